Context: an optimization exercise on an open-source flow, tuned for small area, a short achievable clock period and few clock cycles. The choices shown serve that exercise and are no tape-out recipe. Only simulation tests tie the RTL to the original design; equivalence was not proved. Runs are listed by start time; runs that overlapped did not see each other's results, and the first one shown may already differ from the original design. Some runs may be left out. An edit can pass the tests and still lose a function that they never use.

<file path="design/flow/config.mk">
export PLATFORM = sky130hd
export DESIGN_NAME = gf127_unit
export DESIGN_NICKNAME = gf127_unit
export VERILOG_FILES = /design/flow/design.v
export SDC_FILE = /design/flow/constraint.sdc
export NUM_CORES = 4
export LEC_CHECK = 0
export CAP_MARGIN = 20
export CORE_MARGIN = 2
export CORE_UTILIZATION = 30
export PLACE_DENSITY = 0.5
export SLEW_MARGIN = 20
</file>
<file path="design/flow/constraint.sdc">
create_clock -name core_clock -period 11.0 [get_ports {clk}]
set_input_delay 2.2000 -clock core_clock [delete_from_list [all_inputs] [get_ports {clk}]]
set_output_delay 2.2000 -clock core_clock [all_outputs]
set_load 0.01 [all_outputs]
</file>
<file path="design/flow/design.v">
module gf127_unit (
    input  wire         clk,
    input  wire         rst,
    input  wire         in_valid,
    output wire         in_ready,
    input  wire [1:0]   in_op,
    input  wire [126:0] in_a,
    input  wire [126:0] in_b,
    output reg          out_valid,
    output reg  [126:0] out_data,
    output reg          out_err
);
    localparam [1:0] OP_MUL  = 2'd0;
    localparam [1:0] OP_INV  = 2'd1;
    localparam [1:0] OP_ADD  = 2'd2;
    localparam [1:0] OP_MULX = 2'd3;
    localparam [1:0] S_IDLE = 2'd0;
    localparam [1:0] S_MUL  = 2'd1;
    localparam [1:0] S_INV  = 2'd2;
    localparam [127:0] POLY = {1'b1, 63'd0, 1'b1, 62'd0, 1'b1};
    function [126:0] fmulx;
        input [126:0] v;
        begin
            fmulx = {v[125:0], 1'b0};
            if (v[126])
                fmulx = fmulx ^ {63'd0, 1'b1, 62'd0, 1'b1};
        end
    endfunction
    function [126:0] reduce;
        input [252:0] r;
        reg   [125:0] hi;
        reg   [61:0]  hi2;
        begin
            hi  = r[252:127];
            hi2 = hi[125:64];
            reduce = r[126:0] ^ {1'b0, hi} ^ {hi[63:0], 63'd0}
                   ^ {65'd0, hi2} ^ {2'b0, hi2, 63'd0};
        end
    endfunction
    function [6:0] deg;
        input [127:0] p;
        integer i;
        begin
            deg = 7'd0;
            for (i = 0; i < 128; i = i + 1)
                if (p[i]) deg = i[6:0];
        end
    endfunction
    reg [1:0]   fsm;
    reg [126:0] acc, t, b;      
    reg [6:0]   cnt;
    reg [127:0] u, v;           
    reg [126:0] c, d;
    assign in_ready = (fsm == S_IDLE);
    wire accept = in_valid && in_ready;
    wire [6:0]   du   = deg(u);
    wire [6:0]   dv   = deg(v);
    wire         swap = du < dv;
    wire [127:0] uu   = swap ? v : u;
    wire [127:0] vv   = swap ? u : v;
    wire [126:0] cc   = swap ? d : c;
    wire [126:0] dd   = swap ? c : d;
    wire [6:0]   j    = (swap ? dv : du) - (swap ? du : dv);
    wire [127:0] u_n  = uu ^ (vv << j);
    wire [126:0] c_n  = cc ^ reduce({126'd0, dd} << j);
    always @(posedge clk) begin
        if (rst) begin
            fsm       <= S_IDLE;
            out_valid <= 1'b0;
            out_data  <= 127'd0;
            out_err   <= 1'b0;
        end else begin
            out_valid <= 1'b0;
            case (fsm)
                S_IDLE: begin
                    if (accept) begin
                        case (in_op)
                            OP_MUL: begin
                                acc <= 127'd0;
                                t   <= in_a;
                                b   <= in_b;
                                cnt <= 7'd0;
                                fsm <= S_MUL;
                            end
                            OP_INV: begin
                                if (in_a == 127'd0) begin
                                    out_valid <= 1'b1;
                                    out_data  <= 127'd0;
                                    out_err   <= 1'b1;
                                end else begin
                                    u   <= {1'b0, in_a};
                                    v   <= POLY;
                                    c   <= 127'd1;
                                    d   <= 127'd0;
                                    fsm <= S_INV;
                                end
                            end
                            OP_ADD: begin
                                out_valid <= 1'b1;
                                out_data  <= in_a ^ in_b;
                                out_err   <= 1'b0;
                            end
                            OP_MULX: begin
                                out_valid <= 1'b1;
                                out_data  <= fmulx(in_a);
                                out_err   <= 1'b0;
                            end
                        endcase
                    end
                end
                S_MUL: begin
                    if (b[0])
                        acc <= acc ^ t;
                    t   <= fmulx(t);
                    b   <= b >> 1;
                    cnt <= cnt + 7'd1;
                    if (cnt == 7'd126) begin
                        out_valid <= 1'b1;
                        out_data  <= b[0] ? (acc ^ t) : acc;
                        out_err   <= 1'b0;
                        fsm       <= S_IDLE;
                    end
                end
                S_INV: begin
                    if (du == 7'd0) begin
                        out_valid <= 1'b1;
                        out_data  <= c;
                        out_err   <= 1'b0;
                        fsm       <= S_IDLE;
                    end else begin
                        u <= u_n;
                        v <= vv;
                        c <= c_n;
                        d <= dd;
                    end
                end
                default: fsm <= S_IDLE;
            endcase
        end
    end
endmodule
</file>
<file path="design/flow/run.sh">
#!/bin/bash
# synth_recipe.tcl (not shown) runs the flow's synth.tcl, then flattens the netlist and writes it again
# the make line also repeats each setting of config.mk as NAME=value (left out here)
make -C /OpenROAD-flow-scripts/flow DESIGN_CONFIG=/design/flow/config.mk WORK_HOME=/design/flow/orfs CLKGATE_MAP_FILE= SYNTH_SCRIPT=/design/flow/synth_recipe.tcl finish
</file>
==> notes.md, run 1 <==
- Number of enable-type register cells in the synthesized netlist: 898
- Global routing finished with a remaining overflow of 0.
- Post-cts gate resize count: 0
- Post-CTS setup buffer count: 0
- For hold timing, the worst endpoint is out_data[74].
- The tool flagged a number of max-cap violations equal to 0.
* Highest cell delay on the worst timing path: roughly 0.87 ns
* Overall routed net length: 419000 um
* Top cells by count, synth: sky130_fd_sc_hd__mux2i_1 (1339), sky130_fd_sc_hd__nor2_1 (906), sky130_fd_sc_hd__edfxtp_1 (898), sky130_fd_sc_hd__nand2_1 (628), sky130_fd_sc_hd__mux2_2 (546)
* CP Capture Type: register
- Summing over every cut layer, the via total after detailed routing is 71032.
* Post-synth net total: 8304
- Data required, critical path: about 12 ns
- Hold crit path type: reg2reg
- In the final design database the tool counted 8686 nets.
- CTS clock-pin slew for the worst setup and hold paths: 0.06 ns
* Worst Path Class, Setup: reg2reg
- Peak clock frequency supported by timing: 97.3 MHz
* Cells on Worst Hold Path: 2
* First-pass GRT wire length: 567000 um
- Share of synthesized cell area in full adder, half adder and majority cells: 0.287%
* Worst-Skew Late Latency: 0.84 ns
- Of the cells placed in the final design, the portion with a size suffix greater than 1 is 15.4%.
* # port buffers: 388
- In this run, synthesis produced a sequential element count of 1029.
- Final standard cell area without fillers: 0.0925 mm2
- Count leader, synth: sky130_fd_sc_hd__mux2i_1
- The synthesized netlist contains 101 unique library cells.
* Floorplan die height: 515 um
- Routability-driven placement finished with a final weighted congestion of 1.05.
- After synthesis, the largest family of logic cells by area is multiplexers.
* Antenna violations before repair: 31
* R2R depth: 25
- Remaining DRCs: 0
* Origin of the critical flop-to-flop path: u[7]
- In this run the standard cell core region covers about 0.26 mm2.
- In this run the tightest slew margin relative to its limit is 14.0%.
* Synthesized netlist cell count: 8027
- Reg-to-reg slack, setup: 0.73 ns
* Cell area after placement: 0.0881 mm2
* Multiplexer share of the synthesized area: 25.5%
* Total setup violations reported at the end of the flow: 0
- TritonCTS clock tree: done
- Average footprint of a synthesized cell: 9.76 um2
* Total clock buffers created by CTS: about 130
- The number of hold buffers added after CTS was 0.
* Top flip-flop cell by instance count after synthesis: sky130_fd_sc_hd__edfxtp_1
- The first TritonRoute pass finished after 6 iterations.
- The tree built by TritonCTS fans out to roughly 1000 sinks.
* Worst reg2reg endpoint: u[47]
* Critical Path Start: u[7]
- The longest clock path from root to sink contains 3 buffers.
- Std-Cell Rows: 187
- After the first detailed-routing iteration, the DRC count stood at 9281.
- The number of global-route vias before repair was 66964.
- Of all flip-flops after synthesis, the portion carrying an async set or reset was 0%.
- Cell types occupying the most area after synthesis: sky130_fd_sc_hd__edfxtp_1 (34%), sky130_fd_sc_hd__mux2i_1 (17%), sky130_fd_sc_hd__mux2_2 (7.8%)
- Arr. time, crit path: 10.83 ns
- Post-synth top area cell: sky130_fd_sc_hd__edfxtp_1
* Layout Area Growth over Synthesis: 18.1%
* Initial Utilization: around 30%
- Critical Path Start Type: register
- Measured along the x axis, the die boundary spans 515 um.
- Portion of synthesized cell area occupied by the leading cell type: about a third
* Post-synthesis sequential area ratio: between 30% and 40%
* Outcome: complete, no violations
- Synth Cell Area: between 0.07 and 0.08 mm2
- Setup repair after global routing left no endpoint under its margin.
- Fill cells in the final layout number 26449.
- Overall die area: 0.265 mm2
* Compound-gate portion of the synthesized area: 12.5%
- Xor/xnor cell area share of the yosys netlist: under 10%
* Critical-path top delay cell: sky130_fd_sc_hd__a31oi_1
- Overall fraction of global-route tracks in use: 30.4%
- Entering global routing, the biggest net connects between 150 and 200 pins.
- CTS built an H-tree with a depth of 4.
- Synthesized-area fraction occupied by and/or/nand/nor cells: 11.9%
- Boundary pin count: just under 400
- Sum of net half-perimeters after detailed placement: about 320000 um
- Across the routed clock network, the largest skew measured is 0.0639 ns.
* Min Clock Period, post-route: 10.27 ns
* Number of hold violations in the final report: 0
- Total number of yosys warnings: 1
- The count of nets left with antenna violations once routing finished came out at 0.
- Root Buffer Master: sky130_fd_sc_hd__clkbuf_16
- Average wire per cell in the routed design: 35.1 um
* Worst hold path startpoint: out_data[74]
- Via-to-Cell Ratio: 5.95
- Maximum fanout encountered on the critical timing path: 51
- Transition time at the pin with the least slew margin: 1.28 ns
- Final critical-path share of the clock period: 93.4%
- Pins over their slew limit: 0
-- area by class of cell --
type                    instances  area [um2]  share of cell area (%)
diodes                         20        50.0                  0.0541
clock buffers                 195        3700                    4.00
clock inverters                53         637                   0.688
inverters                     203         777                   0.840
multi-input cells            6186       45700                    49.4
flip-flops and latches       1029       29600                    32.0
well taps                    3402        4260                    4.60
repair buffers                855        7840                    8.47
-- cell usage in the layout (no fill, tap or decap), drive strengths merged, types with 34 or more instances in the layout --
cell type and n:
a211oi 51, a21oi 365, a221oi 141, a311oi 135, and2 34, buf 469
clkbuf 195, clkdlybuf4s50 386, clkinv 37, dfxtp 131, edfxtp 898, inv 211
mux2 551, mux2i 1341, nand2 629, nand3 147, nand4 37, nor2 907
nor3 117, nor4 115, o211ai 85, o21ai 317, o22ai 55, xnor2 407
xor2 248
-- sequential cells by signal, indices dropped and copies added, names as in the netlist --
signal     count
u            128
v            128
acc          127
b            127
c            127
d            127
out_data     127
t            127
cnt            7
fsm            2
out_err        1
out_valid      1
-- routing by layer --
| layer | track usage [%] | routed length (um) |
|---|---|---|
| met5 | 0 | 152 |
| met4 | 13.9 | 21300 |
| met3 | 7.24 | 39700 |
| met2 | 43.5 | 173000 |
| met1 | 42.8 | 185000 |
-- critical path: cells and delay by family, from the launching register on --
family	cells	cell delay, ns
AO/OA/AOI/OAI	12	5.13
XOR/XNOR	1	0.06
adder cells (fa/ha/maj)	1	0.64
buffers and inverters	3	1.25
flip-flops	1	0.50
multiplexers	3	1.13
AND/OR/NAND/NOR	5	1.20
-- stage by stage --
step	setup TNS, ns	std cells	util [%]	setup WS, ns	hold slack [ns]
floorplan	-3213.16	8027	-	-4.27	0.498
global placement	0	11673	33.9	0.823	0.471
detailed placement	0	11675	33.9	1.20	0.480
CTS	0	11923	35.6	1.16	0.496
global route	0	11929	35.6	0.454	0.514
finish	0	11943	35.6	0.727	0.497
-- cells by family after synthesis --
logic type	count (synthesis)
AOI/OAI and AO/OA	1451
xor gates and xnor gates	671
adders and majority gates	18
buffers and inverters	812
DFF	1029
muxes	1907
and+or+nand+nor	2139
-- worst max-delay path by stage --
stage / to / slack [ns] / cells after the start
floorplan: c[0] / -4.27 / 6
global placement: u[91] / 0.82 / 24
detailed placement: u[90] / 1.20 / 24
CTS: u[90] / 1.16 / 24
global route: u[47] / 0.45 / 25
finish: u[47] / 0.73 / 25
Testbench counts, summed over its fixed seeds: cycles 146,315.
Power of run 1 is not shown: the default activity estimate is doubtful for this run.
==> run 2: changes to the inputs <==
==> design/flow/design.v (replaced) <==
module gf127_unit (
    input  wire         clk,
    input  wire         rst,
    input  wire         in_valid,
    output wire         in_ready,
    input  wire [1:0]   in_op,
    input  wire [126:0] in_a,
    input  wire [126:0] in_b,
    output reg          out_valid,
    output wire [126:0] out_data,
    output wire         out_err
);
    localparam [1:0] OP_MUL  = 2'd0;
    localparam [1:0] OP_INV  = 2'd1;
    localparam [1:0] OP_ADD  = 2'd2;
    localparam [1:0] OP_MULX = 2'd3;
    localparam integer K    = 4;             
    localparam [6:0]   NMUL = 128 / K - 1;   
    localparam [6:0]   NINV = 256 / K - 1;
    localparam [127:0] POLY = {1'b1, 63'd0, 1'b1, 62'd0, 1'b1};
    localparam [126:0] XM126 = {62'd0, 1'b1, 62'd0, 2'b11};    
    function [126:0] fmulx;
        input [126:0] v;
        begin
            fmulx = {v[125:0], 1'b0} ^ {63'd0, v[126], 62'd0, v[126]};
        end
    endfunction
    function [126:0] fdivx;
        input [126:0] v;
        begin
            fdivx = {v[0], v[126:1]} ^ {64'd0, v[0], 62'd0};
        end
    endfunction
    function [126:0] fdivxk;
        input [126:0] v;
        integer i;
        begin
            fdivxk = v;
            for (i = 0; i < K; i = i + 1)
                fdivxk = fdivx(fdivxk);
        end
    endfunction
    reg         busy;
    reg [6:0]   cnt;
    reg         sel_u;
    reg [127:0] R, S;
    reg [126:0] U, V;
    reg [8:0]   c;               
    assign in_ready = ~busy;
    assign out_data = sel_u ? U : V;
    assign out_err  = sel_u & R[0];
    reg [127:0] r_s, s_s, s_x;
    reg [126:0] u_s, v_s, v_x;
    reg [8:0]   c_s;
    reg         g, sw;
    integer     t;
    always @* begin
        r_s = R; s_s = S; u_s = U; v_s = V; c_s = c;
        for (t = 0; t < K; t = t + 1) begin
            g   = s_s[127];
            sw  = g & r_s[127] & ~c_s[8];
            s_x = s_s ^ (g ? r_s : 128'd0);
            v_x = v_s ^ (g ? u_s : 127'd0);
            if (sw) begin
                r_s = s_s;
                u_s = v_s;
                c_s = ~c_s;
            end else begin
                c_s = c_s + 9'd1;
            end
            s_s = {s_x[126:0], 1'b0};
            v_s = fmulx(v_x);
        end
    end
    wire is_mul  = in_op == OP_MUL;
    wire is_inv  = in_op == OP_INV;
    wire is_add  = in_op == OP_ADD;
    wire is_mulx = in_op == OP_MULX;
    always @(posedge clk) begin
        if (busy) begin
            R <= r_s;
            S <= s_s;
            U <= u_s;
            V <= v_s;
            c <= c_s;
            cnt <= cnt - 7'd1;
        end else begin
            R <= is_inv ? POLY : 128'd0;
            S <= is_inv  ? {in_a, 1'b0} :
                 is_mul  ? {1'b0, in_b} :
                 is_add  ? (128'd1 << (128 - K)) :
                           (128'd1 << (129 - K));
            U <= is_inv ? 127'd0 : fdivx(in_a);
            V <= is_inv ? XM126 : is_add ? fdivxk(in_b) : 127'd0;
            c <= 9'd0;
            cnt <= is_mul ? NMUL : is_inv ? NINV : 7'd0;
            sel_u <= is_inv;
        end
        if (rst) begin
            busy      <= 1'b0;
            out_valid <= 1'b0;
        end else begin
            busy      <= busy ? (cnt != 7'd0) : in_valid;
            out_valid <= busy && (cnt == 7'd0);
        end
    end
endmodule
==> run 2 against run 1 <==
Against the previous run:
- still clean on timing, DRC and antenna
- first-iteration DRC count shrank 75%
- non-clock buffer count shrank 421
- cell count shrank 38%
- worst setup slack gained 4.0 ns
- sequential cell count shrank 500
- clock-buffer cell count shrank 90
- design area shrank 46%
- worst hold slack lost 0.032 ns
- register-to-register slack gained 4.0 ns
- core utilization shrank 0.14 points
- largest cell class unchanged
==> notes.md, run 2 <==
- At the pin with the least slew margin, the transition time is 1.17 ns.
- In this run the biggest area consumer among cell types represents 24.7% of the synthesized area.
- Across all hold checks on the routed design, the worst slack comes to 0.464 ns.
- Critical Path Start Type: register
- The worst setup path is captured at a register.
- Cell types occupying the most area after synthesis: sky130_fd_sc_hd__dfxtp_1 (25%), sky130_fd_sc_hd__mux2i_1 (21%), sky130_fd_sc_hd__xor2_1 (16%)
- Root Buffer Master: sky130_fd_sc_hd__clkbuf_16
* Number of enable-type register cells in the synthesized netlist: 1
- The worst setup path is of the reg2reg kind.
* Reg-to-reg slack, setup: 4.68 ns
* Count of max-cap constraint violations: 0
* Boundary pin count: 389
- The initial utilization of the core area, before any placement, comes to 30.3%.
- Overall routed net length: ~160000 um
- Synth Cell Area: 0.0428 mm2
- The library cell used most frequently in the layout, excluding fill and tap cells, is sky130_fd_sc_hd__nand2_1.
- Data required, critical path: around 12 ns
* Total clock buffers created by CTS: 72
- For the worst setup path, the data arrival time is 6.89 ns.
- For the final database, setup skew stands at 0.0264 ns.
* Max transition margin: 22.2%
- In this run the worst path has a maximum fanout of 54.
* CTS clock-pin slew for the worst setup and hold paths: ~0.060 ns
- Number of nets still failing antenna checks after routing: 0
- The congestion estimate from routability-driven global placement came to 0.808.
- Via-to-Cell Ratio: around 5.1
- Sink Count: roughly 530
* Total number of yosys warnings: 1
- Overall fraction of global-route tracks in use: approximately a fifth
- Post-synth top area cell: sky130_fd_sc_hd__dfxtp_1
- Worst-Skew Late Latency: 0.67 ns
* Outcome: complete, no violations
- At the end of the flow the core is filled with cells to 35.5%.
* Vias in the first global route: 39087
* Total setup violations reported at the end of the flow: 0
* Count leader, synth: sky130_fd_sc_hd__nand2_1
* Total core area: 0.142 mm2
- By count the netlist is led by sky130_fd_sc_hd__nand2_1 (1157), sky130_fd_sc_hd__mux2i_1 (886), sky130_fd_sc_hd__xor2_1 (761), sky130_fd_sc_hd__dfxtp_1 (528), sky130_fd_sc_hd__nor2_1 (523).
- The synthesized netlist contains 70 unique library cells.
- Subtracting the final worst setup slack from the clock period gives around 6.3 ns.
* First-pass DRT Iterations: 7
* First-pass GRT wire length: 239000 um
* Total Nets Final: 5735
- Vias: 38041
- Compared with the post-synthesis result, the final layout area differs by 17.3%.
- In this run, synthesis produced a sequential element count of 529.
- For the final routed database, the setup TNS stands at 0 ns.
- Peak clock frequency supported by timing: 158 MHz
* Number of hold violations in the final report: 0
- The detailed router put a total of 72400 um of wire on met1.
- Once layout is done, the placed cells without fillers occupy 0.0503 mm2.
- Largest buffer count on any clock path: 3
- Buffers inserted to repair hold after CTS numbered 0.
* First DRT Iteration DRCs: 2339
* R2R depth: 13
- The largest registers in the layout are R x128, S x128.
- The final-report max-slew violation count was 0.
* Cell area after placement: 0.0480 mm2
* Post-CTS setup buffer count: 0
- Summed over all nets, wire length on met3 after detailed routing comes to roughly 9400 um.
- The die is between 300 and 400 um wide.
- Std-Cell Rows: 138
- Post-synth net total: ~5600
* Post-synthesis sequential area ratio: about a quarter
- Once the clock tree was built, the resizer swapped 0 gates to a different size.
- Counting instances, the worst hold path has a depth of 1.
* Average wire per cell in the routed design: 21.1 um
* Number of fill cells: ~15000
* Uppermost metal layer occupied by signal nets: met5
- Setup repair after global routing left no endpoint under its margin.
* # port buffers: 388
- The library cells used most frequently in the layout, excluding fill and tap cells, are sky130_fd_sc_hd__nand2_1 (1157), sky130_fd_sc_hd__mux2i_1 (884), sky130_fd_sc_hd__xor2_1 (758).
- Aggregate global routing overflow: 0
- A synthesized cell averages 7.99 um2.
* Antenna violations before repair: 19
- Of the cells placed in the final design, the portion with a size suffix greater than 1 is ~5.7%.
- In the synthesized netlist, the number of instances is 5361.
- Pin count of the biggest net entering global routing: 188
* Floorplan die height: around 380 um
- The routed design uses 71200 um of met2 wire.
* TritonCTS clock tree: done
* Number of levels in the clock H-tree: 3
- Fraction of registers with async set/reset: 0%
- Remaining DRCs: 0
- Overall die area: roughly 0.15 mm2
- Hold crit path type: reg2reg
- Detailed placement finished with a half-perimeter wire length of 96100 um.
* Final critical-path share of the clock period: 57.5%
- Among all flip-flop cells after synthesis, the most frequent one is sky130_fd_sc_hd__dfxtp_1.
run 2: cell count changes after synthesis, moves of 154 or more:
cell,previous run,this run
sky130_fd_sc_hd__edfxtp_1,898,1
sky130_fd_sc_hd__nand2_1,628,1157
sky130_fd_sc_hd__xor2_1,248,761
sky130_fd_sc_hd__mux2i_1,1339,886
sky130_fd_sc_hd__mux2_2,546,129
sky130_fd_sc_hd__dfxtp_1,131,528
sky130_fd_sc_hd__nor2_1,906,523
sky130_fd_sc_hd__a21oi_1,363,28
sky130_fd_sc_hd__inv_1,201,11
sky130_fd_sc_hd__o21ai_0,302,148
run 2: routing by layer:
layer	vias up	track usage [%]
li1	18183	-
met1	18634	27.9
met2	1028	34.0
met3	178	4.03
met4	18	4.93
met5	-	0
run 2: critical path, cell delays in order (launching register included):
cell	delay, ns
sky130_fd_sc_hd__dfxtp_4	0.76
sky130_fd_sc_hd__nand3b_1	0.75
sky130_fd_sc_hd__o21ai_0	0.48
sky130_fd_sc_hd__ha_1	0.32
sky130_fd_sc_hd__nand2_1	0.09
sky130_fd_sc_hd__o311a_1	0.37
sky130_fd_sc_hd__a221oi_2	0.43
sky130_fd_sc_hd__mux2i_4	0.76
sky130_fd_sc_hd__buf_4	0.70
sky130_fd_sc_hd__buf_4	0.73
sky130_fd_sc_hd__mux2i_1	0.34
sky130_fd_sc_hd__nor2_1	0.08
sky130_fd_sc_hd__xor2_1	0.18
sky130_fd_sc_hd__o21ai_0	0.17
run 2: path summary, 6_finish.rpt:
check	start	end
max reg2reg	S[127]	V[54]
max	S[127]	V[54]
min reg2reg	cnt[0]	cnt[0]
min	cnt[0]	cnt[0]
run 2: final cells by class:
type	instances	area [um2]	share of cell area, %
clock buffer	105	2100	4.17
tap	1890	2360	4.71
clock inverter	19	170	0.339
multi-input combinational	4422	30600	60.9
inverter	12	52.6	0.105
antenna	6	15.0	0.0299
sequential	529	10600	21.1
timing repair buffer	434	4340	8.63
run 2: stage by stage:
stage               setup WS [ns]  instances
floorplan                    6.93       5361
global placement             4.78       7287
detailed placement           4.68       7287
CTS                          4.64       7411
global route                 4.24       7417
finish                       4.68       7417
run 2: kinds of logic after synthesis:
logic type,share of synthesized area (%)
muxes,24.1
and+or+nand+nor,17.9
adders and majority gates,0.146
xor gates and xnor gates,21.4
DFF,24.7
buffers and inverters,4.06
AOI/OAI and AO/OA,7.64
Testbench counts for the RTL of run 2, summed over its fixed seeds: cycles 56,494.
Power of run 2 is not shown: the default activity estimate is doubtful for this run.
==> run 3: changes to the inputs <==
==> design/flow/design.v (replaced) <==
module gf127_unit (
    input  wire         clk,
    input  wire         rst,
    input  wire         in_valid,
    output wire         in_ready,
    input  wire [1:0]   in_op,
    input  wire [126:0] in_a,
    input  wire [126:0] in_b,
    output reg          out_valid,
    output wire [126:0] out_data,
    output wire         out_err
);
    localparam [1:0] OP_MUL  = 2'd0;
    localparam [1:0] OP_INV  = 2'd1;
    localparam [1:0] OP_ADD  = 2'd2;
    localparam [1:0] OP_MULX = 2'd3;
    localparam integer K    = 4;
    localparam [6:0]   NMUL = 7'd31;      
    localparam [6:0]   NINV = 7'd63;
    localparam [127:0] POLY  = 128'h80000000000000008000000000000001;
    localparam [126:0] XM127 = 127'h4000000000000000c000000000000001;    
    function [126:0] fmulx;
        input [126:0] v;
        begin
            fmulx = {v[125:0], 1'b0} ^ {63'd0, v[126], 62'd0, v[126]};
        end
    endfunction
    function [126:0] fdivx;
        input [126:0] v;
        begin
            fdivx = {v[0], v[126:1]} ^ {64'd0, v[0], 62'd0};
        end
    endfunction
    function [126:0] fdivxn;
        input [126:0] v;
        input integer n;
        integer i;
        begin
            fdivxn = v;
            for (i = 0; i < n; i = i + 1)
                fdivxn = fdivx(fdivxn);
        end
    endfunction
    reg         busy;
    reg [6:0]   cnt;
    reg         fin;             
    reg         zero;            
    reg [127:0] R, S;
    reg [126:0] U, V;
    reg [8:0]   c;
    assign in_ready = ~busy;
    assign out_data = V;
    assign out_err  = zero;
    wire [8:0] cb = {~c[8], c[7:0]};    
    reg clem1;
    reg cle0;
    reg cle1;
    reg cge0;
    reg cge1;
    reg cge2;
    reg cge3;
    wire qlem5 = cb <= 9'd251;    
    wire qlem4 = cb <= 9'd252;    
    wire qlem3 = cb <= 9'd253;    
    wire qlem2 = cb <= 9'd254;    
    wire qlem1 = cb <= 9'd255;    
    wire qle0 = cb <= 9'd256;    
    wire qle1 = cb <= 9'd257;    
    wire qle2 = cb <= 9'd258;    
    wire qle3 = cb <= 9'd259;    
    wire qle4 = cb <= 9'd260;    
    wire qle5 = cb <= 9'd261;    
    wire qgem3 = cb >= 9'd259;    
    wire qgem2 = cb >= 9'd258;    
    wire qgem1 = cb >= 9'd257;    
    wire qge0 = cb >= 9'd256;    
    wire qge1 = cb >= 9'd255;    
    wire qge2 = cb >= 9'd254;    
    wire qge3 = cb >= 9'd253;    
    wire qge4 = cb >= 9'd252;    
    wire qge5 = cb >= 9'd251;    
    wire qge6 = cb >= 9'd250;    
    wire qge7 = cb >= 9'd249;    
    wire [8:0] cnm4 = ~c + 9'd509;
    wire [8:0] cnm2 = ~c + 9'd511;
    wire [8:0] cn0 = ~c + 9'd1;
    wire [8:0] cn2 = ~c + 9'd3;
    wire [8:0] cpm2 = c + 9'd510;
    wire [8:0] cp0 = c + 9'd0;
    wire [8:0] cp4 = c + 9'd4;
    reg [127:0] r_s, s_s, s_x;
    reg [126:0] u_s, v_s, v_x;
    reg [K-1:0] sw, pos;
    reg         g;
    reg [8:0]   c_n;
    integer     t;
    always @* begin
        r_s = R; s_s = S; u_s = U; v_s = V;
        sw = {K{1'b0}}; pos = {K{1'b0}};
        for (t = 0; t < K; t = t + 1) begin
            if (t == 0)
                pos[0] = (1'b1 & cge0);
            if (t == 1)
                pos[1] = (~sw[0] & cge1);
            if (t == 2)
                pos[2] = (~sw[0] & ~sw[1] & cge2) |
                     (sw[0] & ~sw[1] & cle0);
            if (t == 3)
                pos[3] = (~sw[0] & ~sw[1] & ~sw[2] & cge3) |
                     (sw[0] & ~sw[1] & ~sw[2] & cle1) |
                     (~sw[0] & sw[1] & ~sw[2] & clem1);
            g     = s_s[127] | (t == K - 1 && fin);
            sw[t] = g & r_s[127] & pos[t];
            s_x   = s_s ^ (g ? r_s : 128'd0);
            v_x   = v_s ^ (g ? u_s : 127'd0);
            if (sw[t]) begin
                r_s = s_s;
                u_s = v_s;
            end
            s_s = {s_x[126:0], 1'b0};
            v_s = fmulx(v_x);
        end
        c_n = 9'd0;
        case (1'b1)
            (~sw[0] & ~sw[1] & ~sw[2] & ~sw[3]): c_n = cp4;
            (sw[0] & ~sw[1] & ~sw[2] & ~sw[3]): c_n = cn2;
            (~sw[0] & sw[1] & ~sw[2] & ~sw[3]): c_n = cn0;
            (~sw[0] & ~sw[1] & sw[2] & ~sw[3]): c_n = cnm2;
            (~sw[0] & ~sw[1] & ~sw[2] & sw[3]): c_n = cnm4;
            (sw[0] & ~sw[1] & sw[2] & ~sw[3]): c_n = cp0;
            (sw[0] & ~sw[1] & ~sw[2] & sw[3]): c_n = cpm2;
            (~sw[0] & sw[1] & ~sw[2] & sw[3]): c_n = cp0;
        endcase
    end
    wire fin_n  = (cnt == 7'd1) && R[127];
    wire a_zero = in_a == 127'd0;
    wire is_mul  = in_op == OP_MUL;
    wire is_inv  = in_op == OP_INV;
    wire is_add  = in_op == OP_ADD;
    wire is_mulx = in_op == OP_MULX;
    wire [126:0] a_add  = fdivxn(in_a, K);
    wire [126:0] a_mulx = fdivxn(in_a, K - 1);
    wire [126:0] b_mul  = fdivxn(in_b, 2);
    always @(posedge clk) begin
        if (busy) begin
            R   <= r_s;
            S   <= s_s;
            U   <= u_s;
            V   <= v_s;
            c   <= c_n;
            cnt <= cnt - 7'd1;
            fin <= fin_n;
            clem1 <= (~sw[0] & ~sw[1] & ~sw[2] & ~sw[3] & qlem5) |
            (sw[0] & ~sw[1] & ~sw[2] & ~sw[3] & qgem3) |
            (~sw[0] & sw[1] & ~sw[2] & ~sw[3] & qgem1) |
            (~sw[0] & ~sw[1] & sw[2] & ~sw[3] & qge1) |
            (~sw[0] & ~sw[1] & ~sw[2] & sw[3] & qge3) |
            (sw[0] & ~sw[1] & sw[2] & ~sw[3] & qlem1) |
            (sw[0] & ~sw[1] & ~sw[2] & sw[3] & qle1) |
            (~sw[0] & sw[1] & ~sw[2] & sw[3] & qlem1);
            cle0 <= (~sw[0] & ~sw[1] & ~sw[2] & ~sw[3] & qlem4) |
            (sw[0] & ~sw[1] & ~sw[2] & ~sw[3] & qgem2) |
            (~sw[0] & sw[1] & ~sw[2] & ~sw[3] & qge0) |
            (~sw[0] & ~sw[1] & sw[2] & ~sw[3] & qge2) |
            (~sw[0] & ~sw[1] & ~sw[2] & sw[3] & qge4) |
            (sw[0] & ~sw[1] & sw[2] & ~sw[3] & qle0) |
            (sw[0] & ~sw[1] & ~sw[2] & sw[3] & qle2) |
            (~sw[0] & sw[1] & ~sw[2] & sw[3] & qle0);
            cle1 <= (~sw[0] & ~sw[1] & ~sw[2] & ~sw[3] & qlem3) |
            (sw[0] & ~sw[1] & ~sw[2] & ~sw[3] & qgem1) |
            (~sw[0] & sw[1] & ~sw[2] & ~sw[3] & qge1) |
            (~sw[0] & ~sw[1] & sw[2] & ~sw[3] & qge3) |
            (~sw[0] & ~sw[1] & ~sw[2] & sw[3] & qge5) |
            (sw[0] & ~sw[1] & sw[2] & ~sw[3] & qle1) |
            (sw[0] & ~sw[1] & ~sw[2] & sw[3] & qle3) |
            (~sw[0] & sw[1] & ~sw[2] & sw[3] & qle1);
            cge0 <= (~sw[0] & ~sw[1] & ~sw[2] & ~sw[3] & qge4) |
            (sw[0] & ~sw[1] & ~sw[2] & ~sw[3] & qle2) |
            (~sw[0] & sw[1] & ~sw[2] & ~sw[3] & qle0) |
            (~sw[0] & ~sw[1] & sw[2] & ~sw[3] & qlem2) |
            (~sw[0] & ~sw[1] & ~sw[2] & sw[3] & qlem4) |
            (sw[0] & ~sw[1] & sw[2] & ~sw[3] & qge0) |
            (sw[0] & ~sw[1] & ~sw[2] & sw[3] & qgem2) |
            (~sw[0] & sw[1] & ~sw[2] & sw[3] & qge0);
            cge1 <= (~sw[0] & ~sw[1] & ~sw[2] & ~sw[3] & qge5) |
            (sw[0] & ~sw[1] & ~sw[2] & ~sw[3] & qle3) |
            (~sw[0] & sw[1] & ~sw[2] & ~sw[3] & qle1) |
            (~sw[0] & ~sw[1] & sw[2] & ~sw[3] & qlem1) |
            (~sw[0] & ~sw[1] & ~sw[2] & sw[3] & qlem3) |
            (sw[0] & ~sw[1] & sw[2] & ~sw[3] & qge1) |
            (sw[0] & ~sw[1] & ~sw[2] & sw[3] & qgem1) |
            (~sw[0] & sw[1] & ~sw[2] & sw[3] & qge1);
            cge2 <= (~sw[0] & ~sw[1] & ~sw[2] & ~sw[3] & qge6) |
            (sw[0] & ~sw[1] & ~sw[2] & ~sw[3] & qle4) |
            (~sw[0] & sw[1] & ~sw[2] & ~sw[3] & qle2) |
            (~sw[0] & ~sw[1] & sw[2] & ~sw[3] & qle0) |
            (~sw[0] & ~sw[1] & ~sw[2] & sw[3] & qlem2) |
            (sw[0] & ~sw[1] & sw[2] & ~sw[3] & qge2) |
            (sw[0] & ~sw[1] & ~sw[2] & sw[3] & qge0) |
            (~sw[0] & sw[1] & ~sw[2] & sw[3] & qge2);
            cge3 <= (~sw[0] & ~sw[1] & ~sw[2] & ~sw[3] & qge7) |
            (sw[0] & ~sw[1] & ~sw[2] & ~sw[3] & qle5) |
            (~sw[0] & sw[1] & ~sw[2] & ~sw[3] & qle3) |
            (~sw[0] & ~sw[1] & sw[2] & ~sw[3] & qle1) |
            (~sw[0] & ~sw[1] & ~sw[2] & sw[3] & qlem1) |
            (sw[0] & ~sw[1] & sw[2] & ~sw[3] & qge3) |
            (sw[0] & ~sw[1] & ~sw[2] & sw[3] & qge1) |
            (~sw[0] & sw[1] & ~sw[2] & sw[3] & qge3);
        end else begin
            R <= is_inv ? POLY : 128'd0;
            S <= {(is_inv | is_mul) ? in_a[126:127-K] :
                  is_add ? 4'd2 : 4'd0, in_a[126-K:0], 1'b0};
            U <= is_inv ? 127'd0 : b_mul;
            V <= is_inv ? (a_zero ? 127'd0 : XM127) :
                 is_add ? a_add : is_mulx ? a_mulx : 127'd0;
            c <= 9'd0;
            clem1 <= 1'b0;
            cle0 <= 1'b1;
            cle1 <= 1'b1;
            cge0 <= 1'b1;
            cge1 <= 1'b1;
            cge2 <= 1'b1;
            cge3 <= 1'b1;
            cnt <= is_mul ? NMUL : is_inv ? NINV : 7'd0;
            fin  <= is_inv && NINV == 7'd0;
            zero <= is_inv && a_zero;
        end
        if (rst) begin
            busy      <= 1'b0;
            out_valid <= 1'b0;
        end else begin
            busy      <= busy ? (cnt != 7'd0) : in_valid;
            out_valid <= busy && (cnt == 7'd0);
        end
    end
endmodule
--- a/design/flow/config.mk
+++ b/design/flow/config.mk
@@ -9,4 +9,5 @@
 export CORE_MARGIN = 2
 export CORE_UTILIZATION = 30
 export PLACE_DENSITY = 0.5
+export SETUP_SLACK_MARGIN = 5
 export SLEW_MARGIN = 20
==> run 3 against run 2 <==
Against the previous run:
- still clean
- sequential cell count increased by 6
- core utilization down 0.17 points
- synthesized cell count up 2.1%
- clock-buffer cell count rose by 5
- synthesized area is 2.1% higher
- highest routed layer unchanged
==> notes.md, run 3 <==
- Maximum fanout encountered on the critical timing path: roughly 160
- For this block, the initial DRC count from the detailed router was 2236.
* Aggregate global routing overflow: 0
- Input and output buffers added on the ports amount to just under 400.
- The tree is rooted in a sky130_fd_sc_hd__clkbuf_16.
- After the last flow step, the layout net total stands at slightly below 6000.
* Cell types occupying the most area after synthesis: sky130_fd_sc_hd__dfxtp_1 (24%), sky130_fd_sc_hd__mux2i_1 (20%), sky130_fd_sc_hd__xor2_1 (13%)
- Outcome: complete, no violations
- Synthesized netlist cell count: 5473
* Data required, critical path: 11.50 ns
* Total core area: 0.145 mm2
* Remaining DRCs: 0
- Number of enable-type register cells in the synthesized netlist: 1
- Count of max-cap constraint violations: 0
- Final weighted congestion of routability-driven global placement: a little over 0.8
- The worst setup path is of the reg2reg kind.
- CP Capture Type: register
- The routed design could run at a clock period as short as 5.57 ns.
- Between clock sinks in the finished design, the worst skew comes to approximately 0.033 ns.
* Transition time at the pin with the least slew margin: 1.27 ns
- Worst hold path startpoint: cnt[6]
- Leading cell type in the layout, fill and taps excluded: sky130_fd_sc_hd__nand2_1
* Overall die area: 0.149 mm2
- For this design the top-level I/O count stands at 389.
* Via-to-Cell Ratio: ~5.1
* Fraction of registers with async set/reset: 0%
* Initial Utilization: between 30% and 40%
- The final hold violation count came to 0.
- Final critical-path share of the clock period: 50.7%
- First-pass DRT Iterations: 5
- Top cells by count, synth: sky130_fd_sc_hd__nand2_1 (1169), sky130_fd_sc_hd__mux2i_1 (877), sky130_fd_sc_hd__xor2_1 (637), sky130_fd_sc_hd__dfxtp_1 (534), sky130_fd_sc_hd__nor2_1 (413)
* Register ranked first by flip-flop count: R
* Number of levels in the clock H-tree: 3
- Portion of synthesized cell area occupied by the leading cell type: 24.4%
- Peak clock frequency supported by timing: 179 MHz
- Ratio of cells with drive above 1 in the final layout: 7.51%
- Post-Route Setup TNS: 0 ns
- Number of synthesized register bits: 535
* Overall fraction of global-route tracks in use: a little over a fifth
* R2R depth: 11
- The floorplan step set the die height to 386 um.
* Commonest cells after routing, fill and taps aside: sky130_fd_sc_hd__nand2_1 (1168), sky130_fd_sc_hd__mux2i_1 (877), sky130_fd_sc_hd__xor2_1 (636)
- Post-CTS setup buffer count: 0
- First-pass GRT wire length: 244000 um
- Pins over their slew limit: 0
- Post-cts gate resize count: 0
- The longest clock path from root to sink contains 3 buffers.
* Cells along the critical path: buf_12 -> and3_4 -> buf_4 -> buf_4 -> mux2i_1 -> nor2_1 -> xnor2_1 -> mux2i_1 -> nor2_1 -> xor2_1 -> o22ai_1
- Worst-Skew Late Latency: roughly 0.7 ns
- Along the worst hold path, the cell count comes to 2.
* Arr. time, crit path: 6.07 ns
- The filler cells instantiated in the layout total around 15000.
- Among all flip-flop cells after synthesis, the most frequent one is sky130_fd_sc_hd__dfxtp_1.
* TritonCTS clock tree: done
- Critical Path Start Type: register
* Overall routed net length: 160000 um
* Number of nets still failing antenna checks after routing: 0
- Critical-path top delay cell: sky130_fd_sc_hd__buf_4
* Origin of the critical flop-to-flop path: S[127]
- Synth Cell Area: 0.0437 mm2
- The floorplan has between 100 and 150 rows.
- Grouping stages by cell kind, the critical path spends the most delay in buffers and inverters.
- After synthesis, flip-flops and latches occupy about a quarter of the total area.
- Total number of yosys warnings: 1
- Post-synth net total: around 5700
* Antenna violations before repair: 19
- The endpoint identified for the worst register-to-register timing path is V[121].
* Average footprint of a synthesized cell: about 8.0 um2
- Post-place setup slack: slightly below 5 ns
* Unrepaired setup endpoints after global routing: no
* Sum of net half-perimeters after detailed placement: 103000 um
* Layout Area Growth over Synthesis: 17.3%
- Detailed routing inserted a total of 38539 vias.
* Count leader, synth: sky130_fd_sc_hd__nand2_1
- The number of clock buffers added by TritonCTS is 73.
* CTS clock-pin slew for the worst setup and hold paths: 0.06 ns
* Average wire per cell in the routed design: 21.2 um
* Final Core Density: 35.3%
- For hold timing, the worst endpoint is cnt[6].
- Fin worst setup slack: 5.43 ns
* Synth cell types: 77
- Pin count of the biggest net entering global routing: 186
- Vias in the first global route: 39284
- Critical path buffers and inverters: 3
- Reg-to-reg slack, setup: 5.43 ns
- Setup violations remaining at the end of the flow were counted as 0.
- The register with the most flip-flops in the layout has 128 of them.
- Measured against its own limit, the worst slew margin works out to 15.1%.
* Hold crit path type: reg2reg
- The number of hold buffers added after CTS was 0.
- Highest cell delay on the worst timing path: 0.99 ns
- Post-synth top area cell: sky130_fd_sc_hd__dfxtp_1
- Sink Count: 535
* Die W: 386 um
-- run 3: changes by cell type after synthesis, sizes merged, moves of 27 or more --
cell	delta
xor2	-124
nor4	+33
nand3	+123
xnor2	+118
a21oi	+27
a32o	-119
-- run 3: routing by layer --
metal,part of all wire (%),global-route usage [%]
met3,6.3,4.43
met4,1.8,4.61
met2,47,35.7
met5,0.11,0
met1,44,27.0
-- run 3: per-stage QoR --
step | cell area [um2] | instances | hold WS (ns)
after detailed placement | 48800 | 7431 | 0.452
final | 51300 | 7563 | 0.457
after global routing | 51300 | 7562 | 0.492
after floorplan | 43700 | 5473 | 0.436
after global placement | 48800 | 7430 | 0.450
after CTS | 51300 | 7560 | 0.460
-- run 3: layout make-up --
| type | instances | area, um2 | share of cell area (%) |
|---|---|---|---|
| clock buffers | 110 | 2190 | 4.27 |
| clock inverters | 19 | 253 | 0.493 |
| repair buffers | 437 | 4390 | 8.56 |
| multi-input cells | 4527 | 31300 | 60.9 |
| diodes | 2 | 5.00 | 0.00976 |
| flip-flops and latches | 535 | 10700 | 20.9 |
| inverters | 16 | 65.1 | 0.127 |
| well taps | 1917 | 2400 | 4.68 |
-- run 3: worst register-to-register path, stage by stage, from the launching register on --
cell and delay, ns:
sky130_fd_sc_hd__dfxtp_4 0.80, sky130_fd_sc_hd__buf_12 0.67, sky130_fd_sc_hd__and3_4 0.81, sky130_fd_sc_hd__buf_4 0.75
sky130_fd_sc_hd__buf_4 1.01, sky130_fd_sc_hd__mux2i_1 0.34, sky130_fd_sc_hd__nor2_1 0.09, sky130_fd_sc_hd__xnor2_1 0.36
sky130_fd_sc_hd__mux2i_1 0.15, sky130_fd_sc_hd__nor2_1 0.16, sky130_fd_sc_hd__xor2_1 0.17, sky130_fd_sc_hd__o22ai_1 0.10
-- run 3: cells by family after synthesis --
family / after synthesis / share of synthesized area [%]
AOI/OAI and AO/OA: 427 / 5.91
xor gates and xnor gates: 1036 / 20.7
adders and majority gates: 12 / 0.343
buffers and inverters: 412 / 4.25
DFF: 535 / 24.5
muxes: 998 / 23.2
and+or+nand+nor: 2053 / 21.1
-- run 3: worst max path at each step --
stage | cells past startpoint | end | from | slack, ns
finish | 11 | V[121] | S[127] | 5.43
global route | 11 | clem1 | S[127] | 5.00
global placement | 8 | V[62] | in_a[47] | 5.04
floorplan | 7 | V[62] | in_a[9] | 7.34
detailed placement | 8 | V[62] | in_a[47] | 4.94
CTS | 12 | S[72] | S[127] | 5.09
Testbench counts for the RTL of run 3, summed over its fixed seeds: cycles 56,494.
Power of run 3 is not shown: the default activity estimate is doubtful for this run.
==> run 4: changes to the inputs <==
--- a/design/flow/design.v
+++ b/design/flow/design.v
@@ -45,10 +45,12 @@
     reg [6:0]   cnt;
     reg         fin;             
     reg         zero;            
+    reg         first;           
+    reg         idle;            
     reg [127:0] R, S;
     reg [126:0] U, V;
     reg [8:0]   c;
-    assign in_ready = ~busy;
+    assign in_ready = idle;
     assign out_data = V;
     assign out_err  = zero;
     wire [8:0] cb = {~c[8], c[7:0]};    
@@ -95,7 +97,7 @@
     reg [8:0]   c_n;
     integer     t;
     always @* begin
-        r_s = R; s_s = S; u_s = U; v_s = V;
+        r_s = R; s_s = S; u_s = fi ? 127'd0 : U; v_s = V | (v0 ? XM127 : 127'd0);
         sw = {K{1'b0}}; pos = {K{1'b0}};
         for (t = 0; t < K; t = t + 1) begin
             if (t == 0)
@@ -110,7 +112,7 @@
                      (sw[0] & ~sw[1] & ~sw[2] & cle1) |
                      (~sw[0] & sw[1] & ~sw[2] & clem1);
             g     = s_s[127] | (t == K - 1 && fin);
-            sw[t] = g & r_s[127] & pos[t];
+            sw[t] = g & R[127] & pos[t];
             s_x   = s_s ^ (g ? r_s : 128'd0);
             v_x   = v_s ^ (g ? u_s : 127'd0);
             if (sw[t]) begin
@@ -133,7 +135,9 @@
         endcase
     end
     wire fin_n  = (cnt == 7'd1) && R[127];
-    wire a_zero = in_a == 127'd0;
+    wire fi     = first & R[127];
+    wire szero  = S == 128'd0;
+    wire v0     = fi & ~szero;
     wire is_mul  = in_op == OP_MUL;
     wire is_inv  = in_op == OP_INV;
     wire is_add  = in_op == OP_ADD;
@@ -150,6 +154,9 @@
             c   <= c_n;
             cnt <= cnt - 7'd1;
             fin <= fin_n;
+            first <= 1'b0;
+            if (first)
+                zero <= fi & szero;
             clem1 <= (~sw[0] & ~sw[1] & ~sw[2] & ~sw[3] & qlem5) |
             (sw[0] & ~sw[1] & ~sw[2] & ~sw[3] & qgem3) |
             (~sw[0] & sw[1] & ~sw[2] & ~sw[3] & qgem1) |
@@ -210,9 +217,8 @@
             R <= is_inv ? POLY : 128'd0;
             S <= {(is_inv | is_mul) ? in_a[126:127-K] :
                   is_add ? 4'd2 : 4'd0, in_a[126-K:0], 1'b0};
-            U <= is_inv ? 127'd0 : b_mul;
-            V <= is_inv ? (a_zero ? 127'd0 : XM127) :
-                 is_add ? a_add : is_mulx ? a_mulx : 127'd0;
+            U <= b_mul;
+            V <= is_add ? a_add : is_mulx ? a_mulx : 127'd0;
             c <= 9'd0;
             clem1 <= 1'b0;
             cle0 <= 1'b1;
@@ -223,13 +229,16 @@
             cge3 <= 1'b1;
             cnt <= is_mul ? NMUL : is_inv ? NINV : 7'd0;
             fin  <= is_inv && NINV == 7'd0;
-            zero <= is_inv && a_zero;
+            zero <= 1'b0;
+            first <= 1'b1;
         end
         if (rst) begin
             busy      <= 1'b0;
+            idle      <= 1'b1;
             out_valid <= 1'b0;
         end else begin
             busy      <= busy ? (cnt != 7'd0) : in_valid;
+            idle      <= busy ? (cnt == 7'd0) : ~in_valid;
             out_valid <= busy && (cnt == 7'd0);
         end
     end
==> design/flow/flow/run.sh (new file) <==
#!/bin/bash
set -euo pipefail
MARGIN=7.6
bash standard.sh \
    SETUP_SLACK_MARGIN=$MARGIN \
    "BUFFER_PORTS_ARGS=-buffer_cell sky130_fd_sc_hd__buf_4" \
    finish > standard.log 2>&1
==> design/flow/standard.sh (new file) <==
#!/bin/bash
# synth_recipe.tcl (not shown) runs the flow's synth.tcl, then flattens the netlist and writes it again
# the make line also repeats each setting of config.mk as NAME=value (left out here)
make -C /OpenROAD-flow-scripts/flow DESIGN_CONFIG=/design/flow/config.mk WORK_HOME=/design/flow/orfs CLKGATE_MAP_FILE= SYNTH_SCRIPT=/design/flow/synth_recipe.tcl "${@:-finish}"
--- a/design/flow/config.mk
+++ b/design/flow/config.mk
@@ -7,7 +7,7 @@
 export LEC_CHECK = 0
 export CAP_MARGIN = 20
 export CORE_MARGIN = 2
-export CORE_UTILIZATION = 30
-export PLACE_DENSITY = 0.5
-export SETUP_SLACK_MARGIN = 5
+export CORE_UTILIZATION = 55
+export CTS_CLUSTER_SIZE = 20
+export PLACE_DENSITY = 0.7
 export SLEW_MARGIN = 20
removed: design/flow/run.sh
==> run 4 against run 3 <==
Against the previous run:
- first-iteration DRC count rose by 100%
- sequential share of layout area rose by 0.51 points
- core utilization rose by 30 points
- cell count fell by 3.7%
- clock-buffer cell count fell by 8
- fmax rose by 65%
- non-clock buffer count rose by 75
- critical path type is now reg2out
==> notes.md, run 4 <==
- The startpoint identified for the worst register-to-register timing path is S[127].
- Peak clock frequency supported by timing: 295 MHz
- Overall die area: 0.0810 mm2
- The H-tree generated during clock tree synthesis spans 3 levels.
- For this run, design rule violations remaining after detail routing come to 0.
* Outcome: complete, no violations
* Number of synthesized register bits: 537
- Register ranked first by flip-flop count: R
- Vias: approximately 44000
- Setup violations remaining at the end of the flow were counted as 0.
- The synthesized netlist occupies a cell area of between 0.04 and 0.05 mm2.
- Unrepaired setup endpoints after global routing: yes
- Critical-path top delay cell: sky130_fd_sc_hd__dfxtp_1
* Top cells by count, synth: sky130_fd_sc_hd__nand2_1 (1158), sky130_fd_sc_hd__nor2_1 (686), sky130_fd_sc_hd__xor2_1 (629), sky130_fd_sc_hd__dfxtp_1 (536), sky130_fd_sc_hd__a21oi_1 (525)
- For the pin with the worst max-slew slack, the measured transition is just over 1 ns.
- CP Capture Type: output port
- Aggregate global routing overflow: 0
- Synthesized netlist cell count: 6049
- Measured along the x axis, the die boundary spans 285 um.
- Number of flip-flops under the largest register name: ~130
- Count of max-cap constraint violations: 0
- Count of hold buffers inserted by post-cts repair: 0
- The critical path goes through buf_4.
* Hold crit path type: reg2reg
* First DRT Iteration DRCs: ~4500
* Pins over their slew limit: 0
- Overall routed net length: around 160000 um
- Maximum fanout encountered on the critical timing path: 3
* Fraction of registers with async set/reset: 0%
- Critical Path Start Type: register
- Antenna violations before repair: 18
- At the worst endpoint, the required time is between 8 and 9 ns.
* Max transition margin: 32.6%
* Min Clock Period, post-route: 3.39 ns
- Across the routed clock network, the largest skew measured is ~0.014 ns.
- Leading cell type in the layout, fill and taps excluded: sky130_fd_sc_hd__nand2_1
- Worst Path Class, Setup: reg2out
* Portion of synthesized cell area occupied by the leading cell type: ~25%
* Number of enable-type register cells in the synthesized netlist: 1
* Arr. time, crit path: between 1 and 1.5 ns
- For this run, the number of Yosys warnings is 1.
* Cell types occupying the most area after synthesis: sky130_fd_sc_hd__dfxtp_1 (25%), sky130_fd_sc_hd__xor2_1 (13%), sky130_fd_sc_hd__nand2_1 (10%)
- Root Buffer Master: sky130_fd_sc_hd__clkbuf_16
- Overall fraction of global-route tracks in use: 36.9%
- Global-route track usage on met1: about 45%
* Commonest cells after routing, fill and taps aside: sky130_fd_sc_hd__nand2_1 (1154), sky130_fd_sc_hd__nor2_1 (683), sky130_fd_sc_hd__xor2_1 (629)
- Entering global routing, the biggest net connects 122 pins.
- Total Nets Final: roughly 6500
- TritonCTS clock tree: done
- The later pin in the worst-skew pair is clocked with a latency of 0.61 ns.
- After global routing, the most crowded layer is met2.
- Via-to-Cell Ratio: 6.11
- 389 I/O pins were placed.
- For met2 alone, demand over resource in global routing was 60.4%.
- Top flip-flop cell by instance count after synthesis: sky130_fd_sc_hd__dfxtp_1
- Sink Count: 537
* Post-synth net total: around 6300
* Critical Path Start: V[2]
* Critical path buffers and inverters: 1
* Total core area: 0.0777 mm2
* Post-synth top area cell: sky130_fd_sc_hd__dfxtp_1
- Dividing the synthesized area by the synthesized cell count gives 7.16 um2.
* Average wire per cell in the routed design: 22.0 um
* Final weighted congestion of routability-driven global placement: 0.923
- CTS clock-pin slew for the worst setup and hold paths: roughly 0.060 ns
- The number of global-route vias before repair is between 40000 and 50000.
- Total clock buffers created by CTS: slightly below 70
- After routing, the total negative slack on setup checks comes to 0 ns.
* Worst hold path startpoint: cnt[0]
- The first global-routing pass estimated 241000 um of wire.
- The final critical path takes up 30.8% of the cycle.
- Initial Utilization: a little under three fifths
* Count leader, synth: sky130_fd_sc_hd__nand2_1
- Ratio of cells with drive above 1 in the final layout: 13.5%
* Post-synthesis sequential area ratio: 24.8%
* Synth cell types: 89
- The largest single stage delay on the critical path is 0.42 ns.
- Sum of net half-perimeters after detailed placement: 86200 um
* Category of cells accounting for the largest share of critical-path delay: flip-flops
* Floorplan die height: 285 um
* Number of hold violations in the final report: 0
* Std-Cell Rows: 102
- The first detailed-routing pass ran for 8 iterations.
- Input and output buffers added on the ports amount to slightly below 400.
- For met3 alone, demand over resource in global routing was 7.46%.
* Layout Area Growth over Synthesis: 16.5%
- Largest buffer count on any clock path: 3
* Number of nets still failing antenna checks after routing: 0
- Number of fill cells: 6825
==> run 4: changes by cell type in the layout (fill, tap and decap cells not counted), sizes merged, moves of 14 or more <==
| cell | delta |
|---|---|
| buf | +439 |
| nand3 | +123 |
| o211ai | +14 |
| o21ai | -18 |
| nor2 | +155 |
| clkdlybuf4s50 | -387 |
| mux2i | -494 |
| and3 | +128 |
| a21oi | +472 |
| inv | +117 |
==> run 4: area by class of cell <==
cell class                 count  area (um2)  area share (%)
antenna                        5        12.5          0.0248
clock buffer                 102        2160            4.27
clock inverter                16         183           0.362
inverter                     134         508            1.01
multi-input combinational   4937       30500            60.5
sequential                   537       10800            21.4
tap                         1040        1300            2.58
timing repair buffer         512        4960            9.84
==> run 4: repair_timing <==
action | in CTS | in global routing
resized for setup | 118 | 44
setup buffers | 32 | 17
cloned | 27 | 11
pin swaps | 14 | 8
endpoints found under the setup margin | 553 | 459
==> run 4: kinds of logic after synthesis <==
family | after synthesis | synth area share, %
muxes | 504 | 12.0
DFF | 537 | 24.8
and+or+nand+nor | 2460 | 24.2
buffers and inverters | 582 | 5.63
xor gates and xnor gates | 1029 | 20.9
adders and majority gates | 12 | 0.347
AOI/OAI and AO/OA | 925 | 12.0
==> run 4: final timing paths <==
| check | endpoint | slack, ns | depth (start not counted) |
|---|---|---|---|
| worst max-delay path | out_data[2] | 7.61 | 1 |
| worst min-delay path | cnt[0] | 0.51 | 1 |
| worst max register to register | c[8] | 7.67 | 14 |
| worst min register to register | cnt[0] | 0.51 | 1 |
==> run 4: per-layer routing <==
metal,up-vias,routed length [um]
met3,573,17100
met5,-,153
met1,20855,61900
met4,22,8600
met2,2547,72600
li1,20475,-
==> run 4: metrics by stage <==
step                area [um2]  worst slack (ns)  hold slack, ns  util (%)  instances
global placement         46100              4.80           0.483      59.3       7073
CTS                      49900              7.60           0.509      64.2       7250
detailed placement       46100              4.77           0.497      59.3       7073
floorplan                43300              7.47           0.463         -       6049
global route             50500              7.59           0.538      64.9       7282
finish                   50500              7.61           0.510      64.9       7283
Testbench counts for the RTL of run 4, summed over its fixed seeds: cycles 56,494.
Power of run 4 is not shown: the default activity estimate is doubtful for this run.
==> run 5: changes to the inputs <==
--- a/design/flow/config.mk
+++ b/design/flow/config.mk
@@ -8,6 +8,5 @@
 export CAP_MARGIN = 20
 export CORE_MARGIN = 2
 export CORE_UTILIZATION = 55
-export CTS_CLUSTER_SIZE = 20
 export PLACE_DENSITY = 0.7
 export SLEW_MARGIN = 20
==> run 5 against run 4 <==
Against the previous run:
- sequential share of layout area unchanged
- die area did not move
- global-route usage unchanged
- wire length unchanged
- still clean
- synthesized cell count stayed put
- synthesized area unchanged
- critical path depth is the same
- critical path type unchanged
- first-iteration DRC count stayed put
- design area did not move
==> notes.md, run 5 <==
- Outcome: complete, no violations
* Area used by sequential logic in the layout: 0.0108 mm2
* Average wire per cell in the routed design: 22.0 um
- First-pass GRT wire length: 241000 um
* Number of nets still failing antenna checks after routing: 0
- Max transition margin: 32.6%
- Critical Path Start Type: register
- Boundary pin count: 389
- The final-report max-slew violation count is 0.
- For this run, the number of Yosys warnings is 1.
* Std-Cell Rows: around 100
* CTS clock-pin slew for the worst setup and hold paths: 0.06 ns
* Vias: 44472
* Synthesized netlist cell count: ~6000
- For this run, asynchronously set or reset flops after synthesis account for 0%.
- The path class of the tightest hold or removal check is reg2reg.
* Aggregate global routing overflow: 0
- The cell sitting at the root of the clock tree is a sky130_fd_sc_hd__clkbuf_16.
- Layout Area Growth over Synthesis: 16.5%
* Number of fill cells: 6825
* Cells along the critical path: buf_4
- Overall die area: between 0.08 and 0.09 mm2
- Total clock buffers created by CTS: 68
* Maximum fanout encountered on the critical timing path: 3
* Total setup violations reported at the end of the flow: 0
- The startpoint identified for the worst hold timing path is cnt[0].
* Post-Route Setup TNS: 0 ns
* Ratio of cells with drive above 1 in the final layout: 13.5%
- First DRT Iteration DRCs: ~4500
- Post-synth top area cell: sky130_fd_sc_hd__dfxtp_1
- After synthesis, flip-flops and latches occupy about a quarter of the total area.
- Unrepaired setup endpoints after global routing: yes
* Category of cells accounting for the largest share of critical-path delay: flip-flops
- sky130_fd_sc_hd__nand2_1 is the most common cell in the netlist.
- Number of hold violations in the final report: 0
- Subtracting the final worst setup slack from the clock period gives around 3.4 ns.
- # port buffers: 388
- In the post-synthesis netlist, the biggest area contributors are sky130_fd_sc_hd__dfxtp_1 (25%), sky130_fd_sc_hd__xor2_1 (13%), sky130_fd_sc_hd__nand2_1 (10%).
- Die W: 285 um
- Of the post-synthesis cell area, the dominant cell type holds around 25%.
- Post-synth net total: between 6000 and 7000
- At the worst endpoint, the required time is 8.80 ns.
- Transition time at the pin with the least slew margin: about 1 ns
* Register ranked first by flip-flop count: R
- The die is 285 um tall.
* Number of levels in the clock H-tree: 3
- Remaining DRCs: 0
* Via-to-Cell Ratio: 6.11
* Initial Utilization: 55.7%
- The number of different library cells used by synthesis comes to ~90.
* Commonest cells after routing, fill and taps aside: sky130_fd_sc_hd__nand2_1 (1154), sky130_fd_sc_hd__nor2_1 (683), sky130_fd_sc_hd__xor2_1 (629)
- The core region is 0.0777 mm2.
- Top flip-flop cell by instance count after synthesis: sky130_fd_sc_hd__dfxtp_1
- Multi-input logic area: 0.0305 mm2
- Reg-to-reg slack, setup: ~7.7 ns
- STA classifies the critical path endpoint as an output port.
- Final weighted congestion of routability-driven global placement: 0.923
* TritonCTS clock tree: done
* Synth Cell Area: 0.0433 mm2
- Counting every sink on the clock net gives 537.
- Worst-Skew Late Latency: 0.61 ns
- The register with the most flip-flops in the layout has roughly 130 of them.
- Arr. time, crit path: approximately 1.2 ns
* Antenna violations before repair: 18
- The number of buffers and inverters on the critical path is 1.
- Averaged over all synthesized cells, the footprint is 7.16 um2.
- Vias in the first global route: between 40000 and 50000
- Number of enable-type register cells in the synthesized netlist: 1
* Largest buffer count on any clock path: 3
- After clock tree synthesis, the flow added hold-fix buffers numbering 0.
- The wire-length estimate of the detail-placed layout is 86200 um.
- Final setup skew: 0.0137 ns
- Critical Path Start: V[2]
* Number of synthesized register bits: 537
- Overall routed net length: 160000 um
- Leaving out fill and tap cells, the most frequent cell in the layout is sky130_fd_sc_hd__nand2_1.
- The largest individual stage delay along the critical path comes from the cell sky130_fd_sc_hd__dfxtp_1.
- Peak clock frequency supported by timing: roughly 300 MHz
- Worst Path Class, Setup: reg2out
- The commonest cells after synthesis are sky130_fd_sc_hd__nand2_1 (1158), sky130_fd_sc_hd__nor2_1 (686), sky130_fd_sc_hd__xor2_1 (629), sky130_fd_sc_hd__dfxtp_1 (536), sky130_fd_sc_hd__a21oi_1 (525).
- Final critical-path share of the clock period: 30.8%
- Count of max-cap constraint violations: 0
- Origin of the critical flop-to-flop path: S[127]
- Highest cell delay on the worst timing path: 0.42 ns
- For this run, the detailed router's first-pass iteration total came to 8.
- Entering global routing, the biggest net connects 122 pins.
* Overall fraction of global-route tracks in use: 36.9%
* Total Nets Final: about 6500
[run 5: cell counts in the layout (fill, tap and decap cells not counted)]
Identical to the previous run, type by type.
[run 5: cell families after synthesis]
family | Yosys count | synth area share, %
xor gates and xnor gates | 1029 | 20.9
DFF | 537 | 24.8
buffers and inverters | 582 | 5.63
and+or+nand+nor | 2460 | 24.2
muxes | 504 | 12.0
adders and majority gates | 12 | 0.347
AOI/OAI and AO/OA | 925 | 12.0
[run 5: layout make-up]
| cell class | instances | area share (%) |
|---|---|---|
| timing repair buffer | 512 | 9.84 |
| inverter | 134 | 1.01 |
| tap | 1040 | 2.58 |
| clock inverter | 16 | 0.362 |
| multi-input combinational | 4937 | 60.5 |
| sequential | 537 | 21.4 |
| antenna | 5 | 0.0248 |
| clock buffer | 102 | 4.27 |
[run 5: metrics by stage]
stage | utilization (%) | worst slack [ns] | hold WS [ns] | area, um2 | std cells
final | 64.9 | 7.61 | 0.510 | 50500 | 7283
after detailed placement | 59.3 | 4.77 | 0.497 | 46100 | 7073
after floorplan | - | 7.47 | 0.463 | 43300 | 6049
after global placement | 59.3 | 4.80 | 0.483 | 46100 | 7073
after CTS | 64.2 | 7.60 | 0.509 | 49900 | 7250
after global routing | 64.9 | 7.59 | 0.538 | 50500 | 7282
[run 5: final timing paths]
kind | cells past startpoint | to
worst min-delay path | 1 | cnt[0]
worst max-delay path | 1 | out_data[2]
worst min register to register | 1 | cnt[0]
worst max register to register | 14 | c[8]
[run 5: what timing repair did]
| action | in CTS | in global routing |
|---|---|---|
| pin swaps | 14 | 8 |
| endpoints found under the setup margin | 553 | 459 |
| endpoints found under the hold margin | 0 | 0 |
| setup buffers | 32 | 17 |
| gates resized for setup | 118 | 44 |
| gates cloned | 27 | 11 |
[run 5: routing by layer]
layer,part of all wire [%],track usage [%]
met1,39,45.3
met4,5.4,20.3
met2,45,60.4
met3,11,7.46
met5,0.095,0
Power of run 5 is not shown: the default activity estimate is doubtful for this run.
==> run 6: changes to the inputs <==
==> design/flow/flow/run.sh (replaced) <==
#!/bin/bash
set -euo pipefail
MARGIN=7.6
bash standard.sh \
    SETUP_SLACK_MARGIN=$MARGIN \
    "BUFFER_PORTS_ARGS=-buffer_cell sky130_fd_sc_hd__buf_2" \
    finish > standard.log 2>&1
==> run 6 against run 5 <==
Against the previous run:
- clock skew up 0.0099 ns
- worst hold slack worse by 0.0010 ns
- wire length up 0.33%
- highest routed layer unchanged
==> notes.md, run 6 <==
* Outcome: complete, no violations
* Cell types occupying the most area after synthesis: sky130_fd_sc_hd__dfxtp_1 (25%), sky130_fd_sc_hd__xor2_1 (13%), sky130_fd_sc_hd__nand2_1 (10%)
* Commonest cells after routing, fill and taps aside: sky130_fd_sc_hd__nand2_1 (1154), sky130_fd_sc_hd__nor2_1 (684), sky130_fd_sc_hd__xor2_1 (629)
* Synthesized netlist cell count: 6049
- Leaving out fill and tap cells, the most frequent cell in the layout is sky130_fd_sc_hd__nand2_1.
- Number of hold violations in the final report: 0
- Top flip-flop cell by instance count after synthesis: sky130_fd_sc_hd__dfxtp_1
- Post-synth net total: 6320
- Sequential cells were found to cover between 20% and 30% of the synthesized design area.
- Average wire per cell in the routed design: 22.0 um
- The floorplan step set the die width to 285 um.
- The first global-routing pass estimated 240000 um of wire.
- Number of enable-type register cells in the synthesized netlist: 1
* R2R depth: 11
- Antenna violations before repair: 21
* Average footprint of a synthesized cell: 7.16 um2
- First-pass DRT Iterations: 8
* Arr. time, crit path: about 4 ns
- Min Clock Period, post-route: about 3.4 ns
- The floorplan has 102 rows.
- Maximum fanout encountered on the critical timing path: 14
- The setup path with the least slack is of type reg2reg.
- The longest clock path from root to sink contains 3 buffers.
- Category of cells accounting for the largest share of critical-path delay: compound AO/OA/AOI/OAI gates
* Origin of the critical flop-to-flop path: R[127]
* Aggregate global routing overflow: 0
* Top cells by count, synth: sky130_fd_sc_hd__nand2_1 (1158), sky130_fd_sc_hd__nor2_1 (686), sky130_fd_sc_hd__xor2_1 (629), sky130_fd_sc_hd__dfxtp_1 (536), sky130_fd_sc_hd__a21oi_1 (525)
- In this run, distinct cell masters in the synthesized netlist total 89.
- Vias in the first global route: 42816
- The final-report max-slew violation count was 0.
* Worst reg2reg endpoint: c[8]
- Critical Path Sink: c[8]
- Transition time at the pin with the least slew margin: 1.20 ns
- Final weighted congestion of routability-driven global placement: 0.915
- Detailed routing inserted a total of 44686 vias.
* Remaining DRCs: 0
- Critical path buffers and inverters: 2
- Total setup violations reported at the end of the flow: 0
* Layout Area Growth over Synthesis: 14.7%
* Count leader, synth: sky130_fd_sc_hd__nand2_1
- After the last flow step, the layout net total stands at 6469.
* Total clock buffers created by CTS: 70
* Overall fraction of global-route tracks in use: 36.9%
- Detailed placement ended at an HPWL of 86700 um.
* Boundary pin count: 389
- Sink Count: 537
- Root Buffer Master: sky130_fd_sc_hd__clkbuf_16
- Adding up every negative setup slack in the final design gives 0 ns.
- Worst-Skew Late Latency: 0.63 ns
- Unrepaired setup endpoints after global routing: yes
* Crit-path most repeated cell: sky130_fd_sc_hd__a211o_4
- Critical Path Start Type: register
- On the final layout, the worst clock skew is 0.0236 ns.
- Worst hold path startpoint: cnt[0]
- At the worst endpoint, the required time is ~12 ns.
* Register ranked first by flip-flop count: R
- For this run, the number of Yosys warnings is 1.
* Critical Path Start: R[127]
* CTS clock-pin slew for the worst setup and hold paths: 0.06 ns
- Timing would allow up to just under 300 MHz.
- Via-to-Cell Ratio: about 6.1
* Pin count of the biggest net entering global routing: 215
- In this run the remaining antenna-violating nets after routing total 0.
- Final critical-path share of the clock period: 30.8%
- Number of fill cells: roughly 6900
* Post-synth top area cell: sky130_fd_sc_hd__dfxtp_1
* Overall die area: 0.0810 mm2
- After detailed routing, the total wire length is 161000 um.
* Synth Cell Area: 0.0433 mm2
* Number of levels in the clock H-tree: 3
- The worst path meets setup with 7.61 ns of slack.
* Hold crit path type: reg2reg
* Number of flip-flops under the largest register name: 128
- Portion of synthesized cell area occupied by the leading cell type: 24.8%
- For this block, the initial DRC count from the detailed router was 4698.
* Ratio of cells with drive above 1 in the final layout: 14.2%
* Critical-path top delay cell: sky130_fd_sc_hd__edfxtp_1
* Initial Utilization: 55.7%
* Cells along the critical path: buf_12 -> nand2_1 -> mux2i_4 -> a211o_4 -> a211o_4 -> buf_4 -> o211ai_1 -> nand3_2 -> a21oi_1 -> a31oi_1 -> o31a_1
- Total core area: 0.0777 mm2
- Counting flops and latches in the post-synthesis netlist gives between 500 and 600.
- Highest cell delay on the worst timing path: between 0.4 and 0.5 ns
- TritonCTS clock tree: done
- Reg-to-reg slack, setup: 7.61 ns
- Count of hold buffers inserted by post-cts repair: 0
- CP Capture Type: register
- Floorplan die height: 285 um
* Post-place setup slack: 4.56 ns
- In this run the tightest slew margin relative to its limit is about a fifth.
- In the synthesized netlist the async set-or-reset flop fraction comes to 0%.
* Count of cell instances traversed by the critical path: 11
- # port buffers: 388
* Count of max-cap constraint violations: 0
[run 6: cell counts after synthesis]
Identical to the previous run, type by type.
[run 6: cells by family after synthesis]
logic type	count (synthesis)	synth area share, %
buffers and inverters	582	5.63
XOR/XNOR	1029	20.9
adder cells (fa/ha/maj)	12	0.347
AND/OR/NAND/NOR	2460	24.2
flip-flops	537	24.8
AO/OA/AOI/OAI	925	12.0
multiplexers	504	12.0
[run 6: how the worst min path moves through the flow]
stage                        end  depth (start not counted)
after floorplan           cnt[0]                          1
after global placement    cnt[0]                          1
after detailed placement  cnt[0]                          1
after CTS                 cnt[0]                          1
after global routing      cnt[0]                          1
final                     cnt[0]                          1
[run 6: timing repair]
action / CTS / global route
pin swaps: 16 / 7
setup buffers: 43 / 13
endpoints found under the setup margin: 569 / 523
resized for setup: 147 / 77
cloned: 26 / 12
[run 6: layer usage]
metal	up-vias	track usage, %	wire, um	part of all wire (%)
met4	18	20.5	9570	5.9
met3	627	7.12	17700	11
li1	20509	-	-	-
met1	20908	45.5	61200	38
met2	2624	60.3	72300	45
met5	-	0	105	0.065
[run 6: metrics by stage]
stage / cells / cell area [um2] / utilization [%] / hold slack, ns
after floorplan: 6049 / 43300 / - / 0.463
after detailed placement: 7072 / 45100 / 58.1 / 0.490
after global routing: 7295 / 49700 / 63.9 / 0.539
after CTS: 7264 / 49000 / 63.1 / 0.504
final: 7302 / 49700 / 63.9 / 0.509
after global placement: 7072 / 45100 / 58.1 / 0.478
[run 6: cell type report]
class / instances / area [um2] / area share (%)
Clock inverter: 28 / 368 / 0.741
Tap cell: 1040 / 1300 / 2.62
Inverter: 134 / 512 / 1.03
Sequential cell: 537 / 10900 / 21.9
Antenna cell: 13 / 32.5 / 0.0655
Multi-Input combinational cell: 4942 / 30600 / 61.6
Timing Repair Buffer: 513 / 3930 / 7.90
Clock buffer: 95 / 2060 / 4.15
[run 6: worst register-to-register path, cell delays in order, from the launching register on]
cell and delay, ns:
sky130_fd_sc_hd__edfxtp_1 0.45, sky130_fd_sc_hd__buf_12 0.21, sky130_fd_sc_hd__nand2_1 0.12, sky130_fd_sc_hd__mux2i_4 0.25, sky130_fd_sc_hd__a211o_4 0.43, sky130_fd_sc_hd__a211o_4 0.45
sky130_fd_sc_hd__buf_4 0.23, sky130_fd_sc_hd__o211ai_1 0.14, sky130_fd_sc_hd__nand3_2 0.36, sky130_fd_sc_hd__a21oi_1 0.25, sky130_fd_sc_hd__a31oi_1 0.06, sky130_fd_sc_hd__o31a_1 0.32
Power of run 6 is not shown: the default activity estimate is doubtful for this run.
==> run 7: changes to the inputs <==
==> design/flow/flow/run.sh (replaced) <==
#!/bin/bash
set -euo pipefail
MARGIN=7.6
bash standard.sh \
    SETUP_SLACK_MARGIN=$MARGIN \
    "BUFFER_PORTS_ARGS=-buffer_cell sky130_fd_sc_hd__buf_4" \
    finish > standard.log 2>&1
--- a/design/flow/config.mk
+++ b/design/flow/config.mk
@@ -7,6 +7,6 @@
 export LEC_CHECK = 0
 export CAP_MARGIN = 20
 export CORE_MARGIN = 2
-export CORE_UTILIZATION = 55
-export PLACE_DENSITY = 0.7
+export CORE_UTILIZATION = 65
+export PLACE_DENSITY = 0.75
 export SLEW_MARGIN = 20
==> run 7 against run 6 <==
Against the previous run:
- wire length down 2.0%
- cell count decreased by 2.6%
- worst setup slack got worse by 0.18 ns
- die area is 15% lower
- clock skew barely moved
- fmax is 5.1% lower
- clock-buffer cell count decreased by 12
- design area increased by 1.1%
- register-to-register slack got worse by 0.18 ns
- highest routed layer unchanged
- largest cell class unchanged
- core utilization up 12 points
- via count increased by 0.95%
- first-iteration DRC count rose by 11%
- still clean
==> notes.md, run 7 <==
* Unrepaired setup endpoints after global routing: yes
- The cell family contributing the most delay on the critical path is compound AO/OA/AOI/OAI gates.
- Measured on the finished design, the core utilization comes to 76.2%.
- Pins over their slew limit: 0
- Xor/xnor cell area share of the yosys netlist: 20.9%
- The number of nets in the synthesized netlist is 6320.
- Register ranked first by flip-flop count: R
- Based on the critical path, the design can be clocked at up to 280 MHz.
- Post-Route Setup TNS: 0 ns
- Number of fill cells: 5271
- TritonCTS built the clock tree.
- Fin worst setup slack: between 7 and 8 ns
* Worst Path Class, Setup: reg2reg
- Row generation in the floorplan step produced 94 rows.
- Largest buffer count on any clock path: 3
- Worst-Skew Late Latency: ~0.65 ns
* Vias: 45109
* Number of enable-type register cells in the synthesized netlist: 1
- First-pass GRT wire length: 233000 um
- At the pin with the least slew margin, the transition time is around 1.1 ns.
* Post-synthesis sequential area ratio: 24.8%
* Top flip-flop cell by instance count after synthesis: sky130_fd_sc_hd__dfxtp_1
- The library cell used most frequently in the layout, excluding fill and tap cells, is sky130_fd_sc_hd__nand2_1.
- Measured in cells, the most critical reg-to-reg path has a length of 14.
- Overall die area: 0.0687 mm2
* Sink Count: 537
- Min Clock Period, post-route: around 3.6 ns
- Of the total synthesized cell area, the portion taken by AND, OR, NAND and NOR gates is 24.2%.
- Compound-gate portion of the synthesized area: between 10% and 20%
- Count of max-cap constraint violations: 0
- Number of hold violations in the final report: 0
* Critical path buffers and inverters: 5
- Overall fraction of global-route tracks in use: 42.5%
- Post-synth top area cell: sky130_fd_sc_hd__dfxtp_1
* Average wire per cell in the routed design: 22.2 um
* Critical Path Start Type: register
- Outcome: complete, no violations
- Ratio of cells with drive above 1 in the final layout: 14.5%
- Final weighted congestion of routability-driven global placement: slightly above 0.9
- Measured along the x axis, the die boundary spans 262 um.
* Remaining DRCs: 0
- Total Nets Final: 6464
- At the worst endpoint, the required time is 11.53 ns.
- Number of placed cells counting well taps: 6893
- Finished Layout Cells: approximately 7100
- Cells on Worst Hold Path: 1
- Number of flip-flops under the largest register name: 128
- Initial Utilization: 65.8%
- # port buffers: 388
- Pin count of the biggest net entering global routing: 175
- First DRT Iteration DRCs: 5196
- The cell count after synthesis came out at 6049.
* Final setup skew: 0.0234 ns
- Of the total synthesized cell area, the portion taken by full adders, half adders and majority gates is 0.347%.
- The count of nets left with antenna violations once routing finished came out at 0.
- Boundary pin count: 389
* Total number of yosys warnings: 1
* Reg-to-reg slack, setup: 7.43 ns
* Synth Cell Area: 0.0433 mm2
- Timing analysis after detailed placement gives a worst setup slack of about 4.8 ns.
- CP Capture Type: register
* Max transition margin: 26.3%
- Data on the critical path arrives at its endpoint at 4.10 ns.
- Sum of net half-perimeters after detailed placement: 83000 um
* Count of hold buffers inserted by post-cts repair: 0
- The critical path crosses 14 cells after its start point.
* Overall routed net length: 158000 um
- Antenna violations before repair: 11
- Count leader, synth: sky130_fd_sc_hd__nand2_1
* Aggregate global routing overflow: 0
- Yosys mapped the design onto 89 distinct sky130hd cell types.
* Crit-path most repeated cell: sky130_fd_sc_hd__buf_12
- First-pass DRT Iterations: 9
- Root Buffer Master: sky130_fd_sc_hd__clkbuf_16
* Hold crit path type: reg2reg
* Fraction of registers with async set/reset: 0%
* Commonest cells after routing, fill and taps aside: sky130_fd_sc_hd__nand2_1 (1153), sky130_fd_sc_hd__nor2_1 (685), sky130_fd_sc_hd__xor2_1 (629)
- CTS clock-pin slew for the worst setup and hold paths: 0.07 ns
- Via-to-Cell Ratio: 6.34
- Maximum fanout encountered on the critical timing path: 26
- Cells along the critical path: buf_12 -> and2_4 -> o221ai_4 -> buf_12 -> o211a_1 -> o211ai_1 -> buf_4 -> a21oi_4 -> buf_12 -> buf_16 -> o21ai_4 -> o21ai_1 -> a21o_1 -> or4_1
- Cell types occupying the most area after synthesis: sky130_fd_sc_hd__dfxtp_1 (25%), sky130_fd_sc_hd__xor2_1 (13%), sky130_fd_sc_hd__nand2_1 (10%)
* Multiplexer share of the synthesized area: 12.0%
* Number of synthesized register bits: 537
- The largest single stage delay on the critical path is between 0.4 and 0.5 ns.
- Dominant combinational cell family by area after synthesis: simple AND/OR/NAND/NOR gates
* Total core area: 0.0659 mm2
* Number of levels in the clock H-tree: 2
- Critical-path top delay cell: sky130_fd_sc_hd__or4_1
- The number of global-route vias before repair is 42804.
* Portion of synthesized cell area occupied by the leading cell type: 24.8%
- Setup violations remaining at the end of the flow were counted as 0.
* Average footprint of a synthesized cell: 7.16 um2
- Total clock buffers created by CTS: 61
* Floorplan die height: approximately 260 um
* Top cells by count, synth: sky130_fd_sc_hd__nand2_1 (1158), sky130_fd_sc_hd__nor2_1 (686), sky130_fd_sc_hd__xor2_1 (629), sky130_fd_sc_hd__dfxtp_1 (536), sky130_fd_sc_hd__a21oi_1 (525)
* Layout Area Growth over Synthesis: 15.9%
- In the finished design, the share of the clock period the worst path needs comes to 32.5%.
-- run 7: final cells by class --
cell class | instances | area (um2) | area share (%)
Clock buffer | 83 | 1740 | 3.46
Tap cell | 864 | 1080 | 2.15
Clock inverter | 30 | 369 | 0.735
Multi-Input combinational cell | 4941 | 30600 | 60.9
Sequential cell | 537 | 10900 | 21.7
Timing Repair Buffer | 518 | 5040 | 10.0
Antenna cell | 7 | 17.5 | 0.0349
Inverter | 134 | 512 | 1.02
-- run 7: what timing repair did --
action,CTS,global route
setup endpoints to repair,595,499
cloned,28,9
gates resized for setup,168,56
pin swaps,10,10
setup buffers,28,35
-- run 7: cell families (layout without fill, tap and decap cells) --
group	count (synthesis)	in the layout
flip-flops	537	537
multiplexers	504	504
other	0	7
XOR/XNOR	1029	1029
buffers and inverters	582	765
adder cells (fa/ha/maj)	12	12
AND/OR/NAND/NOR	2460	2466
AO/OA/AOI/OAI	925	930
-- run 7: per-stage QoR --
stage	instance area [um2]	hold WS, ns
after global placement	45900	0.487
after floorplan	43300	0.463
after global routing	50200	0.562
after CTS	49500	0.516
final	50200	0.523
after detailed placement	45900	0.500
-- run 7: worst paths after layout --
check,start,endpoint
hold / removal,cnt[0],cnt[0]
setup / recovery,R[127],cle1
hold reg to reg,cnt[0],cnt[0]
setup reg to reg,R[127],cle1
-- run 7: routing by layer --
metal | track usage [%] | vias up | wire, um
met3 | 10.2 | 758 | 19300
met2 | 67.9 | 2986 | 70000
li1 | - | 20497 | -
met4 | 25.5 | 14 | 10100
met5 | 0 | - | 81
met1 | 52.0 | 20854 | 58100
Power of run 7 is not shown: the default activity estimate is doubtful for this run.
==> run 8: changes to the inputs <==
--- a/design/flow/design.v
+++ b/design/flow/design.v
@@ -44,15 +44,16 @@
     reg         busy;
     reg [6:0]   cnt;
     reg         fin;             
-    reg         zero;            
     reg         first;           
-    reg         idle;            
+    reg         rdy;             
+    reg         oerr;
+    reg         addq, mulxq;     
     reg [127:0] R, S;
     reg [126:0] U, V;
     reg [8:0]   c;
-    assign in_ready = idle;
+    assign in_ready = rdy;
     assign out_data = V;
-    assign out_err  = zero;
+    assign out_err  = oerr;
     wire [8:0] cb = {~c[8], c[7:0]};    
     reg clem1;
     reg cle0;
@@ -97,7 +98,7 @@
     reg [8:0]   c_n;
     integer     t;
     always @* begin
-        r_s = R; s_s = S; u_s = fi ? 127'd0 : U; v_s = V | (v0 ? XM127 : 127'd0);
+        r_s = R; s_s = S; u_s = fi ? 127'd0 : U; v_s = first ? vinit : V;
         sw = {K{1'b0}}; pos = {K{1'b0}};
         for (t = 0; t < K; t = t + 1) begin
             if (t == 0)
@@ -138,25 +139,26 @@
     wire fi     = first & R[127];
     wire szero  = S == 128'd0;
     wire v0     = fi & ~szero;
+    wire [126:0] a_rec = {R[K-1:0], S[127-K:1]};
+    wire [126:0] vinit = (addq  ? fdivxn(a_rec, K)     : 127'd0) |
+                         (mulxq ? fdivxn(a_rec, K - 1) : 127'd0) |
+                         (v0    ? XM127                : 127'd0);
     wire is_mul  = in_op == OP_MUL;
     wire is_inv  = in_op == OP_INV;
     wire is_add  = in_op == OP_ADD;
     wire is_mulx = in_op == OP_MULX;
-    wire [126:0] a_add  = fdivxn(in_a, K);
-    wire [126:0] a_mulx = fdivxn(in_a, K - 1);
     wire [126:0] b_mul  = fdivxn(in_b, 2);
     always @(posedge clk) begin
-        if (busy) begin
+        V    <= v_s;
+        oerr <= R[127] & R[0];       
+        if (!rdy) begin
             R   <= r_s;
             S   <= s_s;
             U   <= u_s;
-            V   <= v_s;
             c   <= c_n;
             cnt <= cnt - 7'd1;
             fin <= fin_n;
             first <= 1'b0;
-            if (first)
-                zero <= fi & szero;
             clem1 <= (~sw[0] & ~sw[1] & ~sw[2] & ~sw[3] & qlem5) |
             (sw[0] & ~sw[1] & ~sw[2] & ~sw[3] & qgem3) |
             (~sw[0] & sw[1] & ~sw[2] & ~sw[3] & qgem1) |
@@ -214,11 +216,11 @@
             (sw[0] & ~sw[1] & ~sw[2] & sw[3] & qge1) |
             (~sw[0] & sw[1] & ~sw[2] & sw[3] & qge3);
         end else begin
-            R <= is_inv ? POLY : 128'd0;
+            R <= is_inv ? POLY :
+                 (is_add | is_mulx) ? {124'd0, in_a[126:127-K]} : 128'd0;
             S <= {(is_inv | is_mul) ? in_a[126:127-K] :
                   is_add ? 4'd2 : 4'd0, in_a[126-K:0], 1'b0};
             U <= b_mul;
-            V <= is_add ? a_add : is_mulx ? a_mulx : 127'd0;
             c <= 9'd0;
             clem1 <= 1'b0;
             cle0 <= 1'b1;
@@ -229,17 +231,23 @@
             cge3 <= 1'b1;
             cnt <= is_mul ? NMUL : is_inv ? NINV : 7'd0;
             fin  <= is_inv && NINV == 7'd0;
-            zero <= 1'b0;
             first <= 1'b1;
+            addq  <= is_add;
+            mulxq <= is_mulx;
         end
         if (rst) begin
             busy      <= 1'b0;
-            idle      <= 1'b1;
+            rdy       <= 1'b1;
             out_valid <= 1'b0;
         end else begin
-            busy      <= busy ? (cnt != 7'd0) : in_valid;
-            idle      <= busy ? (cnt == 7'd0) : ~in_valid;
             out_valid <= busy && (cnt == 7'd0);
+            if (rdy) begin
+                busy <= in_valid;
+                rdy  <= ~in_valid | is_add | is_mulx;
+            end else begin
+                busy <= 1'b1;
+                rdy  <= cnt == 7'd1;
+            end
         end
     end
 endmodule
--- a/design/flow/config.mk
+++ b/design/flow/config.mk
@@ -7,6 +7,7 @@
 export LEC_CHECK = 0
 export CAP_MARGIN = 20
 export CORE_MARGIN = 2
-export CORE_UTILIZATION = 65
-export PLACE_DENSITY = 0.75
+export CORE_UTILIZATION = 55
+export CTS_CLUSTER_SIZE = 20
+export PLACE_DENSITY = 0.7
 export SLEW_MARGIN = 20
==> run 8 against run 7 <==
Against the previous run:
- sequential cell count up 2
- global-route usage is 5.2 points lower
- core utilization down 12 points
- design area decreased by 1.0%
- register-to-register slack gained 0.17 ns
- clock skew is 0.0085 ns lower
- via count fell by 3.9%
- fmax up 4.8%
- non-clock buffer count is 17 lower
- clock-buffer cell count rose by 13
- wire length shrank 1.4%
- worst hold slack worse by 0.10 ns
- largest cell class unchanged
- highest routed layer unchanged
==> notes.md, run 8 <==
- For this run, the number of Yosys warnings is 1.
* # diodes: 0
- The floorplan step defined a die boundary enclosing 0.0798 mm2.
* Arr. time, crit path: 1.21 ns
- For the worst flop-to-flop path, the logic depth is 10.
* Boundary pin count: 389
* Category of cells accounting for the largest share of critical-path delay: flip-flops
- Post-synth net total: 6200
* Final weighted congestion of routability-driven global placement: about 0.91
- Cells along the critical path: buf_4
* Top flip-flop cell by instance count after synthesis: sky130_fd_sc_hd__dfxtp_1
- The number of antenna violations at the first check in global routing was 6.
- Setup total negative slack on the finished layout was measured at 0 ns.
- # port buffers: 388
- Largest buffer count on any clock path: 3
* Vias: 43343
* Synthesized netlist cell count: slightly below 6000
* Synth cell types: 73
* Average wire per cell in the routed design: between 20 and 25 um
* Top cells by count, synth: sky130_fd_sc_hd__nand2_1 (1156), sky130_fd_sc_hd__nor2_1 (774), sky130_fd_sc_hd__xnor2_1 (627), sky130_fd_sc_hd__dfxtp_1 (536), sky130_fd_sc_hd__a21oi_1 (411)
- Final critical-path share of the clock period: 31.0%
- Of the cells placed in the final design, the portion with a size suffix greater than 1 is 12.6%.
* Root Buffer Master: sky130_fd_sc_hd__clkbuf_16
- Highest cell delay on the worst timing path: 0.42 ns
- After the first detailed-routing iteration, the DRC count stood at 5066.
* Number of enable-type register cells in the synthesized netlist: 3
- Number of fill cells: just under 7000
- Synth Cell Area: between 0.04 and 0.05 mm2
* Maximum fanout encountered on the critical timing path: 2
- Final setup skew: 0.0148 ns
- Outcome: complete, no violations
- First-pass DRT Iterations: 6
- In the layout the commonest cells are sky130_fd_sc_hd__nand2_1 (1154), sky130_fd_sc_hd__nor2_1 (766), sky130_fd_sc_hd__xnor2_1 (626).
- The most critical setup path has its endpoint at out_data[53].
- Subtracting the final worst setup slack from the clock period gives 3.41 ns.
- In this run the number of cells on the critical path is 1.
- For this configuration, the core starts out at a cell density of 55.3%.
- Across all hold checks on the routed design, the worst slack comes to 0.423 ns.
- Remaining DRCs: 0
- The floorplan step defined a core boundary enclosing 0.0771 mm2.
* Layout Area Growth over Synthesis: 16.5%
- Number of flip-flops under the largest register name: 128
- The routed design has 155000 um of wire.
- Hold crit path type: reg2reg
* Total setup violations reported at the end of the flow: 0
- The total overflow left after global routing is 0.
- Overall fraction of global-route tracks in use: between 30% and 40%
- Clock-pin slew was measured on the worst setup and hold paths at 0.06 ns.
- In this run the most critical hold path is launched from busy.
* Post-synthesis sequential area ratio: 25.4%
- TritonCTS clock tree: done
- Post-synth top area cell: sky130_fd_sc_hd__dfxtp_1
- Reg-to-reg slack, setup: 7.60 ns
* Worst-Skew Late Latency: 0.63 ns
* Critical Path Start Type: register
* Pin count of the biggest net entering global routing: 127
- Setup repair after global routing could not meet its margin everywhere.
- The worst register-to-register path begins at R[127].
- Transition time at the pin with the least slew margin: 1.15 ns
- First-pass GRT wire length: 235000 um
- In the synthesized netlist the async set-or-reset flop fraction comes to 0%.
- The worst pin sits at a relative slew slack of 23.0%.
- The initialized floorplan defines 102 standard-cell rows.
- The H-tree was split into 3 levels.
- The number of buffers and inverters on the critical path is 1.
* CP Capture Type: output port
- Static timing analysis puts the maximum clock frequency at slightly below 300 MHz.
- Synthesis inferred 539 register bits.
- Total clock buffers created by CTS: around 70
- Number of hold violations in the final report: 0
- The critical path in this run is classified as reg2out.
- The final-report max-slew violation count came to 0.
* Sink Count: 539
- In this run the critical register-to-register path is captured at V[64].
- Portion of synthesized cell area occupied by the leading cell type: 25.1%
* Sum of net half-perimeters after detailed placement: 88200 um
- Die W: roughly 280 um
- Leading cell type in the layout, fill and taps excluded: sky130_fd_sc_hd__nand2_1
- Among all cell types in the netlist, the one instantiated most often is sky130_fd_sc_hd__nand2_1.
- In the routed layout, each cell is associated on average with a via count of 6.06.
* Register ranked first by flip-flop count: R
- Data on the critical path is required at its endpoint by 8.80 ns.
- On the critical path, the stage with the largest delay is an instance of sky130_fd_sc_hd__dfxtp_2.
* Vias in the first global route: 41522
- Critical Path Start: V[53]
* Cell types occupying the most area after synthesis: sky130_fd_sc_hd__dfxtp_1 (25%), sky130_fd_sc_hd__xnor2_1 (13%), sky130_fd_sc_hd__nand2_1 (10%)
- Total Nets Final: 6334
- The floorplan step set the die height to 283 um.
- The count of nets left with antenna violations once routing finished came out at 0.
- Count of max-cap constraint violations: 0
- In this run the mean area of a mapped cell was 7.20 um2.
* Count of hold buffers inserted by post-cts repair: 0
[run 8: worst min path at each step]
stage,depth (start not counted),endpoint,slack [ns]
2_1_floorplan,2,out_valid,0.41
3_3_place_gp,2,out_valid,0.42
3_5_place_dp,2,out_valid,0.42
4_1_cts,2,out_valid,0.43
5_1_grt,2,out_valid,0.46
6_report,2,out_valid,0.42
[run 8: final cells by class]
cell class,instances,area [um2],area share (%)
repair buffers,501,4640,9.34
clock buffers,96,2020,4.07
inverters,15,58.8,0.118
flip-flops and latches,539,10900,21.9
well taps,1040,1300,2.62
multi-input cells,4938,30500,61.4
clock inverters,22,280,0.564
[run 8: cell families after synthesis]
logic type,count (synthesis),share of synthesized area [%]
AOI/OAI and AO/OA,1071,14.5
xor gates and xnor gates,1031,21.2
adders and majority gates,12,0.352
buffers and inverters,467,4.33
DFF,539,25.4
muxes,499,12.1
and+or+nand+nor,2310,22.2
[run 8: what timing repair did]
item | CTS | global route
cloned | 26 | 8
setup endpoints to repair | 545 | 428
pin swaps | 13 | 12
resized for setup | 111 | 58
setup buffers | 33 | 21
[run 8: layer usage]
layer | GRT usage (%) | vias up | wire, um
met5 | 0 | - | 60
met4 | 20.4 | 8 | 8470
met3 | 7.24 | 493 | 16200
met2 | 59.4 | 2411 | 69100
met1 | 47.4 | 20330 | 61600
li1 | - | 20101 | -
[run 8: through the flow]
stage	setup WS [ns]	instances	util, %	area [um2]
2_1_floorplan	7.95	5929	-	42700
3_3_place_gp	5.22	6945	59.2	45600
3_5_place_dp	5.05	6945	59.2	45600
4_1_cts	7.60	7122	63.8	49200
5_1_grt	7.56	7151	64.5	49700
6_report	7.59	7151	64.5	49700
Testbench counts for the RTL of run 8, summed over its fixed seeds: cycles 55,222.
Power of run 8 is not shown: the default activity estimate is doubtful for this run.
==> run 9: changes to the inputs <==
==> design/flow/flow/run.sh (replaced) <==
#!/bin/bash
set -euo pipefail
MARGIN=7.6
bash standard.sh \
    SETUP_SLACK_MARGIN=$MARGIN \
    "BUFFER_PORTS_ARGS=-buffer_cell sky130_fd_sc_hd__buf_2" \
    finish > standard.log 2>&1
--- a/design/flow/config.mk
+++ b/design/flow/config.mk
@@ -8,6 +8,5 @@
 export CAP_MARGIN = 20
 export CORE_MARGIN = 2
 export CORE_UTILIZATION = 55
-export CTS_CLUSTER_SIZE = 20
 export PLACE_DENSITY = 0.7
 export SLEW_MARGIN = 20
==> run 9 against run 8 <==
Against the previous run:
- fmax down 1.8%
- global-route usage rose by 0.053 points
- critical endpoint is now U[64]
- sequential share of layout area rose by 0.17 points
- sequential cell count did not move
- largest cell class unchanged
- via count increased by 0.79%
- cell count rose by 0.43%
- die area is the same
- synthesized area is the same
- clock skew rose by 0.0081 ns
- worst setup slack worse by 0.064 ns
==> notes.md, run 9 <==
- Detailed routing inserted a total of 43684 vias.
- Overall die area: 0.0798 mm2
- Average wire per cell in the routed design: 22.1 um
- Commonest cells after routing, fill and taps aside: sky130_fd_sc_hd__nand2_1 (1151), sky130_fd_sc_hd__nor2_1 (768), sky130_fd_sc_hd__xnor2_1 (623)
* Cell types occupying the most area after synthesis: sky130_fd_sc_hd__dfxtp_1 (25%), sky130_fd_sc_hd__xnor2_1 (13%), sky130_fd_sc_hd__nand2_1 (10%)
- Total setup violations reported at the end of the flow: 0
* Data required, critical path: 11.51 ns
* Aggregate global routing overflow: 0
- In the routed design, unresolved DRC markers number 0.
- For this block, the initial DRC count from the detailed router was 4682.
- Total number of yosys warnings: 1
- Number of placed cells counting well taps: 6947
* Outcome: complete, no violations
- Synth Cell Area: 0.0427 mm2
- For this block, the routed nets add up to 159000 um of wire.
- Average footprint of a synthesized cell: a little over 7 um2
- Synthesis handed over a netlist of approximately 6000 instances.
* Total Nets Final: around 6400
* Die W: 283 um
- CTS clock-pin slew for the worst setup and hold paths: 0.06 ns
* # diodes: 0
* TritonCTS clock tree: done
- The critical path in this run is classified as reg2reg.
- Final setup skew: about 0.023 ns
- Entering global routing, the biggest net connects between 200 and 250 pins.
- Origin of the critical flop-to-flop path: R[127]
* Number of synthesized register bits: 539
* Largest buffer count on any clock path: 3
- R2R depth: 13
- Unrepaired setup endpoints after global routing: yes
- Traced cell by cell, the critical path runs through buf_4 -> buf_4 -> a21boi_4 -> clkbuf_16 -> buf_16 -> nand2b_1 -> xnor2_1 -> mux2i_1 -> and2_1 -> o211ai_1 -> xnor2_2 -> o22ai_1 -> mux2_2.
* Layout Area Growth over Synthesis: 15.5%
* Finished Layout Cells: between 7000 and 8000
* Total clock buffers created by CTS: 68
- Worst reg2reg endpoint: U[64]
- Final weighted congestion of routability-driven global placement: 0.938
- The synthesized design contains 3 enable-type register cells.
- Std-Cell Rows: 102
* Pins over their slew limit: 0
- Min Clock Period, post-route: 3.47 ns
* Synth cell types: 73
- The register with the most flip-flops in the layout has 128 of them.
- Vias in the first global route: 41425
- In this run the clock root is driven by a sky130_fd_sc_hd__clkbuf_16.
* Critical Path Sink: U[64]
* Transition time at the pin with the least slew margin: 1.16 ns
* Number of hold violations in the final report: 0
- Counting flops per register, the top entry is R.
- The number of nets in the synthesized netlist is 6200.
- The library cell used most frequently in the layout, excluding fill and tap cells, is sky130_fd_sc_hd__nand2_1.
- CP Capture Type: register
- First-pass DRT Iterations: 8
- Top cells by count, synth: sky130_fd_sc_hd__nand2_1 (1156), sky130_fd_sc_hd__nor2_1 (774), sky130_fd_sc_hd__xnor2_1 (627), sky130_fd_sc_hd__dfxtp_1 (536), sky130_fd_sc_hd__a21oi_1 (411)
- Hold crit path type: reg2reg
- The detail route stage leaves a number of antenna-violating nets equal to 0.
* Number of levels in the clock H-tree: 3
* First-pass GRT wire length: 235000 um
- Count of max-cap constraint violations: 0
- Portion of synthesized cell area occupied by the leading cell type: 25.1%
- Reg-to-reg slack, setup: 7.53 ns
- After synthesis, flip-flops and latches occupy between 20% and 30% of the total area.
- Counting buffers and inverters, the worst setup path is 13 cells deep.
- Worst-case hold slack: 0.432 ns
* Boundary pin count: 389
* Critical-path top delay cell: sky130_fd_sc_hd__edfxtp_1
- In this run the worst path has a maximum fanout of 33.
- Ratio of cells with drive above 1 in the final layout: 13.1%
- On the worst path, the slowest cell contributes a delay of 0.47 ns.
- For the final routed database, the setup TNS stands at 0 ns.
- # port buffers: 388
- Measured against its own limit, the worst slew margin works out to 23.0%.
- In this run the standard cell core region covers ~0.077 mm2.
- The floorplan step set the die height to 283 um.
- Sink Count: roughly 540
- STA classifies the critical path startpoint as a register.
- After legalization and detailed placement, the total HPWL measured 88100 um.
- Count leader, synth: sky130_fd_sc_hd__nand2_1
- After detailed routing, the number of vias per cell comes to 6.08.
- For the worst-skew pair, the clock arrives at the later sink with an insertion delay of 0.64 ns.
* Final critical-path share of the clock period: 31.5%
- Critical path buffers and inverters: 4
- Critical Path Start: R[127]
* Peak clock frequency supported by timing: roughly 290 MHz
* Antenna violations before repair: 0
* Top flip-flop cell by instance count after synthesis: sky130_fd_sc_hd__dfxtp_1
- Count of hold buffers inserted by post-cts repair: 0
- Global routing used roughly 37% of the available tracks across all layers.
- Of all flip-flops after synthesis, the portion carrying an async set or reset was 0%.
* Initial Utilization: 55.3%
* Crit-path most repeated cell: sky130_fd_sc_hd__buf_4
* Arr. time, crit path: 3.98 ns
- Post-synth top area cell: sky130_fd_sc_hd__dfxtp_1
- The kind of cell with the highest combined delay along the critical path is buffers and inverters.
## run 9: cell count changes in the layout (fill, tap and decap cells not counted), sizes merged
cell      delta
inv          -3
bufinv       -1
and3         +1
o21ai        -1
bufbuf       +2
clkinvlp     -1
buf         +23
nand2        +2
nor3         +1
clkbuf      +10
clkinv       -2
## run 9: worst min path at each step
stage	cells past startpoint	endpoint	start	slack, ns
3_5_place_dp	2	out_valid	busy	0.42
4_1_cts	2	out_valid	busy	0.43
2_1_floorplan	2	out_valid	busy	0.41
5_1_grt	2	out_valid	busy	0.46
3_3_place_gp	2	out_valid	busy	0.42
6_report	2	out_valid	busy	0.43
## run 9: cell families after synthesis
kind of cell,count (synthesis),share of synthesized area [%]
and+or+nand+nor,2310,22.2
muxes,499,12.1
adders and majority gates,12,0.352
DFF,539,25.4
xor gates and xnor gates,1031,21.2
buffers and inverters,467,4.33
AOI/OAI and AO/OA,1071,14.5
## run 9: layer usage
| layer | share of wire [%] | vias up | track usage, % |
|---|---|---|---|
| met2 | 44 | 2594 | 59.1 |
| met3 | 11 | 511 | 7.05 |
| met5 | 0 | - | 0 |
| met4 | 5.8 | 0 | 20.4 |
| met1 | 39 | 20414 | 48.0 |
| li1 | - | 20165 | - |
## run 9: layout make-up
cell class	count	area [um2]
Clock buffer	106	2150
Fill cell	6878	27800
Tap cell	1040	1300
Inverter	15	58.8
Sequential cell	539	10900
Clock inverter	15	178
Timing Repair Buffer	526	4090
Multi-Input combinational cell	4941	30600
## run 9: worst reg2reg max path, cell delays in order (launching register included)
cell and delay [ns]:
sky130_fd_sc_hd__edfxtp_1 0.47, sky130_fd_sc_hd__buf_4 0.18, sky130_fd_sc_hd__buf_4 0.17, sky130_fd_sc_hd__a21boi_4 0.20
sky130_fd_sc_hd__clkbuf_16 0.32, sky130_fd_sc_hd__buf_16 0.37, sky130_fd_sc_hd__nand2b_1 0.15, sky130_fd_sc_hd__xnor2_1 0.28
sky130_fd_sc_hd__mux2i_1 0.16, sky130_fd_sc_hd__and2_1 0.23, sky130_fd_sc_hd__o211ai_1 0.26, sky130_fd_sc_hd__xnor2_2 0.18
sky130_fd_sc_hd__o22ai_1 0.12, sky130_fd_sc_hd__mux2_2 0.27
## run 9: metrics by stage
step	setup WS (ns)	util (%)	cell area [um2]
2_1_floorplan	7.95	-	42700
3_3_place_gp	4.82	57.9	44600
3_5_place_dp	4.75	57.9	44600
4_1_cts	7.55	63.0	48600
5_1_grt	7.49	63.9	49300
6_report	7.53	63.9	49300
## run 9: repair_timing
action	4_1_cts	5_1_grt
pin swaps	18	15
endpoints found under the setup margin	538	454
setup buffers	46	27
cloned	32	9
gates resized for setup	125	71
Power of run 9 is not shown: the default activity estimate is doubtful for this run.
==> run 10: changes to the inputs <==
==> design/flow/flow/run.sh (replaced) <==
#!/bin/bash
set -euo pipefail
MARGIN=7.8
bash standard.sh \
    SETUP_SLACK_MARGIN=$MARGIN \
    "BUFFER_PORTS_ARGS=-buffer_cell sky130_fd_sc_hd__buf_2" \
    finish > standard.log 2>&1
==> run 10 against run 9 <==
Against the previous run:
- register-to-register slack lost 0.52 ns
- wire length increased by 19%
- critical path depth decreased by 1
- still clean on timing, DRC and antenna
- highest routed layer is now met5
==> notes.md, run 10 <==
- Number of flip-flops under the largest register name: 128
- Via-to-Cell Ratio: 6.38
* Largest buffer count on any clock path: 3
- The flow ran to the end and the layout has no timing, DRC or antenna violations.
- Fin worst setup slack: 7.01 ns
- Total number of yosys warnings: 1
* Total clock buffers created by CTS: 68
* Arr. time, crit path: between 4 and 5 ns
- The register with the most flip-flops in the final layout is R.
- Detailed placement ended at an HPWL of between 80000 and 90000 um.
- Total core area: a little under 0.08 mm2
- Final weighted congestion of routability-driven global placement: 0.938
- The layer flagged by global routing as most heavily used is met2.
- Cell area after placement: 0.0446 mm2
- Measured in cells, the most critical reg-to-reg path has a length of 12.
* First DRT Iteration DRCs: 6618
* Data required, critical path: 11.47 ns
* Vias in the first global route: 42894
* Worst Path Class, Setup: reg2reg
- Top flip-flop cell by instance count after synthesis: sky130_fd_sc_hd__dfxtp_1
- The library cells used most frequently in the layout, excluding fill and tap cells, are sky130_fd_sc_hd__nand2_1 (1107), sky130_fd_sc_hd__nor2_1 (681), sky130_fd_sc_hd__xnor2_1 (618).
- Initial Utilization: 55.3%
- The tool flagged a number of max-cap violations equal to 0.
- The first detailed-routing pass took 10 iterations.
- Min Clock Period, post-route: 3.99 ns
- Remaining DRCs: 0
- Worst-Skew Late Latency: 0.65 ns
- Average wire per cell in the routed design: 25.4 um
* Number of enable-type register cells in the synthesized netlist: 3
- Post-synthesis sequential area ratio: 25.4%
* Synth cell types: 73
- Overall fraction of global-route tracks in use: 38.9%
* Count of hold buffers inserted by post-cts repair: 0
- Highest cell delay on the worst timing path: 0.69 ns
- Summing the areas of all and, or, nand and nor instances in the mapped netlist gives around 22% of the synthesized area.
- Global-route track usage on met1: 48.3%
* Category of cells accounting for the largest share of critical-path delay: compound AO/OA/AOI/OAI gates
- For this block, the via count after detailed routing is 47495.
* # port buffers: roughly 390
- Setup violations remaining at the end of the flow were counted as 0.
* Synth Cell Area: 0.0427 mm2
- Count of cell instances traversed by the critical path: 12
- Top cells by count, synth: sky130_fd_sc_hd__nand2_1 (1156), sky130_fd_sc_hd__nor2_1 (774), sky130_fd_sc_hd__xnor2_1 (627), sky130_fd_sc_hd__dfxtp_1 (536), sky130_fd_sc_hd__a21oi_1 (411)
- Unrepaired setup endpoints after global routing: yes
- Die W: 283 um
- For this design, the sink count on the clock tree is 539.
- Cells along the critical path: buf_16 -> a21oi_1 -> nor3_4 -> o211a_4 -> or4_4 -> a31oi_4 -> buf_12 -> buf_6 -> buf_12 -> nand2_8 -> buf_12 -> a211oi_1
* Number of levels in the clock H-tree: 3
- Xor/xnor cell area share of the yosys netlist: roughly a fifth
- Derived from the worst setup path, the maximum achievable clock frequency is 250 MHz.
- Antenna violations before repair: 8
- Synthesis produced a netlist with a net count of 6200.
- M2 GR Usage: 61.7%
* Post-Route Setup TNS: 0 ns
- Cell types occupying the most area after synthesis: sky130_fd_sc_hd__dfxtp_1 (25%), sky130_fd_sc_hd__xnor2_1 (13%), sky130_fd_sc_hd__nand2_1 (10%)
- Critical-path top delay cell: sky130_fd_sc_hd__a21oi_1
- Overall routed net length: 189000 um
- Overall die area: 0.0798 mm2
- The share of synthesized area in the top cell type comes to 25.1%.
- Across all hold checks on the routed design, the worst slack comes to between 0.4 and 0.5 ns.
- In this run the remaining antenna-violating nets after routing total 0.
* Share of synthesized cell area in full adder, half adder and majority cells: less than 1%
- Headroom to the max-slew limit came out at 15.6%.
- Number of synthesized register bits: 539
- The tree is rooted in a sky130_fd_sc_hd__clkbuf_16.
* Aggregate global routing overflow: 0
* Final setup skew: 0.0294 ns
* Number of hold violations in the final report: 0
* Transition time at the pin with the least slew margin: 1.27 ns
- The worst setup path is captured at a register.
- Measured along the y axis, the die boundary spans ~280 um.
* Crit-path most repeated cell: sky130_fd_sc_hd__buf_12
* Maximum fanout encountered on the critical timing path: 20
- Post-synth top area cell: sky130_fd_sc_hd__dfxtp_1
- Post-place setup slack: 4.75 ns
- The worst path uses 36.3% of the clock period.
* Total Nets Final: ~6600
- The final-report max-slew violation count was 0.
- Hold crit path type: reg2reg
- 389 I/O pins were placed.
- TritonCTS clock tree: done
- Layout Area Growth over Synthesis: 28.9%
- In the synthesized netlist the async set-or-reset flop fraction comes to 0%.
* Ratio of cells with drive above 1 in the final layout: 22.5%
* Critical path buffers and inverters: 5
- Multiplexer cells account for between 10% and 20% of the synthesized area.
* Final standard cell area without fillers: 0.0550 mm2
* Critical Path Start Type: register
* Std-Cell Rows: 102
- Synthesized netlist cell count: just under 6000
- Leaving out fill and tap cells, the most frequent cell in the layout is sky130_fd_sc_hd__nand2_1.
- First-pass GRT wire length: 244000 um
- After filler insertion, the fill cell instance count of the layout stands at 5933.
* CTS clock-pin slew for the worst setup and hold paths: 0.07 ns
- Pin count of the biggest net entering global routing: 211
- Compound-gate portion of the synthesized area: approximately 15%
- A synthesized cell averages slightly above 7 um2.
- For met3 alone, demand over resource in global routing was 8.54%.
- By area, the combinational part of the netlist is dominated by simple AND/OR/NAND/NOR gates.
- sky130_fd_sc_hd__nand2_1 is the most common cell in the netlist.
- Cells on Worst Hold Path: 2
-- run 10: area by class of cell --
type,count,area [um2],share of cell area [%]
antenna,4,10.0,0.0182
clock buffer,106,2150,3.91
clock inverter,15,178,0.323
inverter,15,58.8,0.107
multi-input combinational,4951,32200,58.6
sequential,539,11000,20.1
tap,1040,1300,2.37
timing repair buffer,769,8050,14.6
-- run 10: per-layer routing --
layer  routed length, um  up-vias
li1                    -    20664
met1               66700    21954
met2               79000     3751
met3               27100     1114
met4               16400       12
met5                  76        -
-- run 10: worst reg2reg max path, delay by kind of cell, from the launching register on --
| family | cells | cell delay, ns |
|---|---|---|
| AND/OR/NAND/NOR | 3 | 0.85 |
| flip-flops | 1 | 0.43 |
| AO/OA/AOI/OAI | 4 | 1.73 |
| buffers and inverters | 5 | 0.81 |
-- run 10: metrics by stage --
stage,instances,util [%]
after detailed placement,6947,57.9
after global placement,6946,57.9
after global routing,7437,71.4
final,7439,71.4
after CTS,7260,65.9
after floorplan,5929,-
-- run 10: path summary, 6_finish.rpt --
kind / startpoint / end / slack (ns)
setup / recovery: S[127] / R[125] / 7.01
hold / removal: busy / out_valid / 0.44
setup reg to reg: S[127] / R[125] / 7.01
hold reg to reg: busy / out_valid / 0.44
-- run 10: timing repair --
action,CTS,global route
setup endpoints to repair,655,641
cloned,39,74
pin swaps,23,93
setup buffers,153,101
gates resized for setup,434,536
-- run 10: logic make-up after synthesis --
kind of cell / count (synthesis)
and+or+nand+nor: 2310
AOI/OAI and AO/OA: 1071
xor gates and xnor gates: 1031
DFF: 539
muxes: 499
buffers and inverters: 467
adders and majority gates: 12
Power of run 10 is not shown: the default activity estimate is doubtful for this run.

-- port drivers added, routing unchanged --
The results above use ideal ports. As a check the final layouts listed here were re-extracted and re-timed, cells and wires unchanged. Step 1 sets driving cells, clkbuf_16 on the clock port and buf_2 on the other inputs (assumed; they add their load-dependent delay and slew). Step 2, shift: input delay + t, output delay - t, t = (earliest + latest rising clock arrival at the registers) / 2. This alone moves slack from input paths to output paths. Slacks: ideal ports / drivers / drivers and shift; pairs: ideal ports / drivers.
run | t, ns | setup slack, ns | latest minus earliest clock arrival (ns) | worst register clock-pin slew, ns | pins driven straight from the clock port
run 1 | 0.917 | 0.727 / 0.727 / 0.727 | 0.064 / 0.064 | 0.07 / 0.07 | 1
run 2 | 0.728 | 4.678 / 4.678 / 4.678 | 0.028 / 0.028 | 0.06 / 0.06 | 1
run 3 | 0.746 | 5.427 / 5.427 / 5.029 | 0.036 / 0.036 | 0.06 / 0.06 | 1
run 4 | 0.673 | 7.612 / 7.546 / 7.042 | 0.013 / 0.013 | 0.06 / 0.06 | 1
run 5 | 0.673 | 7.612 / 7.546 / 7.042 | 0.013 / 0.013 | 0.06 / 0.06 | 1
run 6 | 0.682 | 7.612 / 7.548 / 6.965 | 0.026 / 0.027 | 0.07 / 0.07 | 1
run 7 | 0.713 | 7.430 / 7.430 / 6.990 | 0.024 / 0.024 | 0.07 / 0.07 | 1
run 8 | 0.698 | 7.594 / 7.522 / 7.595 | 0.016 / 0.016 | 0.06 / 0.06 | 1
run 9 | 0.696 | 7.530 / 7.520 / 7.530 | 0.023 / 0.023 | 0.06 / 0.06 | 1
run 10 | 0.706 | 7.007 / 7.007 / 7.007 | 0.029 / 0.030 | 0.07 / 0.07 | 1
After both steps every run listed still meets setup and hold. For run 6, which loses most, drivers alone change the setup slack by -0.064 ns; drivers and shift together by -0.647 ns.
